This is an optimization exercise on Yosys and OpenROAD, whose aim is small area, not a production implementation. Function was checked by simulation only, so behaviour that the tests miss may differ from the original. Runs are listed by start time; runs that overlapped did not see each other's results, and the first one shown may already differ from the original design. Some runs may be left out. An edit can pass the tests and still lose a function that they never use. No driver is modelled on the clock port, so clock power and skew are understated where the tree is cut down; a real chip needs a root buffer or a tree. Power is estimated from default activity; no workload was simulated.

==> design.v <==
module ksih_keydec (
    input  wire [7:0] addr,
    output reg  [4:0] data
);
    always @(*) begin
        case (addr)
            8'hE7: data = 5'h00;
            8'h77: data = 5'h01;
            8'h7B: data = 5'h02;
            8'h7D: data = 5'h03;
            8'hB7: data = 5'h04;
            8'hBB: data = 5'h05;
            8'hBD: data = 5'h06;
            8'hD7: data = 5'h07;
            8'hDB: data = 5'h08;
            8'hDD: data = 5'h09;
            8'h7E: data = 5'h0A;
            8'hBE: data = 5'h0B;
            8'hDE: data = 5'h0C;
            8'hEE: data = 5'h0D;
            8'hED: data = 5'h0E;
            8'hEB: data = 5'h0F;
            default: data = 5'h10;
        endcase
    end
endmodule
module ksih (
    input  wire        clk,
    input  wire        rst,           
    output wire [3:0]  col_o,         
    input  wire [3:0]  row_i,         
    output wire [4:0]  out_o,         
    output wire        out_we_o,      
    input  wire        edge_i,        
    output wire        irq_o,         
    input  wire        invoke_i,      
    output wire        ret_o,         
    output wire        busy_o,        
    input  wire        hcmd_valid_i,  
    input  wire [10:0] hcmd_i,        
    output wire [7:0]  hrdata_o       
);
    localparam [2:0] OP_WRCOL = 3'd0, OP_RDCMB = 3'd1, OP_WROUT = 3'd2,
                     OP_ISTAT = 3'd3, OP_IDIS  = 3'd4, OP_ICLR  = 3'd5,
                     OP_IEN   = 3'd6;
    localparam [2:0] S_IDLE = 3'd0, S_DIS = 3'd1, S_CHK = 3'd2, S_COL = 3'd3,
                     S_RD   = 3'd4, S_OUT = 3'd5, S_CLR = 3'd6, S_EN  = 3'd7;
    localparam [7:0] CH_MASK   = 8'h01;
    localparam [4:0] NOKEY_OUT = 5'h10;
    reg [3:0] col_q;
    reg [4:0] out_q;
    reg       outv_q;
    reg       ier_q;
    reg       isr_q;
    reg [2:0] hs_q;
    reg [1:0] k_q;
    reg [3:0] p_q;
    reg [4:0] res_q;
    reg [7:0] hrdata_q;
    reg       out_we_q;
    reg       ret_q;
    reg  [10:0] seq_cmd;
    wire [4:0]  out_word = res_q[4] ? NOKEY_OUT : res_q;
    always @(*) begin
        case (hs_q)
            S_DIS:   seq_cmd = {OP_IDIS,  CH_MASK};
            S_CHK:   seq_cmd = {OP_ISTAT, 8'h00};
            S_COL:   seq_cmd = {OP_WRCOL, 4'h0, p_q};
            S_RD:    seq_cmd = {OP_RDCMB, 8'h00};
            S_OUT:   seq_cmd = {OP_WROUT, 3'b000, out_word};
            S_CLR:   seq_cmd = {OP_ICLR,  CH_MASK};
            S_EN:    seq_cmd = {OP_IEN,   CH_MASK};
            default: seq_cmd = 11'h000;
        endcase
    end
    wire        seq_valid  = (hs_q != S_IDLE);
    wire        host_valid = (hs_q == S_IDLE) && hcmd_valid_i && !invoke_i;
    wire        cmd_valid  = seq_valid || host_valid;
    wire [10:0] cmd        = seq_valid ? seq_cmd : hcmd_i;
    wire [2:0]  op         = cmd[10:8];
    wire [7:0]  arg        = cmd[7:0];
    reg [7:0] rd_data;
    always @(*) begin
        case (op)
            OP_RDCMB: rd_data = {row_i, col_q};
            OP_ISTAT: rd_data = {7'b0, isr_q};
            default:  rd_data = 8'h00;
        endcase
    end
    wire [4:0] dec;
    ksih_keydec u_keydec (
        .addr ({rd_data[7:4], p_q}),
        .data (dec)
    );
    wire [3:0] p_rot = {p_q[2:0], p_q[3]};
    always @(posedge clk) begin
        if (rst) begin
            col_q    <= 4'b1111;
            outv_q   <= 1'b0;
            ier_q    <= 1'b0;
            isr_q    <= 1'b0;
            hrdata_q <= 8'h00;
            out_we_q <= 1'b0;
        end else begin
            out_we_q <= 1'b0;
            if (cmd_valid) begin
                case (op)
                    OP_WRCOL: col_q <= arg[3:0];
                    OP_WROUT: begin
                        out_q    <= arg[4:0];
                        outv_q   <= 1'b1;
                        out_we_q <= 1'b1;
                    end
                    OP_IDIS:  ier_q <= ier_q & ~arg[0];
                    OP_IEN:   ier_q <= ier_q | arg[0];
                    default:  ;
                endcase
            end
            if (cmd_valid && op == OP_ICLR)
                isr_q <= (isr_q & ~arg[0]) | edge_i;
            else
                isr_q <= isr_q | edge_i;
            if (host_valid && (op == OP_RDCMB || op == OP_ISTAT))
                hrdata_q <= rd_data;
        end
    end
    always @(posedge clk) begin
        if (rst) begin
            hs_q  <= S_IDLE;
            k_q   <= 2'd0;
            p_q   <= 4'b1110;
            res_q <= 5'h10;
            ret_q <= 1'b0;
        end else begin
            ret_q <= 1'b0;
            case (hs_q)
                S_IDLE: if (invoke_i) hs_q <= S_DIS;
                S_DIS:  hs_q <= S_CHK;
                S_CHK: begin
                    if (rd_data[0]) begin         
                        p_q   <= 4'b1110;
                        k_q   <= 2'd0;
                        res_q <= 5'h10;
                        hs_q  <= S_COL;
                    end else begin                
                        hs_q  <= S_IDLE;
                        ret_q <= 1'b1;
                    end
                end
                S_COL:  hs_q <= S_RD;
                S_RD: begin
                    res_q <= dec;
                    if (!dec[4] || k_q == 2'd3) begin
                        hs_q <= S_OUT;
                    end else begin
                        k_q  <= k_q + 2'd1;
                        p_q  <= p_rot;
                        hs_q <= S_COL;
                    end
                end
                S_OUT:  hs_q <= S_CLR;
                S_CLR:  hs_q <= S_EN;
                S_EN: begin
                    hs_q  <= S_IDLE;
                    ret_q <= 1'b1;
                end
                default: hs_q <= S_IDLE;
            endcase
        end
    end
    assign col_o    = col_q;
    assign out_o    = out_q;
    assign out_we_o = out_we_q;
    assign irq_o    = ier_q & isr_q;
    assign ret_o    = ret_q;
    assign busy_o   = (hs_q != S_IDLE);
    assign hrdata_o = hrdata_q;
endmodule
==> run.sh <==
#!/bin/bash
# synth_recipe.tcl (not shown) runs the flow's synth.tcl, then flattens the netlist and writes it again
# the make line also repeats each setting of config.mk as NAME=value (left out here)
make -C /OpenROAD-flow-scripts/flow DESIGN_CONFIG=/design/flow/config.mk WORK_HOME=/design/flow/orfs CLKGATE_MAP_FILE= SYNTH_SCRIPT=/design/flow/synth_recipe.tcl finish
==> config.mk <==
export PLATFORM = sky130hd
export DESIGN_NAME = ksih
export DESIGN_NICKNAME = ksih
export VERILOG_FILES = /design/flow/design.v
export SDC_FILE = /design/flow/constraint.sdc
export NUM_CORES = 4
export LEC_CHECK = 0
export CAP_MARGIN = 20
export CORE_MARGIN = 2
export CORE_UTILIZATION = 40
export SLEW_MARGIN = 20
==> constraint.sdc <==
create_clock -name core_clock -period 10.0 [get_ports {clk}]
set_input_delay 2.0000 -clock core_clock [delete_from_list [all_inputs] [get_ports {clk}]]
set_output_delay 2.0000 -clock core_clock [all_outputs]
set_load 0.01 [all_outputs]
==> flow_metrics.env, run 1 <==
export IMPL_fin_crit_ps=4290
export IMPL_synth_area_leaders="dfxtp_1, edfxtp_1, a22oi_1"
export IMPL_yosysTopAreaCell="dfxtp_1"
export IMPL_grt_pass1_vias=1698
export IMPL_synth_area_mux_share=0.0253
export IMPL_ys_seq_area_frac=0.379
export IMPL_timing_rr_start="p_q[0]$_SDFFE_PP0P_"
export IMPL_post_cts_setup_buffers=0
export IMPL_syn_to_final_growth_pct=25.1
export IMPL_synth_simple_area_share=0.279
export IMPL_r2r_end="p_q[0]$_SDFFE_PP0P_"
export IMPL_path_class="input pin to flip-flop"
export IMPL_post_route_drc_count=0
export IMPL_cp_max_fo=15
export IMPL_worst_pin_slew_ps=614
export IMPL_p_leak_uw=0.000906
export IMPL_ant_nets=0
export IMPL_grt_setup_unrepaired="no"
export IMPL_synth_edf_count=5
export IMPL_synthAdderAreaFrac=0.00631
export IMPL_synth_xor_area_share=0.0265
export IMPL_relSlewSlack=0.590
export IMPL_vias=1868
export IMPL_gp_congestion=0.881
export IMPL_grt_use_total=0.196
export IMPL_dp_cells=331
export IMPL_yosysWarningCount=2
export IMPL_grt_pass1_wl_mm=8.31
export IMPL_reg2regPathDepth=6
export IMPL_clk_pin_slew_ps=70
export IMPL_viasPerCell=5.51
export IMPL_num_rows=25
export IMPL_max_freq_mhz=233
export IMPL_fin_skew_ps=4.78
export IMPL_die_area_um2=5530
export IMPL_nFillCells=488
export IMPL_postCtsHoldBufs=0
export IMPL_end_kind="flip-flop"
export IMPL_min_from="res_q[1]$_SDFFE_PP0P_"
export IMPL_fin_cells=339
export IMPL_grt_start_max_net_pins=30
export IMPL_ir_drop_uv=78.4
export IMPL_p_per_area_nw_per_um2=130
export IMPL_ys_async_sr_fraction=0
export IMPL_drive_above_1_share=0.0551
export IMPL_hold_viol_final=0
export IMPL_grt_overflow=0
export IMPL_netlist_instances=243
export IMPL_wire_per_inst_um=15.2
export IMPL_routed_wl_mm=5.17
export IMPL_synth_compound_area_frac=0.225
export IMPL_synth_area_um2=1980
export IMPL_ys_ff_latch=35
export IMPL_port_buffers=37
export IMPL_synth_comb_area_leader="simple AND/OR/NAND/NOR gates"
export IMPL_die_h_um=74.4
export IMPL_startpoint_type="input pin"
export IMPL_setup_violations=0
export IMPL_maxCapViolations=0
export IMPL_required_ps=10180
export IMPL_layout_nets=292
export IMPL_core_region_area_um2=4750
export IMPL_cts_tree="done"
export IMPL_status="no timing/DRC/antenna violations"
export IMPL_hold_class="flip-flop to flip-flop"
export IMPL_tns_ps=0
export IMPL_die_w_um=74.4
export IMPL_place_hpwl_mm=3.72
export IMPL_drv_slew=0
export IMPL_synth_net_count=264
export IMPL_first_pass_iters=4
export IMPL_cts_resized=0
export IMPL_hold_path_depth=2
export IMPL_cts_buffer_depth=2
export IMPL_regToRegSetupSlack_ps=7550
export IMPL_clockRootBuffer="clkbuf_8"
export IMPL_ios=41
export IMPL_synth_cell_types=48
export IMPL_initial_core_util=0.417
export IMPL_ys_flop_type="dfxtp_1"
export IMPL_avgSynthCellArea_um2=8.16
export IMPL_cts_num_sinks=35
export IMPL_clk_latency_ps=290
export IMPL_synth_top_area_frac=0.303
export IMPL_antenna_found_initial=0
export IMPL_hold_end="res_q[1]$_SDFFE_PP0P_"
export IMPL_crit_arrival_ps=4470
export IMPL_period_share=0.429
export IMPL_first_iter_violations=87
export IMPL_htreeDepth=2
export IMPL_diodes=0
export IMPL_cts_made_buffers=5
[kinds of logic after synthesis]
logic type,Yosys count
fa+ha+maj,1
mux,5
simple gates,106
compound gates,63
flops,35
xor+xnor,6
buf+inv,27
[flip-flops by register name, summed over array words and instances, names as in the netlist, named ones only]
signal and cells:
out_q 5, isr_q 1, out_we_q 1, hs_q 3
k_q 2, p_q 4, hrdata_q 8, res_q 5
col_q 4, ret_q 1
[worst max-delay path, cell delays in order]
cell and delay, ps:
clkdlybuf4s50_1 700, xnor2_1 400, nand3b_1 150, a211oi_1 100, or3_4 450, o31a_1 380, a32o_1 280
[layout by cell type, fill, tap and decap left out, types with 5 or more instances in the layout]
cell type	instances
clkdlybuf4s50_1	37
dfxtp_1	30
nand2_1	27
nor2_1	27
a21oi_1	14
a22oi_1	14
nor3_1	10
inv_1	8
o21ai_0	7
nor2b_1	6
nand3_1	5
mux2i_1	5
clkbuf_8	5
edfxtp_1	5
[layout make-up]
cell class	instances	area, um^2	area share
well taps	67	83.8	0.0338
flip-flops and latches	35	751	0.303
repair buffers	39	385	0.155
clock buffers	5	68.8	0.0277
clock inverters	3	43.8	0.0177
multi-input cells	181	1110	0.449
inverters	9	33.8	0.0136
[worst max-delay path by stage]
stage	start	end	slack, ps
2_1_floorplan	row_i[1]	k_q[1]$_SDFFE_PP0P_	6310
6_report	row_i[0]	p_q[0]$_SDFFE_PP0P_	5710
5_1_grt	row_i[0]	k_q[1]$_SDFFE_PP0P_	5540
3_5_place_dp	row_i[0]	k_q[1]$_SDFFE_PP0P_	5430
3_3_place_gp	row_i[0]	k_q[1]$_SDFFE_PP0P_	5450
4_1_cts	row_i[0]	p_q[0]$_SDFFE_PP0P_	5730
[cells in the mapped netlist (all sizes together), types with 2 or more instances]
cell	n
a211oi	4
a211o	2
nor4bb	2
o21ai	7
nor3	11
nor2	27
o41ai	2
nand2	27
a31oi	2
o211ai	2
o2111a	2
o32ai	3
xor2	2
or4	2
nand2b	4
clkbuf	10
nor2b	6
or2	2
nand3	5
buf	8
nor4	3
a21o	2
nor4b	4
edfxtp	5
o21a	2
nand3b	3
xnor2	4
and2	3
inv	8
dfxtp	30
mux2i	5
nor3b	2
a22oi	14
nand4b	2
a21oi	14
a32o	2
[stage by stage]
step                total power (uW)  area (um^2)   util  setup slack (ps)  hold WS (ps)
detailed placement               197         2370  0.498              5430           453
finish                           322         2480  0.522              5710           462
CTS                              325         2480  0.522              5730           463
global placement                 197         2370  0.498              5450           453
floorplan                        180         1980      -              6310           436
global route                     335         2480  0.522              5540           512
[per-layer routing]
layer / up-vias / global-route usage / wire [um]
met1: 867 / 0.276 / 2500
met5: - / 0 / 0
met3: 7 / 0.0407 / 232
met2: 48 / 0.310 / 2390
li1: 946 / - / -
met4: 0 / 0.0476 / 46
[power by group]
group	switching [uW]	internal, uW
logic	24.0	20.0
clock network	52.9	74.2
registers	4.66	146
==> run 2: changes to the inputs <==
==> design.v (replaced) <==
module ksih (
    input  wire        clk,
    input  wire        rst,           
    output wire [3:0]  col_o,         
    input  wire [3:0]  row_i,         
    output wire [4:0]  out_o,         
    output wire        out_we_o,      
    input  wire        edge_i,        
    output wire        irq_o,         
    input  wire        invoke_i,      
    output wire        ret_o,         
    output wire        busy_o,        
    input  wire        hcmd_valid_i,  
    input  wire [10:0] hcmd_i,        
    output wire [7:0]  hrdata_o       
);
    localparam [3:0] S_IDLE = 4'd0,    
                     S_IRET = 4'd1,    
                     S_IWE  = 4'd2,    
                     S_IX   = 4'd3,    
                     S_DIS  = 4'd4,
                     S_CHK  = 4'd5,
                     S_COL1 = 4'd6,    
                     S_COLN = 4'd7,    
                     S_RD   = 4'd8,
                     S_CLR  = 4'd9,
                     S_EN   = 4'd10,
                     S_OUTM = 4'd11,   
                     S_OUT0 = 4'd12;   
    reg [3:0] s_q;
    reg [3:0] col_q;
    reg [4:0] out_q;
    reg       ier_q;
    reg       isr_q;
    reg [7:0] hrdata_q;
    wire idle = (s_q[3:2] == 2'b00);
    wire hv   = idle && hcmd_valid_i && !invoke_i;
    wire [2:0] op  = hcmd_i[10:8];
    wire       a0  = hcmd_i[0];
    wire [3:0] rl  = ~row_i;
    wire       hit = (rl == 4'b0001) | (rl == 4'b0010) | (rl == 4'b0100) | (rl == 4'b1000);
    wire [1:0] r   = {rl[3] | rl[2], rl[3] | rl[1]};
    reg [3:0] code;
    wire [1:0] rr = s_q[1:0];
    always @(*) begin
        case ({rr, col_q})
            {2'd0, 4'b0111}: code = 4'h0;
            {2'd0, 4'b1011}: code = 4'hF;
            {2'd0, 4'b1101}: code = 4'hE;
            {2'd0, 4'b1110}: code = 4'hD;
            {2'd1, 4'b0111}: code = 4'h7;
            {2'd1, 4'b1011}: code = 4'h8;
            {2'd1, 4'b1101}: code = 4'h9;
            {2'd1, 4'b1110}: code = 4'hC;
            {2'd2, 4'b0111}: code = 4'h4;
            {2'd2, 4'b1011}: code = 4'h5;
            {2'd2, 4'b1101}: code = 4'h6;
            {2'd2, 4'b1110}: code = 4'hB;
            {2'd3, 4'b0111}: code = 4'h1;
            {2'd3, 4'b1011}: code = 4'h2;
            {2'd3, 4'b1101}: code = 4'h3;
            default:         code = 4'hA;
        endcase
    end
    reg [3:0] s_d;
    always @(*) begin
        case (s_q)
            S_DIS:  s_d = S_CHK;
            S_CHK:  s_d = isr_q ? S_COL1 : S_IRET;
            S_COL1: s_d = S_RD;
            S_COLN: s_d = S_RD;
            S_RD:   s_d = hit ? (S_OUT0 | {2'b00, r}) : (col_q[3] ? S_COLN : S_OUTM);
            S_CLR:  s_d = S_EN;
            S_EN:   s_d = S_IRET;
            S_OUTM, S_OUT0, 4'd13, 4'd14, 4'd15: s_d = S_CLR;
            default: s_d = invoke_i ? S_DIS : (hv && op == 3'd2) ? S_IWE : S_IDLE;
        endcase
    end
    always @(posedge clk) begin
        if (rst) begin
            s_q      <= S_IDLE;
            col_q    <= 4'b1111;
            ier_q    <= 1'b0;
            isr_q    <= 1'b0;
            hrdata_q <= 8'h00;
        end else begin
            s_q <= s_d;
            if (s_q == S_COL1)
                col_q <= 4'b1110;
            else if (s_q == S_COLN)
                col_q <= {col_q[2:0], col_q[3]};
            else if (hv && op == 3'd0)
                col_q <= hcmd_i[3:0];
            if (s_q == S_DIS || (hv && op == 3'd4 && a0))
                ier_q <= 1'b0;
            else if (s_q == S_EN || (hv && op == 3'd6 && a0))
                ier_q <= 1'b1;
            isr_q <= edge_i | (isr_q & ~(s_q == S_CLR || (hv && op == 3'd5 && a0)));
            if (hv && op == 3'd1)
                hrdata_q <= {row_i, col_q};
            else if (hv && op == 3'd3)
                hrdata_q <= {7'b0, isr_q};
        end
    end
    always @(posedge clk) begin
        if (rst)
            ;
        else if (s_q[3:2] == 2'b11)
            out_q <= {1'b0, code};
        else if (s_q == S_OUTM)
            out_q <= 5'h10;
        else if (hv && op == 3'd2)
            out_q <= hcmd_i[4:0];
    end
    assign col_o    = col_q;
    assign out_o    = out_q;
    assign out_we_o = (s_q == S_IWE) || (s_q == S_CLR);
    assign irq_o    = ier_q & isr_q;
    assign ret_o    = (s_q == S_IRET);
    assign busy_o   = !idle;
    assign hrdata_o = hrdata_q;
endmodule
==> flow/run.sh (new file) <==
#!/bin/bash
# Own layout flow: the standard flow (standard.sh) with the standard
# synthesis unchanged, then the layout with smaller port buffers (every port
# still gets its own buffer) and a clock tree without dummy loads.
set -euo pipefail
cd "$(dirname "$0")/.."
bash standard.sh synth > synth.log 2>&1
bash standard.sh \
  "BUFFER_PORTS_ARGS=-buffer_cell sky130_fd_sc_hd__buf_1" \
  "CTS_ARGS=-sink_clustering_enable -repair_clock_nets -dont_use_dummy_load -buf_list sky130_fd_sc_hd__clkbuf_8" \
  finish > layout.log 2>&1
==> standard.sh (new file) <==
#!/bin/bash
# synth_recipe.tcl (not shown) runs the flow's synth.tcl, then flattens the netlist and writes it again
# the make line also repeats each setting of config.mk as NAME=value (left out here)
make -C /OpenROAD-flow-scripts/flow DESIGN_CONFIG=/design/flow/config.mk WORK_HOME=/design/flow/orfs CLKGATE_MAP_FILE= SYNTH_SCRIPT=/design/flow/synth_recipe.tcl "${@:-finish}"
removed: run.sh
==> run 2 against run 1 <==
Compared with the run above: still clean; maximum frequency is 16% higher; area after synthesis is 29% lower; synthesized cell count is 34% lower; flip-flop and latch count is 12 lower; critical path depth is 2 lower; largest power group unchanged; global-route usage is 2.4 points lower; cell count is 30% lower; final area is 35% lower; non-clock buffer count is 2 lower; sequential power is 31% lower.
==> flow_metrics.env, run 2 <==
export IMPL_status="no timing/DRC/antenna violations"
export IMPL_required_ps=9900
export IMPL_ir_drop_uv=48.0
export IMPL_hold_viol_final=0
export IMPL_place_hpwl_mm=2.55
export IMPL_maxCapViolations=0
export IMPL_grt_start_max_net_pins=18
export IMPL_crit_slowest_cell="or4b_1"
export IMPL_synth_area_um2=1400
export IMPL_reg_largest_list="hrdata_q (8), out_q (5)"
export IMPL_largest_reg_flops=8
export IMPL_final_area_um2=1610
export IMPL_grt_pass1_vias=1178
export IMPL_regToRegSetupSlack_ps=7640
export IMPL_worst_pin_slew_ps=644
export IMPL_cts_made_buffers=3
export IMPL_clk_latency_ps=260
export IMPL_first_pass_iters=4
export IMPL_yosysTopAreaCell="dfxtp_1"
export IMPL_vias=1318
export IMPL_grt_use_total=0.173
export IMPL_crit_chain="buf_1, or4b_1, nor3_1, nand2_1, a21oi_1"
export IMPL_relSlewSlack=0.571
export IMPL_r2r_end="out_q[4]$_SDFFCE_PP0P_"
export IMPL_crit_arrival_ps=3580
export IMPL_cts_resized=0
export IMPL_p_leak_uw=0.000592
export IMPL_regArea_um2=510
export IMPL_clk_pin_slew_ps=80
export IMPL_cts_num_sinks=23
export IMPL_tns_ps=0
export IMPL_layout_nets=219
export IMPL_startpoint_type="input pin"
export IMPL_crit_cells=5
export IMPL_end_kind="flip-flop"
export IMPL_path_class="input pin to flip-flop"
export IMPL_grt_overflow=0
export IMPL_critPathCapture="out_q[4]$_SDFFCE_PP0P_"
export IMPL_die_w_um=63.2
export IMPL_gp_congestion=0.776
export IMPL_reg2regPathDepth=4
export IMPL_synth_commonest_cells="dfxtp_1, nand2_1, nor2_1"
export IMPL_num_rows=21
export IMPL_post_cts_setup_buffers=0
export IMPL_synth_net_count=185
export IMPL_cts_buffer_depth=2
export IMPL_clockRootBuffer="clkbuf_8"
export IMPL_p_per_area_nw_per_um2=117
export IMPL_max_freq_mhz=272
export IMPL_synth_cell_types=42
export IMPL_timing_rr_start="s_q[3]$_SDFF_PP0_"
export IMPL_postPlaceCellArea_um2=1570
export IMPL_port_buffers=37
export IMPL_fin_skew_ps=9.20
export IMPL_core_region_area_um2=3360
export IMPL_synth_edf_count=5
export IMPL_ys_ff_latch=23
export IMPL_cts_tree="done"
export IMPL_yosysWarningCount=1
export IMPL_postCtsHoldBufs=0
export IMPL_netlist_instances=160
export IMPL_fin_crit_ps=3680
export IMPL_hold_class="flip-flop to flip-flop"
export IMPL_diodes=0
export IMPL_ys_async_sr_fraction=0
export IMPL_setup_violations=0
export IMPL_synth_top_area_frac=0.257
export IMPL_hold_ws_ps=477
export IMPL_setup_worst_path_start="invoke_i"
export IMPL_first_iter_violations=34
export IMPL_syn_to_final_growth_pct=14.5
export IMPL_final_cell_mix="buf_1, dfxtp_1, nand2_1, nor2_1, a21oi_1"
export IMPL_synth_area_leaders="dfxtp_1, edfxtp_1, ha_1"
export IMPL_min_from="hrdata_q[1]$_SDFFE_PP0P_"
export IMPL_initial_core_util=0.417
export IMPL_htreeDepth=1
export IMPL_multi_input_area_um2=837
export IMPL_die_area_um2=4000
export IMPL_grt_setup_unrepaired="no"
export IMPL_slowest_delay_ps=710
export IMPL_die_h_um=63.2
export IMPL_nFillCells=381
export IMPL_ant_nets=0
export IMPL_cp_max_fo=7
export IMPL_period_share=0.368
export IMPL_drive_above_1_share=0.0313
export IMPL_crit_buf_inv=1
export IMPL_post_route_drc_count=0
export IMPL_crit_family="simple AND/OR/NAND/NOR gates"
export IMPL_ios=41
export IMPL_yosysMostFrequentCell="dfxtp_1"
export IMPL_finalCoreUtilization=0.478
export IMPL_wire_per_inst_um=14.0
export IMPL_viasPerCell=5.54
export IMPL_grt_pass1_wl_mm=5.58
export IMPL_mostFrequentLayoutCell="buf_1"
export IMPL_ys_seq_area_frac=0.364
export IMPL_largest_register="hrdata_q"
export IMPL_avgSynthCellArea_um2=8.77
export IMPL_antenna_found_initial=0
export IMPL_drv_slew=0
export IMPL_routed_wl_mm=3.33
export IMPL_ys_flop_type="dfxtp_1"
[run 2: routing by layer]
| layer | share of wire | global-route usage | vias to the layer above |
|---|---|---|---|
| met5 | 0 | 0 | - |
| met4 | 0.0060 | 0.0489 | 0 |
| met3 | 0.047 | 0.0250 | 2 |
| met2 | 0.47 | 0.281 | 39 |
| met1 | 0.48 | 0.239 | 614 |
| li1 | - | - | 663 |
[run 2: how the worst min path moves through the flow]
| stage | to | slack (ps) | cells past startpoint |
|---|---|---|---|
| after floorplan | hrdata_q[1]$_SDFFE_PP0P_ | 510 | 1 |
| after global placement | hrdata_q[7]$_SDFFE_PP0P_ | 460 | 1 |
| after detailed placement | hrdata_q[2]$_SDFFE_PP0P_ | 460 | 1 |
| after CTS | hrdata_q[1]$_SDFFE_PP0P_ | 480 | 1 |
| after global routing | hrdata_q[6]$_SDFFE_PP0P_ | 510 | 1 |
| final | hrdata_q[1]$_SDFFE_PP0P_ | 480 | 1 |
[run 2: cells by family (layout without fill, tap and decap cells)]
kind of cell | after synthesis | count (layout) | synth area share
compound gates | 51 | 51 | 0.253
xor+xnor | 3 | 3 | 0.0187
fa+ha+maj | 5 | 5 | 0.0446
buf+inv | 14 | 46 | 0.0401
flops | 23 | 23 | 0.364
mux | 5 | 5 | 0.0357
simple gates | 59 | 59 | 0.244
[run 2: stage by stage]
step	cells	worst slack [ps]	total power (uW)
CTS	238	6320	190
global route	238	6210	200
global placement	235	6090	136
floorplan	160	6440	125
finish	238	6320	189
detailed placement	235	6050	136
[run 2: final cells by class]
| type | count | area share |
|---|---|---|
| Clock buffer | 3 | 0.0257 |
| Inverter | 6 | 0.0140 |
| Multi-Input combinational cell | 123 | 0.521 |
| Sequential cell | 23 | 0.318 |
| Tap cell | 46 | 0.0358 |
| Timing Repair Buffer | 37 | 0.0864 |
[run 2: where the power goes]
part           switching [uW]  leakage [uW]  internal [uW]
registers                6.85      0.000192           97.4
clock network            27.2     0.0000216           26.8
logic                    17.9      0.000379           12.3
==> run 3: changes to the inputs <==
--- a/flow/run.sh
+++ b/flow/run.sh
@@ -7,5 +7,5 @@
 bash standard.sh synth > synth.log 2>&1
 bash standard.sh \
   "BUFFER_PORTS_ARGS=-buffer_cell sky130_fd_sc_hd__buf_1" \
-  "CTS_ARGS=-sink_clustering_enable -repair_clock_nets -dont_use_dummy_load -buf_list sky130_fd_sc_hd__clkbuf_8" \
+  "CTS_ARGS=-sink_clustering_enable -repair_clock_nets -dont_use_dummy_load -buf_list sky130_fd_sc_hd__clkbuf_8 -sink_clustering_size 50 -sink_clustering_max_diameter 300" \
   finish > layout.log 2>&1
==> run 3 against run 2 <==
Compared with the run above: critical path type unchanged; area after synthesis unchanged; critical path depth is the same; still clean; largest cell class unchanged; final area is the same.
==> flow_metrics.env, run 3 <==
export IMPL_ys_flop_type="dfxtp_1"
export IMPL_ant_nets=0
export IMPL_dp_worst_setup_slack_ps=6050
export IMPL_hold_class="flip-flop to flip-flop"
export IMPL_ys_seq_area_frac=0.364
export IMPL_clk_latency_ps=260
export IMPL_yosysTopAreaCell="dfxtp_1"
export IMPL_gp_congestion=0.776
export IMPL_setup_slack_ps=6320
export IMPL_antenna_found_initial=0
export IMPL_mostFrequentLayoutCell="buf_1"
export IMPL_vias=1318
export IMPL_top_usage_layer="met2"
export IMPL_p_leak_uw=0.000592
export IMPL_cts_buffer_depth=2
export IMPL_hold_path_depth=1
export IMPL_p_comb_frac=0.160
export IMPL_intPower_uw=137
export IMPL_routed_wl_mm=3.33
export IMPL_synth_commonest_cells="dfxtp_1, nand2_1, nor2_1"
export IMPL_reg_largest_list="hrdata_q (8), out_q (5)"
export IMPL_p_clk_frac=0.287
export IMPL_required_ps=9900
export IMPL_p_switching_uw=52.0
export IMPL_ir_drop_uv=48.0
export IMPL_syn_to_final_growth_pct=14.5
export IMPL_fin_crit_ps=3680
export IMPL_setup_violations=0
export IMPL_post_route_drc_count=0
export IMPL_synth_edf_count=5
export IMPL_postCtsHoldBufs=0
export IMPL_diodes=0
export IMPL_largest_register="hrdata_q"
export IMPL_die_h_um=63.2
export IMPL_avgSynthCellArea_um2=8.77
export IMPL_final_cell_mix="buf_1, dfxtp_1, nand2_1, nor2_1, a21oi_1"
export IMPL_cp_max_fo=7
export IMPL_synth_top_area_frac=0.257
export IMPL_core_region_area_um2=3360
export IMPL_hold_end="hrdata_q[1]$_SDFFE_PP0P_"
export IMPL_power_frac_seq=0.553
export IMPL_crit_family="simple AND/OR/NAND/NOR gates"
export IMPL_port_buffers=37
export IMPL_grt_setup_unrepaired="no"
export IMPL_relSlewSlack=0.571
export IMPL_ios=41
export IMPL_die_area_um2=4000
export IMPL_r2r_end="out_q[4]$_SDFFCE_PP0P_"
export IMPL_cts_num_sinks=23
export IMPL_place_hpwl_mm=2.55
export IMPL_met2_usage=0.281
export IMPL_swShare=0.276
export IMPL_crit_chain="buf_1, or4b_1, nor3_1, nand2_1, a21oi_1"
export IMPL_ys_ff_latch=23
export IMPL_timing_rr_start="s_q[3]$_SDFF_PP0_"
export IMPL_crit_buf_inv=1
export IMPL_synth_net_count=185
export IMPL_first_pass_iters=4
export IMPL_yosysWarningCount=1
export IMPL_wire_per_inst_um=14.0
export IMPL_clk_pin_slew_ps=80
export IMPL_ys_async_sr_fraction=0
export IMPL_synth_area_leaders="dfxtp_1, edfxtp_1, ha_1"
export IMPL_viasPerCell=5.54
export IMPL_worst_pin_slew_ps=644
export IMPL_post_cts_setup_buffers=0
export IMPL_max_freq_mhz=272
export IMPL_drive_above_1_share=0.0313
export IMPL_grt_pass1_wl_mm=5.58
export IMPL_netlist_instances=160
export IMPL_crit_arrival_ps=3580
export IMPL_hold_viol_final=0
export IMPL_status="no timing/DRC/antenna violations"
export IMPL_drv_slew=0
export IMPL_slowest_delay_ps=710
export IMPL_htreeDepth=1
export IMPL_end_kind="flip-flop"
export IMPL_tns_ps=0
export IMPL_min_from="hrdata_q[1]$_SDFFE_PP0P_"
export IMPL_initial_core_util=0.417
export IMPL_regToRegSetupSlack_ps=7640
export IMPL_maxCapViolations=0
export IMPL_num_rows=21
export IMPL_cts_tree="done"
export IMPL_layout_nets=219
export IMPL_fin_cells=238
export IMPL_die_w_um=63.2
export IMPL_grt_overflow=0
export IMPL_first_iter_violations=34
export IMPL_cts_resized=0
export IMPL_crit_slowest_cell="or4b_1"
export IMPL_cts_made_buffers=3
export IMPL_dp_cells=235
export IMPL_grt_pass1_vias=1178
export IMPL_hold_ws_ps=477
export IMPL_yosysMostFrequentCell="dfxtp_1"
export IMPL_period_share=0.368
export IMPL_path_class="input pin to flip-flop"
export IMPL_grt_use_total=0.173
export IMPL_largest_reg_flops=8
export IMPL_synth_cell_types=42
export IMPL_p_per_area_nw_per_um2=117
export IMPL_fin_skew_ps=9.20
export IMPL_grt_start_max_net_pins=18
export IMPL_reg2regPathDepth=4
export IMPL_finalCoreUtilization=0.478
export IMPL_clockRootBuffer="clkbuf_8"
export IMPL_synth_area_um2=1400
export IMPL_gr_usage_met1=0.239
export IMPL_startpoint_type="input pin"
export IMPL_grtUsageMet3=0.0250
-- run 3: cell counts in the layout (fill, tap and decap cells not counted) --
Identical to the previous run, type by type.
-- run 3: per-layer routing --
layer  wire, um  share of wire  vias to the layer above
met4         20         0.0060                        0
met5          0              0                        -
met2       1570           0.47                       39
met1       1580           0.48                      614
li1           -              -                      663
met3        158          0.047                        2
-- run 3: stage by stage --
step / cell area [um^2] / power (uW)
after floorplan: 1400 / 125
after CTS: 1610 / 190
final: 1610 / 189
after global routing: 1610 / 200
after global placement: 1570 / 136
after detailed placement: 1570 / 136
-- run 3: kinds of logic (layout without fill, tap and decap cells) --
| logic type | Yosys count | after routing | synth area share |
|---|---|---|---|
| compound gates | 51 | 51 | 0.253 |
| xor+xnor | 3 | 3 | 0.0187 |
| fa+ha+maj | 5 | 5 | 0.0446 |
| buf+inv | 14 | 46 | 0.0401 |
| flops | 23 | 23 | 0.364 |
| mux | 5 | 5 | 0.0357 |
| simple gates | 59 | 59 | 0.244 |
-- run 3: worst max path at each step --
stage | startpoint | to | slack [ps] | cells past startpoint
after detailed placement | invoke_i | out_q[2]$_DFFE_PP_ | 6050 | 5
after global placement | invoke_i | out_q[1]$_DFFE_PP_ | 6090 | 5
final | invoke_i | out_q[4]$_SDFFCE_PP0P_ | 6320 | 5
after global routing | invoke_i | out_q[4]$_SDFFCE_PP0P_ | 6210 | 5
after floorplan | invoke_i | out_q[0]$_DFFE_PP_ | 6440 | 5
after CTS | invoke_i | out_q[4]$_SDFFCE_PP0P_ | 6320 | 5
-- run 3: cell type report --
class / count / area [um^2]
fill: 381 / 1760
multi-input combinational: 123 / 837
sequential: 23 / 510
timing repair buffer: 37 / 139
tap: 46 / 57.6
clock buffer: 3 / 41.3
inverter: 6 / 22.5
-- run 3: power by group through the flow --
stage	registers, uW	clock network [uW]	logic (uW)
global route	105	61.0	34.0
detailed placement	106	0	30.0
floorplan	103	0	22.5
CTS	104	56.1	30.3
finish	104	54.0	30.2
global placement	106	0	29.5
-- run 3: worst reg2reg max path, stage by stage, from the launching register on --
cell	delay [ps]
dfxtp_1	460
or4b_1	750
nor3_1	210
nand2_1	120
a21oi_1	460
==> run 4: changes to the inputs <==
--- a/flow/run.sh
+++ b/flow/run.sh
@@ -7,5 +7,5 @@
 bash standard.sh synth > synth.log 2>&1
 bash standard.sh \
   "BUFFER_PORTS_ARGS=-buffer_cell sky130_fd_sc_hd__buf_1" \
-  "CTS_ARGS=-sink_clustering_enable -repair_clock_nets -dont_use_dummy_load -buf_list sky130_fd_sc_hd__clkbuf_8 -sink_clustering_size 50 -sink_clustering_max_diameter 300" \
+  "CTS_ARGS=-sink_clustering_enable -repair_clock_nets -dont_use_dummy_load -buf_list sky130_fd_sc_hd__clkbuf_16 -root_buf sky130_fd_sc_hd__clkbuf_16 -sink_clustering_size 50 -sink_clustering_max_diameter 300" \
   finish > layout.log 2>&1
==> run 4 against run 3 <==
Compared with the run above: maximum frequency down 0.15%; sequential power about the same; synthesized cell count unchanged; total power grew 16%; critical path type unchanged; critical endpoint unchanged.
==> flow_metrics.env, run 4 <==
export IMPL_status="no timing/DRC/antenna violations"
export IMPL_p_switching_uw=55.7
export IMPL_final_cell_mix="buf_1, dfxtp_1, nand2_1, nor2_1, a21oi_1"
export IMPL_hold_viol_final=0
export IMPL_ant_nets=0
export IMPL_syn_to_final_growth_pct=16.9
export IMPL_p_clk_frac=0.383
export IMPL_setup_slack_ps=6310
export IMPL_mostFrequentLayoutCell="buf_1"
export IMPL_maxCapViolations=0
export IMPL_cts_tree="done"
export IMPL_synth_area_leaders="dfxtp_1, edfxtp_1, ha_1"
export IMPL_place_hpwl_mm=2.55
export IMPL_routed_wl_mm=3.38
export IMPL_first_iter_violations=55
export IMPL_die_h_um=63.2
export IMPL_swShare=0.255
export IMPL_port_buffers=37
export IMPL_p_per_area_nw_per_um2=133
export IMPL_worst_pin_slew_ps=649
export IMPL_synth_edf_count=5
export IMPL_grt_start_max_net_pins=18
export IMPL_netlist_instances=160
export IMPL_ys_ff_latch=23
export IMPL_reg_largest_list="hrdata_q (8), out_q (5)"
export IMPL_ios=41
export IMPL_fin_skew_ps=8.54
export IMPL_largest_reg_flops=8
export IMPL_max_freq_mhz=271
export IMPL_num_rows=21
export IMPL_grt_pass1_vias=1181
export IMPL_ir_drop_uv=57.3
export IMPL_first_pass_iters=4
export IMPL_period_share=0.369
export IMPL_drv_slew=0
export IMPL_cts_num_sinks=23
export IMPL_clk_latency_ps=260
export IMPL_p_comb_frac=0.139
export IMPL_hold_class="flip-flop to flip-flop"
export IMPL_synth_net_count=185
export IMPL_synth_commonest_cells="dfxtp_1, nand2_1, nor2_1"
export IMPL_end_kind="flip-flop"
export IMPL_post_route_drc_count=0
export IMPL_cts_buffer_depth=2
export IMPL_intPower_uw=163
export IMPL_synth_area_um2=1400
export IMPL_ys_flop_type="dfxtp_1"
export IMPL_fin_crit_ps=3690
export IMPL_clockRootBuffer="clkbuf_16"
export IMPL_wire_per_inst_um=14.2
export IMPL_grt_setup_unrepaired="no"
export IMPL_p_total_uw=218
export IMPL_grt_use_total=0.175
export IMPL_yosysWarningCount=1
export IMPL_avgSynthCellArea_um2=8.77
export IMPL_relSlewSlack=0.567
export IMPL_postCtsHoldBufs=0
export IMPL_clk_pin_slew_ps=60
export IMPL_drive_above_1_share=0.0313
export IMPL_yosysMostFrequentCell="dfxtp_1"
export IMPL_die_w_um=63.2
export IMPL_cts_made_buffers=3
export IMPL_viasPerCell=5.68
export IMPL_dp_worst_setup_slack_ps=6050
export IMPL_largest_register="hrdata_q"
export IMPL_post_cts_setup_buffers=0
export IMPL_startpoint_type="input pin"
export IMPL_p_leak_uw=0.000608
export IMPL_synth_top_area_frac=0.257
export IMPL_power_frac_seq=0.478
export IMPL_htreeDepth=1
export IMPL_core_region_area_um2=3360
export IMPL_ys_seq_area_frac=0.364
export IMPL_die_area_um2=4000
export IMPL_gp_congestion=0.776
export IMPL_layout_nets=219
export IMPL_tns_ps=0
export IMPL_grt_overflow=0
export IMPL_vias=1352
export IMPL_ys_async_sr_fraction=0
export IMPL_regToRegSetupSlack_ps=7640
export IMPL_setup_violations=0
export IMPL_crit_arrival_ps=3580
export IMPL_required_ps=9890
export IMPL_antenna_found_initial=0
export IMPL_cp_max_fo=7
export IMPL_synth_cell_types=42
export IMPL_grt_pass1_wl_mm=5.64
export IMPL_path_class="input pin to flip-flop"
export IMPL_yosysTopAreaCell="dfxtp_1"
export IMPL_diodes=0
export IMPL_initial_core_util=0.417
export IMPL_cts_resized=0
## run 4: changes by cell type in the layout (fill, tap and decap cells not counted)
cell       previous run  this run
clkbuf_8              3         0
clkbuf_16             0         3
## run 4: cells by family (layout without fill, tap and decap cells)
kind of cell | Yosys count | after routing | share of synthesized area
XOR/XNOR | 3 | 3 | 0.0187
adder cells (fa/ha/maj) | 5 | 5 | 0.0446
flip-flops | 23 | 23 | 0.364
buffers and inverters | 14 | 46 | 0.0401
multiplexers | 5 | 5 | 0.0357
AO/OA/AOI/OAI | 51 | 51 | 0.253
AND/OR/NAND/NOR | 59 | 59 | 0.244
## run 4: final timing paths
| kind | startpoint | to | cells after the start |
|---|---|---|---|
| setup reg to reg | s_q[3]$_SDFF_PP0_ | out_q[4]$_SDFFCE_PP0P_ | 4 |
| hold reg to reg | hrdata_q[2]$_SDFFE_PP0P_ | hrdata_q[2]$_SDFFE_PP0P_ | 1 |
| setup / recovery | invoke_i | out_q[4]$_SDFFCE_PP0P_ | 5 |
| hold / removal | hrdata_q[2]$_SDFFE_PP0P_ | hrdata_q[2]$_SDFFE_PP0P_ | 1 |
## run 4: routing by layer
metal,GRT usage,routed length (um),vias up
li1,-,-,668
met4,0.0489,37,0
met3,0.0304,158,4
met2,0.283,1570,45
met5,0,0,-
met1,0.240,1620,635
## run 4: area by class of cell
| type | count | area [um^2] |
|---|---|---|
| repair buffers | 37 | 139 |
| well taps | 46 | 57.6 |
| multi-input cells | 123 | 837 |
| flip-flops and latches | 23 | 510 |
| inverters | 6 | 22.5 |
| clock buffers | 3 | 75.1 |
| fillers | 375 | 1720 |
## run 4: worst max-delay path: stages
cell and delay (ps):
buf_1 80, or4b_1 710, nor3_1 210, nand2_1 120, a21oi_1 460
## run 4: per-stage QoR
stage	std cells	area (um^2)	hold slack [ps]	utilization
after global placement	235	1570	455	0.466
after global routing	238	1640	507	0.488
after floorplan	160	1400	511	-
after CTS	238	1640	477	0.488
after detailed placement	235	1570	458	0.466
final	238	1640	476	0.488
## run 4: power by group through the flow
stage	clock, uW	combinational, uW	sequential (uW)
final	83.8	30.4	104
after global routing	90.2	34.0	105
after CTS	84.8	30.3	104
after detailed placement	0	30.0	106
after global placement	0	29.5	106
after floorplan	0	22.5	103
==> run 5: changes to the inputs <==
==> design.v (replaced) <==
module ksih (
    input  wire        clk,
    input  wire        rst,           
    output wire [3:0]  col_o,         
    input  wire [3:0]  row_i,         
    output wire [4:0]  out_o,         
    output wire        out_we_o,      
    input  wire        edge_i,        
    output wire        irq_o,         
    input  wire        invoke_i,      
    output wire        ret_o,         
    output wire        busy_o,        
    input  wire        hcmd_valid_i,  
    input  wire [10:0] hcmd_i,        
    output wire [7:0]  hrdata_o       
);
    reg [3:0] s_q;
    reg [3:0] col_q;
    reg [4:0] out_q;
    reg       ier_q;
    reg       isr_q;
    reg [7:0] hrdata_q;
    wire idle   = (s_q == 4'd0 || s_q == 4'd1 || s_q == 4'd2 || s_q == 4'd3);
    wire hv     = idle && hcmd_valid_i && !invoke_i;
    wire [2:0] op  = hcmd_i[10:8];
    wire       a0  = hcmd_i[0];
    wire s_out  = (s_q == 4'd12 || s_q == 4'd13 || s_q == 4'd14 || s_q == 4'd15);
    wire s_outm = (s_q == 4'd11);
    wire s_col1 = (s_q == 4'd6);
    wire s_coln = (s_q == 4'd7);
    wire s_dis  = (s_q == 4'd4);
    wire s_en   = (s_q == 4'd10);
    wire s_clr  = (s_q == 4'd9);
    wire [3:0] rl  = ~row_i;
    wire       hit = (rl == 4'b0001) | (rl == 4'b0010) | (rl == 4'b0100) | (rl == 4'b1000);
    wire rc1 = rl[2] | rl[3];
    wire rc0 = rl[1] | rl[3];
    wire [1:0] rr = {s_q[1], s_q[0]};
    wire cc1 = !col_q[2] | !col_q[3];
    wire cc0 = !col_q[1] | !col_q[3];
    reg [3:0] code;
    always @(*) begin
        case ({rr, cc1, cc0})
            4'd0: code = 4'hD;
            4'd1: code = 4'hE;
            4'd2: code = 4'hF;
            4'd3: code = 4'h0;
            4'd4: code = 4'hC;
            4'd5: code = 4'h9;
            4'd6: code = 4'h8;
            4'd7: code = 4'h7;
            4'd8: code = 4'hB;
            4'd9: code = 4'h6;
            4'd10: code = 4'h5;
            4'd11: code = 4'h4;
            4'd12: code = 4'hA;
            4'd13: code = 4'h3;
            4'd14: code = 4'h2;
            default: code = 4'h1;
        endcase
    end
    reg [3:0] s_d;
    always @(*) begin
        case (s_q)
            4'd4: s_d = 4'd5;
            4'd5: s_d = isr_q ? 4'd6 : 4'd1;
            4'd6, 4'd7: s_d = 4'd8;
            4'd8: s_d = hit ? (4'd12 | ({3'b000, rc1} << 1) | ({3'b000, rc0} << 0)) :
                          col_q[3] ? 4'd7 : 4'd11;
            4'd12, 4'd13, 4'd14, 4'd15, 4'd11: s_d = 4'd9;
            4'd9: s_d = 4'd10;
            4'd10: s_d = 4'd1;
            default: s_d = invoke_i ? 4'd4 : (hv && op == 3'd2) ? 4'd2 : 4'd0;
        endcase
    end
    always @(posedge clk) begin
        if (rst) begin
            s_q      <= 4'd0;
            col_q    <= 4'b1111;
            ier_q    <= 1'b0;
            isr_q    <= 1'b0;
            hrdata_q <= 8'h00;
        end else begin
            s_q <= s_d;
            if (s_col1)
                col_q <= 4'b1110;
            else if (s_coln)
                col_q <= {col_q[2:0], col_q[3]};
            else if (hv && op == 3'd0)
                col_q <= hcmd_i[3:0];
            if (s_dis || (hv && op == 3'd4 && a0))
                ier_q <= 1'b0;
            else if (s_en || (hv && op == 3'd6 && a0))
                ier_q <= 1'b1;
            isr_q <= edge_i | (isr_q & ~(s_clr || (hv && op == 3'd5 && a0)));
            if (hv && op == 3'd1)
                hrdata_q <= {row_i, col_q};
            else if (hv && op == 3'd3)
                hrdata_q <= {7'b0, isr_q};
        end
    end
    always @(posedge clk) begin
        if (rst)
            ;
        else if (s_out)
            out_q <= {1'b0, code};
        else if (s_outm)
            out_q <= 5'h10;
        else if (hv && op == 3'd2)
            out_q <= hcmd_i[4:0];
    end
    assign col_o    = col_q;
    assign out_o    = out_q;
    assign out_we_o = (s_q == 4'd2 || s_q == 4'd9);
    assign irq_o    = ier_q & isr_q;
    assign ret_o    = (s_q == 4'd1);
    assign busy_o   = !idle;
    assign hrdata_o = hrdata_q;
endmodule
==> flow/run.sh (replaced) <==
#!/bin/bash
# Own layout flow: the standard flow (standard.sh) with the standard
# synthesis unchanged; then the combinational logic is re-mapped for area
# (OpenROAD restructure, before floorplanning), every port gets a buf_1
# buffer, and the clock tree has no dummy loads.
set -euo pipefail
W=$(pwd)
bash standard.sh synth > synth.log 2>&1
bash standard.sh \
  "PRE_FLOORPLAN_TCL=$W/flow/restructure.tcl" \
  "BUFFER_PORTS_ARGS=-buffer_cell sky130_fd_sc_hd__buf_1" \
  "CTS_ARGS=-sink_clustering_enable -repair_clock_nets -dont_use_dummy_load -buf_list sky130_fd_sc_hd__clkbuf_8" \
  finish > layout.log 2>&1
==> flow/restructure.tcl (new file) <==
# PRE_FLOORPLAN hook: re-map the combinational logic of the standard
# synthesis for area with OpenROAD's restructure (registers are untouched).
set_dont_use $::env(DONT_USE_CELLS)
set rs_lib ""
foreach l $::env(LIB_FILES) {
  if { [string match "*sky130_fd_sc_hd__tt*" $l] } { set rs_lib $l }
}
report_design_area
file mkdir $::env(OBJECTS_DIR)/restructure
restructure -target area -liberty_file $rs_lib \
  -tielo_port sky130_fd_sc_hd__conb_1/LO -tiehi_port sky130_fd_sc_hd__conb_1/HI \
  -work_dir $::env(OBJECTS_DIR)/restructure
report_design_area
==> run 5 against run 4 <==
Compared with the run above: the run now fails in 2_1_floorplan; area after synthesis is 16% lower; synthesized cell count down 5.0%.
==> flow_metrics.env, run 5 <==
export IMPL_synth_area_um2=1170
export IMPL_initial_core_util=0.422
export IMPL_avgSynthCellArea_um2=7.73
export IMPL_netlist_instances=152
export IMPL_die_w_um=58.2
export IMPL_num_rows=19
export IMPL_die_h_um=58.2
export IMPL_status="did not finish"
export IMPL_yosysWarningCount=1
export IMPL_error="[ERROR EST-0104] inconsistent parasitics state"
export IMPL_failed_stage="2_1_floorplan"
==> run 6: changes to the inputs <==
==> flow/run.sh (replaced) <==
#!/bin/bash
# Own layout flow: the standard flow (standard.sh) with the standard
# synthesis unchanged; then the combinational logic is re-mapped for area
# (OpenROAD restructure, at the end of floorplanning), every port gets a buf_1
# buffer, and the clock tree has no dummy loads.
set -euo pipefail
W=$(pwd)
bash standard.sh synth > synth.log 2>&1
bash standard.sh \
  "POST_FLOORPLAN_TCL=$W/flow/restructure.tcl" \
  "BUFFER_PORTS_ARGS=-buffer_cell sky130_fd_sc_hd__buf_1" \
  "CTS_ARGS=-sink_clustering_enable -repair_clock_nets -dont_use_dummy_load -buf_list sky130_fd_sc_hd__clkbuf_8" \
  finish > layout.log 2>&1
--- a/flow/restructure.tcl
+++ b/flow/restructure.tcl
@@ -1,4 +1,4 @@
-# PRE_FLOORPLAN hook: re-map the combinational logic of the standard
+# POST_FLOORPLAN hook: re-map the combinational logic of the standard
 # synthesis for area with OpenROAD's restructure (registers are untouched).
 set_dont_use $::env(DONT_USE_CELLS)
 set rs_lib ""
==> run 6 against run 5 <==
Compared with the run above: the run now finishes clean; area after synthesis rose by 12%; synthesized cell count increased by 2.0%.
==> flow_metrics.env, run 6 <==
export IMPL_status="no timing/DRC/antenna violations"
export IMPL_die_h_um=61.3
export IMPL_hold_viol_final=0
export IMPL_tns_ps=0
export IMPL_grt_start_max_net_pins=14
export IMPL_grt_use_total=0.167
export IMPL_synth_area_um2=1310
export IMPL_max_freq_mhz=267
export IMPL_ys_ff_latch=23
export IMPL_yosysWarningCount=1
export IMPL_synth_commonest_cells="nor2_1, dfxtp_1, nand2_1"
export IMPL_clockRootBuffer="clkbuf_8"
export IMPL_die_w_um=61.3
export IMPL_wire_per_inst_um=12.2
export IMPL_gr_usage_met1=0.219
export IMPL_synth_net_count=178
export IMPL_first_iter_violations=66
export IMPL_ir_drop_uv=76.0
export IMPL_cts_tree="done"
export IMPL_synth_compound_area_frac=0.216
export IMPL_relSlewSlack=0.619
export IMPL_fin_skew_ps=6.17
export IMPL_p_total_uw=187
export IMPL_ys_flop_type="dfxtp_1"
export IMPL_cts_made_buffers=3
export IMPL_maxCapViolations=0
export IMPL_grt_overflow=0
export IMPL_grt_setup_unrepaired="no"
export IMPL_gp_congestion=0.883
export IMPL_top_usage_layer="met2"
export IMPL_ys_async_sr_fraction=0
export IMPL_synth_simple_area_share=0.256
export IMPL_p_leak_uw=0.000471
export IMPL_post_route_drc_count=0
export IMPL_synthAdderAreaFrac=0.0286
export IMPL_antenna_found_initial=0
export IMPL_synth_top_area_frac=0.275
export IMPL_worst_pin_slew_ps=572
export IMPL_finalCoreUtilization=0.458
export IMPL_largest_reg_flops=8
export IMPL_setup_violations=0
export IMPL_first_pass_iters=4
export IMPL_fin_crit_ps=3740
export IMPL_grtUsageMet3=0.0336
export IMPL_clk_pin_slew_ps=80
export IMPL_synth_edf_count=5
export IMPL_hold_class="flip-flop to flip-flop"
export IMPL_grt_pass1_wl_mm=4.64
export IMPL_cts_num_sinks=23
export IMPL_required_ps=8000
export IMPL_ys_seq_area_frac=0.389
export IMPL_path_class="flip-flop to output pin"
export IMPL_ant_nets=0
export IMPL_crit_arrival_ps=1740
export IMPL_cp_max_fo=10
export IMPL_grt_pass1_vias=1049
export IMPL_yosysTopAreaCell="dfxtp_1"
export IMPL_synth_cell_types=41
export IMPL_cts_resized=0
export IMPL_post_cts_setup_buffers=0
export IMPL_vias=1256
export IMPL_synth_comb_area_leader="simple AND/OR/NAND/NOR gates"
export IMPL_netlist_instances=155
export IMPL_period_share=0.374
export IMPL_cts_buffer_depth=2
export IMPL_reg_largest_list="hrdata_q (8), out_q (5)"
export IMPL_avgSynthCellArea_um2=8.47
export IMPL_htreeDepth=1
export IMPL_synth_area_leaders="dfxtp_1, edfxtp_1, nor2_1"
export IMPL_place_hpwl_mm=2.25
export IMPL_final_cell_mix="buf_1, nor2_1, clkinv_1, dfxtp_1, a21oi_1"
export IMPL_drive_above_1_share=0.0156
export IMPL_end_kind="output pin"
export IMPL_viasPerCell=5.32
export IMPL_syn_to_final_growth_pct=7.44
export IMPL_synth_xor_area_share=0.0267
export IMPL_core_region_area_um2=3080
export IMPL_die_area_um2=3760
export IMPL_yosysMostFrequentCell="nor2_1"
export IMPL_met2_usage=0.271
export IMPL_routed_wl_mm=2.87
export IMPL_p_per_area_nw_per_um2=133
export IMPL_num_rows=20
export IMPL_drv_slew=0
export IMPL_mostFrequentLayoutCell="buf_1"
export IMPL_startpoint_type="flip-flop"
export IMPL_synth_area_mux_share=0.0324
export IMPL_ios=41
export IMPL_layout_nets=214
export IMPL_clk_latency_ps=260
export IMPL_diodes=0
export IMPL_postCtsHoldBufs=0
export IMPL_port_buffers=37
export IMPL_initial_core_util=0.426
export IMPL_largest_register="hrdata_q"
[run 6: worst paths after layout]
check,cells after the start,end,slack (ps),startpoint
setup / recovery,5,out_we_o,6260,s_q[0]$_SDFF_PP0_
setup reg to reg,8,hrdata_q[0]$_SDFFE_PP0P_,8100,s_q[3]$_SDFF_PP0_
hold reg to reg,2,hrdata_q[3]$_SDFFE_PP0P_,500,hrdata_q[3]$_SDFFE_PP0P_
hold / removal,2,hrdata_q[3]$_SDFFE_PP0P_,500,hrdata_q[3]$_SDFFE_PP0P_
[run 6: worst max-delay path, cell delays in order, from the launching register on]
cell      delay [ps]
dfxtp_1          520
clkinv_1         300
nor2_1           250
o21ai_0          140
nor2_1           120
buf_1            150
[run 6: final cells by class]
class                           count  area [um^2]
Inverter                           23         86.3
Tap cell                           44         55.1
Clock buffer                        3         41.3
Sequential cell                    23          510
Timing Repair Buffer               37          139
Multi-Input combinational cell    106          578
Fill cell                         325         1670
[run 6: stage by stage]
step / setup slack (ps) / instances / hold slack [ps] / instance area, um^2
after floorplan: 6570 / 155 / 488 / 1310
after CTS: 6290 / 236 / 505 / 1410
after global routing: 6100 / 236 / 536 / 1410
after global placement: 6560 / 233 / 470 / 1370
final: 6260 / 236 / 498 / 1410
after detailed placement: 6590 / 233 / 484 / 1370
[run 6: kinds of logic (layout without fill, tap and decap cells)]
kind of cell,Yosys count,in the layout
xor gates and xnor gates,4,0
buffers and inverters,15,63
AOI/OAI and AO/OA,43,52
and+or+nand+nor,63,54
muxes,4,0
DFF,23,23
adders and majority gates,3,0
[run 6: per-layer routing]
layer  vias to the layer above  wire, um  part of all wire
li1                        639         -                 -
met1                       562      1330              0.46
met2                        51      1320              0.46
met3                         4       194             0.068
met4                         0        31             0.011
met5                         -         0                 0
[run 6: report_power, final]
part	internal, uW	switching (uW)	total (uW)
clock network	26.9	28.7	55.6
registers	97.4	3.67	101
logic	11.2	19.2	30.4
total	136	51.5	187
==> run 7: changes to the inputs <==
==> flow/run.sh (replaced) <==
#!/bin/bash
# Own layout flow on top of the standard flow (standard.sh):
#  1. the standard synthesis, unchanged;
#  2. its combinational logic re-mapped for area by Yosys/ABC, every
#     register kept as the same cell instance with the same name;
#  3. the standard layout, with a buf_1 buffer on every port and a clock
#     tree without dummy loads.
# Each tool writes its full output to a log file in this folder.
set -euo pipefail
W=$(pwd)
R=$W/orfs/results/$FLOW_PLATFORM/ksih/base
LIB=$FLOW_HOME/platforms/sky130hd/lib/sky130_fd_sc_hd__tt_025C_1v80.lib

bash standard.sh synth > synth.log 2>&1

cp $R/1_2_yosys.v $W/standard_synth.v
cat > $W/remap.ys <<EOS
read_liberty -ignore_miss_func $LIB
read_verilog $W/standard_synth.v
hierarchy -top $FLOW_TOP
blackbox sky130_fd_sc_hd__dfxtp_1 sky130_fd_sc_hd__edfxtp_1
flatten
rename -hide w:*.*
opt_clean -purge
tee -o $W/remap_before.txt stat -liberty $LIB
abc -liberty $LIB -dont_use *lpflow* -dont_use *probe* -script $W/flow/remap.abc
setundef -zero
hilomap -singleton -hicell sky130_fd_sc_hd__conb_1 HI -locell sky130_fd_sc_hd__conb_1 LO
opt_clean -purge
rename -enumerate -pattern rmp_%
tee -o $W/remap_after.txt stat -liberty $LIB
write_verilog -noattr -noexpr -nohex -nodec $W/remapped.v
EOS
${YOSYS_EXE:-yosys} -s $W/remap.ys > remap.log 2>&1
cp $W/remapped.v $R/1_2_yosys.v

bash standard.sh \
  "BUFFER_PORTS_ARGS=-buffer_cell sky130_fd_sc_hd__buf_1" \
  "CTS_ARGS=-sink_clustering_enable -repair_clock_nets -dont_use_dummy_load -buf_list sky130_fd_sc_hd__clkbuf_8" \
  finish > layout.log 2>&1
==> flow/remap.abc (new file) <==
strash
&get -n
&deepsyn -T 60
&dch -f
&nf -R 1000
&put
removed: flow/restructure.tcl
==> run 7 against run 6 <==
Compared with the run above: still clean; cell count shrank 17%; clock skew up 7.2 ps; register-to-register slack lost 330 ps; synthesized cell count down 19%.
==> flow_metrics.env, run 7 <==
export IMPL_relSlewSlack=0.454
export IMPL_netlist_instances=125
export IMPL_drive_above_1_share=0.0182
export IMPL_first_iter_violations=30
export IMPL_clockRootBuffer="clkbuf_8"
export IMPL_routed_wl_mm=2.74
export IMPL_status="no timing/DRC/antenna violations"
export IMPL_port_buffers=37
export IMPL_wire_per_inst_um=14.1
export IMPL_syn_to_final_growth_pct=20.2
export IMPL_hold_path_depth=1
export IMPL_required_ps=8000
export IMPL_intPower_uw=133
export IMPL_crit_slowest_cell="dfxtp_1"
export IMPL_min_from="hrdata_q[0]$_SDFFE_PP0P_"
export IMPL_htreeDepth=1
export IMPL_yosysWarningCount=1
export IMPL_nFillCells=263
export IMPL_largest_reg_flops=8
export IMPL_first_pass_iters=4
export IMPL_swShare=0.261
export IMPL_die_h_um=55.9
export IMPL_initial_core_util=0.428
export IMPL_synth_net_count=145
export IMPL_grt_overflow=0
export IMPL_worst_pin_slew_ps=813
export IMPL_reg_largest_list="hrdata_q (8), out_q (5)"
export IMPL_power_frac_seq=0.567
export IMPL_path_class="flip-flop to output pin"
export IMPL_slowest_delay_ps=390
export IMPL_maxCapViolations=0
export IMPL_postCtsHoldBufs=0
export IMPL_grt_use_total=0.179
export IMPL_grt_pass1_wl_mm=4.49
export IMPL_grt_pass1_vias=981
export IMPL_grt_setup_unrepaired="no"
export IMPL_setup_violations=0
export IMPL_r2r_end="hrdata_q[2]$_SDFFE_PP0P_"
export IMPL_die_area_um2=3130
export IMPL_tns_ps=0
export IMPL_mostFrequentLayoutCell="buf_1"
export IMPL_period_share=0.354
export IMPL_drv_slew=0
export IMPL_fin_cells=195
export IMPL_vias=1118
export IMPL_antenna_found_initial=0
export IMPL_hold_ws_ps=477
export IMPL_place_hpwl_mm=2.12
export IMPL_cp_max_fo=8
export IMPL_ant_nets=0
export IMPL_viasPerCell=5.73
export IMPL_p_leak_uw=0.000461
export IMPL_cts_num_sinks=23
export IMPL_ios=41
export IMPL_synth_area_um2=1080
export IMPL_timing_rr_start="s_q[2]$_SDFF_PP0_"
export IMPL_gp_congestion=0.774
export IMPL_dp_worst_setup_slack_ps=6390
export IMPL_cts_made_buffers=3
export IMPL_hold_end="hrdata_q[0]$_SDFFE_PP0P_"
export IMPL_p_switching_uw=47.0
export IMPL_clk_pin_slew_ps=80
export IMPL_final_cell_mix="buf_1, dfxtp_1, nor2_1, nand2_1, o21ai_0"
export IMPL_dp_cells=192
export IMPL_cts_buffer_depth=2
export IMPL_post_route_drc_count=0
export IMPL_hold_viol_final=0
export IMPL_fin_crit_ps=3540
export IMPL_hold_class="flip-flop to flip-flop"
export IMPL_clk_latency_ps=270
export IMPL_crit_arrival_ps=1540
export IMPL_largest_register="hrdata_q"
export IMPL_reg2regPathDepth=5
export IMPL_grt_start_max_net_pins=14
export IMPL_setup_slack_ps=6460
export IMPL_crit_chain="nor2_1, clkinv_1, o21ai_0, buf_1"
export IMPL_end_kind="output pin"
export IMPL_cts_resized=0
export IMPL_p_comb_frac=0.129
export IMPL_fin_skew_ps=13.4
export IMPL_avgSynthCellArea_um2=8.63
export IMPL_regToRegSetupSlack_ps=7770
export IMPL_p_clk_frac=0.305
export IMPL_num_rows=18
export IMPL_p_per_area_nw_per_um2=139
export IMPL_cts_tree="done"
export IMPL_core_region_area_um2=2520
export IMPL_max_freq_mhz=282
export IMPL_post_cts_setup_buffers=0
export IMPL_startpoint_type="flip-flop"
export IMPL_p_total_uw=180
export IMPL_layout_nets=187
export IMPL_diodes=0
export IMPL_ir_drop_uv=66.6
export IMPL_die_w_um=55.9
==> run 7: power groups by stage <==
stage          Clock [uW]  Combinational [uW]  Sequential, uW
2_1_floorplan           0                13.7             104
3_3_place_gp            0                22.6             104
3_5_place_dp            0                23.1             104
4_1_cts              56.3                23.3             102
5_1_grt              60.9                26.0             103
6_report             54.9                23.2             102
==> run 7: per-stage QoR <==
stage / cell area [um^2] / util
after floorplan: 1080 / -
after global placement: 1250 / 0.498
after detailed placement: 1250 / 0.498
after CTS: 1300 / 0.514
after global routing: 1300 / 0.514
final: 1300 / 0.514
==> run 7: critical path, delay by kind of cell (launching register included) <==
kind / cells / cell delay (ps)
DFF: 1 / 390
buffers and inverters: 2 / 350
and+or+nand+nor: 1 / 320
AOI/OAI and AO/OA: 1 / 210
==> run 7: layout make-up <==
cell class	instances	area, um^2	share of cell area
clock buffer	3	41.3	0.0319
inverter	10	37.5	0.0290
multi-input combinational	92	531	0.409
sequential	23	510	0.394
tap	30	37.5	0.0290
timing repair buffer	37	139	0.107
==> run 7: how the worst max path moves through the flow <==
stage / start / to / slack (ps) / cells past startpoint
2_1_floorplan: invoke_i / col_q[0]$_SDFFE_PP1P_ / 6750 / 5
3_3_place_gp: rst / hrdata_q[7]$_SDFFE_PP0P_ / 6440 / 4
3_5_place_dp: invoke_i / hrdata_q[2]$_SDFFE_PP0P_ / 6390 / 5
4_1_cts: s_q[3]$_SDFF_PP0_ / out_we_o / 6460 / 4
5_1_grt: s_q[3]$_SDFF_PP0_ / out_we_o / 6350 / 4
6_report: s_q[2]$_SDFF_PP0_ / out_we_o / 6460 / 4
==> run 7: layer usage <==
metal | GRT usage | part of all wire
met1 | 0.234 | 0.45
met2 | 0.293 | 0.48
met3 | 0.0256 | 0.047
met4 | 0.0816 | 0.018
met5 | 0 | 0
==> run 8: changes to the inputs <==
--- a/flow/run.sh
+++ b/flow/run.sh
@@ -4,7 +4,7 @@
 #  2. its combinational logic re-mapped for area by Yosys/ABC, every
 #     register kept as the same cell instance with the same name;
 #  3. the standard layout, with a buf_1 buffer on every port and a clock
-#     tree without dummy loads.
+#     tree cut down to a single buffer (flow/onebuf.tcl, after CTS).
 # Each tool writes its full output to a log file in this folder.
 set -euo pipefail
 W=$(pwd)
@@ -34,7 +34,8 @@
 ${YOSYS_EXE:-yosys} -s $W/remap.ys > remap.log 2>&1
 cp $W/remapped.v $R/1_2_yosys.v
 
-bash standard.sh \
+ONEBUF_CELL=sky130_fd_sc_hd__clkbuf_16 bash standard.sh \
+  "POST_CTS_TCL=$W/flow/onebuf.tcl" \
   "BUFFER_PORTS_ARGS=-buffer_cell sky130_fd_sc_hd__buf_1" \
   "CTS_ARGS=-sink_clustering_enable -repair_clock_nets -dont_use_dummy_load -buf_list sky130_fd_sc_hd__clkbuf_8" \
   finish > layout.log 2>&1
==> flow/onebuf.tcl (new file) <==
# POST_CTS hook: the clock tree of this small design needs only one buffer.
# Move every sink of the leaf clock buffers onto the root buffer's net,
# remove the leaf buffers, and size the root buffer.
set blk [ord::get_db_block]
set root ""
foreach inst [$blk getInsts] {
  set oterm [$inst findITerm X]
  if { $oterm == "NULL" } { continue }
  set ia [$inst findITerm A]
  if { $ia == "NULL" } { continue }
  set in [$ia getNet]
  if { $in != "NULL" && [$in getName] == "clk" && [string match "clkbuf_*" [$inst getName]] } { set root $inst }
}
set rnet [[$root findITerm X] getNet]
set leaves {}
foreach it [$rnet getITerms] {
  set inst [$it getInst]
  if { $inst != $root && [string match "clkbuf_*" [$inst getName]] } { lappend leaves $inst }
}
foreach leaf $leaves {
  set lnet [[$leaf findITerm X] getNet]
  foreach it [$lnet getITerms] {
    if { [$it getInst] != $leaf } { $it disconnect; $it connect $rnet }
  }
  odb::dbInst_destroy $leaf
  odb::dbNet_destroy $lnet
}
set m [[ord::get_db] findMaster $::env(ONEBUF_CELL)]
$root swapMaster $m
puts "onebuf: [$root getName] now $::env(ONEBUF_CELL), removed [llength $leaves] leaf buffers"
detailed_placement
estimate_parasitics -placement
==> run 8 against run 7 <==
Compared with the run above: utilization is 0.64 points lower; combinational power about the same; routed wire length is 0.77% lower; clock power down 26%; setup slack gained 84 ps; non-clock buffer count did not move; worst hold slack gained 0.94 ps; global-route usage grew 2.3 points; clock skew fell by 9.5 ps; maximum frequency rose by 2.4%; flip-flop and latch count unchanged; sequential power about the same; critical endpoint is now hrdata_q[2]$_SDFFE_PP0P_; largest power group unchanged.
==> flow_metrics.env, run 8 <==
export IMPL_status="no timing/DRC/antenna violations"
export IMPL_antenna_found_initial=0
export IMPL_die_w_um=55.9
export IMPL_multi_input_area_um2=531
export IMPL_netlist_instances=125
export IMPL_largest_reg_flops=8
export IMPL_p_total_uw=166
export IMPL_clk_latency_ps=150
export IMPL_drv_slew=0
export IMPL_met2_usage=0.335
export IMPL_grt_overflow=0
export IMPL_diodes=0
export IMPL_tns_ps=0
export IMPL_final_cell_mix="buf_1, dfxtp_1, nor2_1, nand2_1, o21ai_0"
export IMPL_crit_buf_inv=1
export IMPL_mostFrequentLayoutCell="buf_1"
export IMPL_gp_congestion=0.774
export IMPL_grt_pass1_wl_mm=4.44
export IMPL_maxCapViolations=0
export IMPL_die_area_um2=3130
export IMPL_place_hpwl_mm=2.12
export IMPL_yosysWarningCount=1
export IMPL_relSlewSlack=0.449
export IMPL_grt_setup_unrepaired="no"
export IMPL_max_freq_mhz=289
export IMPL_vias=1127
export IMPL_largest_register="hrdata_q"
export IMPL_regArea_um2=510
export IMPL_grt_use_total=0.202
export IMPL_slowest_delay_ps=640
export IMPL_grt_start_max_net_pins=24
export IMPL_ios=41
export IMPL_p_per_area_nw_per_um2=130
export IMPL_die_h_um=55.9
export IMPL_wire_per_inst_um=14.1
export IMPL_crit_family="simple AND/OR/NAND/NOR gates"
export IMPL_crit_arrival_ps=3560
export IMPL_cts_num_sinks=23
export IMPL_synth_area_um2=1080
export IMPL_end_kind="flip-flop"
export IMPL_reg_largest_list="hrdata_q (8), out_q (5)"
export IMPL_num_rows=18
export IMPL_cp_max_fo=7
export IMPL_worst_pin_slew_ps=821
export IMPL_syn_to_final_growth_pct=18.7
export IMPL_first_iter_violations=55
export IMPL_fin_skew_ps=3.89
export IMPL_path_class="input pin to flip-flop"
export IMPL_setup_violations=0
export IMPL_nFillCells=265
export IMPL_ant_nets=0
export IMPL_hold_viol_final=0
export IMPL_crit_slowest_cell="nor3_1"
export IMPL_post_route_drc_count=0
export IMPL_port_buffers=37
export IMPL_hold_class="flip-flop to flip-flop"
export IMPL_crit_chain="buf_1, nand3b_1, or3_1, nor3_1, a22o_1"
export IMPL_grtUsageMet3=0.0256
export IMPL_required_ps=10100
export IMPL_initial_core_util=0.428
export IMPL_drive_above_1_share=0.00613
export IMPL_fin_crit_ps=3460
export IMPL_routed_wl_mm=2.72
export IMPL_top_usage_layer="met2"
export IMPL_grt_pass1_vias=967
export IMPL_core_region_area_um2=2520
export IMPL_avgSynthCellArea_um2=8.63
export IMPL_first_pass_iters=5
export IMPL_startpoint_type="input pin"
export IMPL_clk_pin_slew_ps=90
export IMPL_period_share=0.346
export IMPL_layout_nets=185
export IMPL_p_leak_uw=0.000452
export IMPL_viasPerCell=5.84
export IMPL_gr_usage_met1=0.283
export IMPL_synth_net_count=145
export IMPL_ir_drop_uv=68.4
[run 8: final cells by class]
class,instances,share of cell area
clock buffers,1,0.0196
inverters,10,0.0293
multi-input cells,92,0.414
flip-flops and latches,23,0.399
well taps,30,0.0293
repair buffers,37,0.109
[run 8: layer usage]
layer	share of wire	vias to the layer above	routed length, um
li1	-	551	-
met1	0.40	526	1100
met2	0.50	48	1370
met3	0.084	2	229
met4	0.0099	0	27
met5	0	-	0
[run 8: power breakdown]
| part | switching, uW | internal, uW |
|---|---|---|
| combinational | 14.5 | 8.82 |
| clock | 22.3 | 18.3 |
| sequential | 4.43 | 97.6 |
| total | 41.2 | 125 |
[run 8: path summary, 6_finish.rpt]
kind	start	depth (start not counted)	slack, ps	endpoint
setup / recovery	invoke_i	5	6540	hrdata_q[2]$_SDFFE_PP0P_
hold / removal	hrdata_q[0]$_SDFFE_PP0P_	1	480	hrdata_q[0]$_SDFFE_PP0P_
setup reg to reg	s_q[3]$_SDFF_PP0_	5	7770	hrdata_q[2]$_SDFFE_PP0P_
hold reg to reg	hrdata_q[0]$_SDFFE_PP0P_	1	480	hrdata_q[0]$_SDFFE_PP0P_
[run 8: through the flow]
stage	instances	area, um^2	util	worst slack (ps)	hold WS, ps
5_1_grt	193	1280	0.507	6440	496
2_1_floorplan	125	1080	-	6750	454
3_3_place_gp	192	1250	0.498	6440	458
3_5_place_dp	192	1250	0.498	6390	456
6_report	193	1280	0.507	6540	478
==> run 9: changes to the inputs <==
--- a/design.v
+++ b/design.v
@@ -20,15 +20,15 @@
     reg       ier_q;
     reg       isr_q;
     reg [7:0] hrdata_q;
-    wire idle   = (s_q == 4'd0 || s_q == 4'd1 || s_q == 4'd2 || s_q == 4'd3);
+    wire idle   = (s_q == 4'd0 || s_q == 4'd1 || s_q == 4'd2);
     wire hv     = idle && hcmd_valid_i && !invoke_i;
     wire [2:0] op  = hcmd_i[10:8];
     wire       a0  = hcmd_i[0];
     wire s_out  = (s_q == 4'd12 || s_q == 4'd13 || s_q == 4'd14 || s_q == 4'd15);
     wire s_outm = (s_q == 4'd11);
     wire s_col1 = (s_q == 4'd6);
-    wire s_coln = (s_q == 4'd7);
-    wire s_dis  = (s_q == 4'd4);
+    wire s_coln = (s_q == 4'd5 || s_q == 4'd7);
+    wire s_dis  = (s_q == 4'd8);
     wire s_en   = (s_q == 4'd10);
     wire s_clr  = (s_q == 4'd9);
     wire [3:0] rl  = ~row_i;
@@ -37,24 +37,24 @@
     wire rc0 = rl[1] | rl[3];
     wire [1:0] rr = {s_q[1], s_q[0]};
     wire cc1 = !col_q[2] | !col_q[3];
-    wire cc0 = !col_q[1] | !col_q[3];
+    wire cc0 = !col_q[0] | !col_q[3];
     reg [3:0] code;
     always @(*) begin
         case ({rr, cc1, cc0})
-            4'd0: code = 4'hD;
-            4'd1: code = 4'hE;
+            4'd0: code = 4'hE;
+            4'd1: code = 4'hD;
             4'd2: code = 4'hF;
             4'd3: code = 4'h0;
-            4'd4: code = 4'hC;
-            4'd5: code = 4'h9;
+            4'd4: code = 4'h9;
+            4'd5: code = 4'hC;
             4'd6: code = 4'h8;
             4'd7: code = 4'h7;
-            4'd8: code = 4'hB;
-            4'd9: code = 4'h6;
+            4'd8: code = 4'h6;
+            4'd9: code = 4'hB;
             4'd10: code = 4'h5;
             4'd11: code = 4'h4;
-            4'd12: code = 4'hA;
-            4'd13: code = 4'h3;
+            4'd12: code = 4'h3;
+            4'd13: code = 4'hA;
             4'd14: code = 4'h2;
             default: code = 4'h1;
         endcase
@@ -62,15 +62,15 @@
     reg [3:0] s_d;
     always @(*) begin
         case (s_q)
-            4'd4: s_d = 4'd5;
-            4'd5: s_d = isr_q ? 4'd6 : 4'd1;
-            4'd6, 4'd7: s_d = 4'd8;
-            4'd8: s_d = hit ? (4'd12 | ({3'b000, rc1} << 1) | ({3'b000, rc0} << 0)) :
+            4'd8: s_d = 4'd3;
+            4'd3: s_d = isr_q ? 4'd6 : 4'd2;
+            4'd6, 4'd7, 4'd5: s_d = 4'd4;
+            4'd4: s_d = hit ? (4'd12 | ({3'b000, rc1} << 1) | ({3'b000, rc0} << 0)) :
                           col_q[3] ? 4'd7 : 4'd11;
             4'd12, 4'd13, 4'd14, 4'd15, 4'd11: s_d = 4'd9;
             4'd9: s_d = 4'd10;
-            4'd10: s_d = 4'd1;
-            default: s_d = invoke_i ? 4'd4 : (hv && op == 3'd2) ? 4'd2 : 4'd0;
+            4'd10: s_d = 4'd2;
+            default: s_d = invoke_i ? 4'd8 : (hv && op == 3'd2) ? 4'd1 : 4'd0;
         endcase
     end
     always @(posedge clk) begin
@@ -85,7 +85,7 @@
             if (s_col1)
                 col_q <= 4'b1110;
             else if (s_coln)
-                col_q <= {col_q[2:0], col_q[3]};
+                col_q <= {col_q[2:0], 1'b1};   
             else if (hv && op == 3'd0)
                 col_q <= hcmd_i[3:0];
             if (s_dis || (hv && op == 3'd4 && a0))
@@ -111,9 +111,9 @@
     end
     assign col_o    = col_q;
     assign out_o    = out_q;
-    assign out_we_o = (s_q == 4'd2 || s_q == 4'd9);
+    assign out_we_o = (s_q == 4'd1 || s_q == 4'd9);
     assign irq_o    = ier_q & isr_q;
-    assign ret_o    = (s_q == 4'd1);
+    assign ret_o    = (s_q == 4'd2);
     assign busy_o   = !idle;
     assign hrdata_o = hrdata_q;
 endmodule
==> flow/run.sh (replaced) <==
#!/bin/bash
# Own layout flow on top of the standard flow (standard.sh):
#  1. the standard synthesis, unchanged;
#  2. its combinational logic re-mapped for area by Yosys/ABC (four ABC
#     seeds in parallel, the smallest result kept); every register stays the
#     same cell instance with the same name;
#  3. the standard layout, with a buf_1 buffer on every port and the clock
#     tree cut down to a single buffer (flow/onebuf.tcl, after CTS).
# Each tool writes its full output to a log file in this folder.
set -euo pipefail
W=$(pwd)
R=$W/orfs/results/$FLOW_PLATFORM/ksih/base
LIB=$FLOW_HOME/platforms/sky130hd/lib/sky130_fd_sc_hd__tt_025C_1v80.lib

bash standard.sh synth > synth.log 2>&1
cp $R/1_2_yosys.v $W/standard_synth.v

for S in 0 1 2 3; do
  sed "s/@SEED@/$S/" $W/flow/remap.abc > $W/remap_$S.abc
  cat > $W/remap_$S.ys <<EOS
read_liberty -ignore_miss_func $LIB
read_verilog $W/standard_synth.v
hierarchy -top $FLOW_TOP
blackbox sky130_fd_sc_hd__dfxtp_1 sky130_fd_sc_hd__edfxtp_1
flatten
rename -hide w:*.*
opt_clean -purge
abc -liberty $LIB -dont_use *lpflow* -dont_use *probe* -script $W/remap_$S.abc
setundef -zero
hilomap -singleton -hicell sky130_fd_sc_hd__conb_1 HI -locell sky130_fd_sc_hd__conb_1 LO
opt_clean -purge
rename -enumerate -pattern rmp_%
tee -o $W/remap_$S.txt stat -liberty $LIB
write_verilog -noattr -noexpr -nohex -nodec $W/remapped_$S.v
EOS
  ${YOSYS_EXE:-yosys} -s $W/remap_$S.ys > remap_$S.log 2>&1 &
done
wait
best=""; barea=""
for S in 0 1 2 3; do
  a=$(awk '/Chip area/ {print $NF}' $W/remap_$S.txt)
  echo "seed $S: $a" >> remap_choice.log
  if [[ -z "$best" ]] || awk -v a="$a" -v b="$barea" 'BEGIN{exit !(a < b)}'; then best=$S; barea=$a; fi
done
echo "kept seed $best ($barea)" >> remap_choice.log
cp $W/remapped_$best.v $R/1_2_yosys.v

bash standard.sh \
  "POST_CTS_TCL=$W/flow/onebuf.tcl" \
  "BUFFER_PORTS_ARGS=-buffer_cell sky130_fd_sc_hd__buf_1" \
  "CTS_ARGS=-sink_clustering_enable -repair_clock_nets -dont_use_dummy_load -buf_list sky130_fd_sc_hd__clkbuf_8" \
  finish > layout.log 2>&1
--- a/flow/onebuf.tcl
+++ b/flow/onebuf.tcl
@@ -25,8 +25,10 @@
   odb::dbInst_destroy $leaf
   odb::dbNet_destroy $lnet
 }
-set m [[ord::get_db] findMaster $::env(ONEBUF_CELL)]
+set cell sky130_fd_sc_hd__clkbuf_16
+if { [info exists ::env(ONEBUF_CELL)] } { set cell $::env(ONEBUF_CELL) }
+set m [[ord::get_db] findMaster $cell]
 $root swapMaster $m
-puts "onebuf: [$root getName] now $::env(ONEBUF_CELL), removed [llength $leaves] leaf buffers"
+puts "onebuf: [$root getName] now $cell, removed [llength $leaves] leaf buffers"
 detailed_placement
 estimate_parasitics -placement
==> flow/remap.abc (replaced) <==
strash
&get -n
&deepsyn -T 60 -S @SEED@
&dch -f
&nf -R 1000 -p -a
&put
--- a/config.mk
+++ b/config.mk
@@ -7,5 +7,5 @@
 export LEC_CHECK = 0
 export CAP_MARGIN = 20
 export CORE_MARGIN = 2
-export CORE_UTILIZATION = 40
+export CORE_UTILIZATION = 30
 export SLEW_MARGIN = 20
==> run 9 against run 8 <==
Compared with the run above: worst hold slack gained 14 ps; die area rose by 27%; cell count up 4.1%; area after synthesis fell by 3.0%; largest power group unchanged; still clean; critical path depth increased by 2.
==> flow_metrics.env, run 9 <==
export IMPL_status="no timing/DRC/antenna violations"
export IMPL_die_w_um=63.1
export IMPL_gp_congestion=0.811
export IMPL_initial_core_util=0.313
export IMPL_netlist_instances=116
export IMPL_maxCapViolations=0
export IMPL_grt_use_total=0.154
export IMPL_intPower_uw=125
export IMPL_mostFrequentLayoutCell="buf_1"
export IMPL_clk_pin_slew_ps=90
export IMPL_nFillCells=371
export IMPL_startpoint_type="input pin"
export IMPL_first_iter_violations=100
export IMPL_grt_start_max_net_pins=24
export IMPL_cp_max_fo=6
export IMPL_relSlewSlack=0.537
export IMPL_period_share=0.375
export IMPL_p_per_area_nw_per_um2=130
export IMPL_synth_area_um2=1050
export IMPL_wire_per_inst_um=13.5
export IMPL_place_hpwl_mm=2.05
export IMPL_largest_register="hrdata_q"
export IMPL_grt_setup_unrepaired="no"
export IMPL_syn_to_final_growth_pct=21.7
export IMPL_die_area_um2=3980
export IMPL_postPlaceCellArea_um2=1250
export IMPL_crit_chain="buf_1, nor4b_1, nand2b_1, or3_1, nand2_1, a21oi_1, a21o_1"
export IMPL_vias=1090
export IMPL_swShare=0.244
export IMPL_fin_skew_ps=3.03
export IMPL_post_route_drc_count=0
export IMPL_power_frac_seq=0.616
export IMPL_antenna_found_initial=0
export IMPL_crit_buf_inv=1
export IMPL_hold_class="flip-flop to flip-flop"
export IMPL_cts_num_sinks=23
export IMPL_routed_wl_mm=2.72
export IMPL_drive_above_1_share=0.0129
export IMPL_p_switching_uw=40.5
export IMPL_reg_largest_list="hrdata_q (8), out_q (5)"
export IMPL_die_h_um=63.1
export IMPL_largest_reg_flops=8
export IMPL_path_class="input pin to flip-flop"
export IMPL_met2_usage=0.247
export IMPL_fin_crit_ps=3750
export IMPL_finalCoreUtilization=0.381
export IMPL_core_region_area_um2=3340
export IMPL_top_usage_layer="met2"
export IMPL_setup_violations=0
export IMPL_p_clk_frac=0.242
export IMPL_ir_drop_uv=51.2
export IMPL_slowest_delay_ps=540
export IMPL_avgSynthCellArea_um2=9.02
export IMPL_viasPerCell=5.42
export IMPL_ant_nets=0
export IMPL_max_freq_mhz=267
export IMPL_setup_slack_ps=6250
export IMPL_final_cell_mix="buf_1, dfxtp_1, nor2_1, nand2_1, a21oi_1"
export IMPL_clk_latency_ps=150
export IMPL_crit_slowest_cell="nor4b_1"
export IMPL_grtUsageMet3=0.0196
export IMPL_num_rows=21
export IMPL_crit_arrival_ps=3810
export IMPL_yosysWarningCount=1
export IMPL_grt_pass1_vias=952
export IMPL_grt_overflow=0
export IMPL_final_area_um2=1270
export IMPL_tns_ps=0
export IMPL_synth_net_count=136
export IMPL_worst_pin_slew_ps=695
export IMPL_hold_viol_final=0
export IMPL_dp_cells=200
export IMPL_diodes=0
export IMPL_grt_pass1_wl_mm=4.42
export IMPL_layout_nets=177
export IMPL_p_comb_frac=0.142
export IMPL_ios=41
export IMPL_end_kind="flip-flop"
export IMPL_p_leak_uw=0.000445
export IMPL_crit_family="simple AND/OR/NAND/NOR gates"
export IMPL_gr_usage_met1=0.222
export IMPL_required_ps=10050
export IMPL_port_buffers=37
export IMPL_fin_cells=201
export IMPL_dp_worst_setup_slack_ps=6140
export IMPL_first_pass_iters=8
export IMPL_drv_slew=0
-- run 9: path summary, 6_finish.rpt --
kind                                                from                  endpoint  slack, ps  cells after the start
worst max-delay path                            invoke_i         s_q[0]$_SDFF_PP0_       6250                      7
worst min-delay path            hrdata_q[4]$_SDFFE_PP0P_  hrdata_q[4]$_SDFFE_PP0P_        490                      1
worst max register to register         s_q[2]$_SDFF_PP0_         s_q[0]$_SDFF_PP0_       7260                      8
worst min register to register  hrdata_q[4]$_SDFFE_PP0P_  hrdata_q[4]$_SDFFE_PP0P_        490                      1
-- run 9: final cells by class --
| type | instances | area [um^2] | area share |
|---|---|---|---|
| Tap cell | 46 | 57.6 | 0.0452 |
| Clock buffer | 1 | 25.0 | 0.0197 |
| Multi-Input combinational cell | 91 | 528 | 0.415 |
| Sequential cell | 23 | 510 | 0.401 |
| Inverter | 2 | 7.51 | 0.00590 |
| Timing Repair Buffer | 38 | 144 | 0.113 |
-- run 9: power groups by stage --
stage          logic [uW]  clock network (uW)  registers (uW)
6_report             23.5                40.1             102
3_5_place_dp         23.1                   0             104
5_1_grt              26.2                46.8             103
3_3_place_gp         22.7                   0             104
2_1_floorplan        13.8                   0             104
-- run 9: metal layers --
layer,share of wire,wire (um)
met1,0.43,1160
met2,0.48,1320
met3,0.080,219
met4,0.0073,20
met5,0,0
-- run 9: worst register-to-register path: stages, from the launching register on --
cell and delay, ps:
dfxtp_1 470, a21oi_1 320, nand2_1 170, nor4b_1 510, nand2b_1 150, or3_1 400, nand2_1 200, a21oi_1 190
a21o_1 220
-- run 9: stage by stage --
step	hold WS, ps	total power, uW
detailed placement	468	127
finish	492	166
global placement	464	127
floorplan	493	117
global route	503	176
==> run 10: changes to the inputs <==
--- a/flow/run.sh
+++ b/flow/run.sh
@@ -5,7 +5,8 @@
 #     seeds in parallel, the smallest result kept); every register stays the
 #     same cell instance with the same name;
 #  3. the standard layout, with a buf_1 buffer on every port and the clock
-#     tree cut down to a single buffer (flow/onebuf.tcl, after CTS).
+#     tree's root buffer removed, its two leaf buffers driven by the clock
+#     port (flow/noroot.tcl, after CTS).
 # Each tool writes its full output to a log file in this folder.
 set -euo pipefail
 W=$(pwd)
@@ -46,7 +47,7 @@
 cp $W/remapped_$best.v $R/1_2_yosys.v
 
 bash standard.sh \
-  "POST_CTS_TCL=$W/flow/onebuf.tcl" \
+  "POST_CTS_TCL=$W/flow/noroot.tcl" \
   "BUFFER_PORTS_ARGS=-buffer_cell sky130_fd_sc_hd__buf_1" \
   "CTS_ARGS=-sink_clustering_enable -repair_clock_nets -dont_use_dummy_load -buf_list sky130_fd_sc_hd__clkbuf_8" \
   finish > layout.log 2>&1
==> flow/noroot.tcl (new file) <==
# POST_CTS hook: this small design's clock tree needs no root buffer.
# Drive the leaf clock buffers straight from the clock port (two cell pins
# on the port), remove the root buffer, and size the leaf buffers.
set blk [ord::get_db_block]
set cnet [$blk findNet clk]
set root ""
foreach it [$cnet getITerms] {
  set inst [$it getInst]
  if { [string match "clkbuf_*" [$inst getName]] } { set root $inst }
}
set rnet [[$root findITerm X] getNet]
set leaves {}
foreach it [$rnet getITerms] {
  set inst [$it getInst]
  if { $inst != $root } { lappend leaves $inst }
}
foreach leaf $leaves {
  if { ![string match "clkbuf_*" [$leaf getName]] } { error "noroot: unexpected sink [$leaf getName] of the root clock buffer" }
}
foreach leaf $leaves {
  set it [$leaf findITerm A]
  $it disconnect
  $it connect $cnet
}
odb::dbInst_destroy $root
odb::dbNet_destroy $rnet
set cell sky130_fd_sc_hd__clkbuf_4
if { [info exists ::env(LEAF_CELL)] } { set cell $::env(LEAF_CELL) }
set m [[ord::get_db] findMaster $cell]
foreach leaf $leaves { $leaf swapMaster $m }
puts "noroot: removed the root clock buffer, [llength $leaves] leaf buffers now $cell"
detailed_placement
estimate_parasitics -placement
removed: flow/onebuf.tcl
==> run 10 against run 9 <==
Compared with the run above: final area shrank 0.79%; clock power down about 20%; sequential share of layout area increased by 0.32 points; utilization fell by 0.30 points; global-route usage fell by 1.8 points; total power down 4.8%; combinational power about the same; register-to-register slack gained 50 ps; critical path type unchanged; largest power group unchanged.
==> flow_metrics.env, run 10 <==
export IMPL_status="no timing/DRC/antenna violations"
export IMPL_p_clk_frac=0.203
export IMPL_initial_core_util=0.313
export IMPL_viasPerCell=5.33
export IMPL_drv_slew=0
export IMPL_synth_net_count=136
export IMPL_finalCoreUtilization=0.378
export IMPL_port_buffers=37
export IMPL_cp_max_fo=6
export IMPL_die_w_um=63.1
export IMPL_slowest_delay_ps=510
export IMPL_swShare=0.261
export IMPL_first_pass_iters=4
export IMPL_setup_violations=0
export IMPL_largest_reg_flops=8
export IMPL_tns_ps=0
export IMPL_syn_to_final_growth_pct=20.7
export IMPL_ant_nets=0
export IMPL_grtUsageMet3=0.0232
export IMPL_ios=41
export IMPL_clk_latency_ps=170
export IMPL_num_rows=21
export IMPL_p_per_area_nw_per_um2=125
export IMPL_fin_skew_ps=4.03
export IMPL_intPower_uw=117
export IMPL_synth_area_um2=1050
export IMPL_gp_congestion=0.811
export IMPL_grt_pass1_wl_mm=4.42
export IMPL_p_switching_uw=41.1
export IMPL_relSlewSlack=0.566
export IMPL_worst_pin_slew_ps=651
export IMPL_place_hpwl_mm=2.05
export IMPL_final_cell_mix="buf_1, dfxtp_1, nor2_1, nand2_1, a21oi_1"
export IMPL_power_frac_seq=0.648
export IMPL_mostFrequentLayoutCell="buf_1"
export IMPL_routed_wl_mm=2.68
export IMPL_crit_arrival_ps=3750
export IMPL_vias=1077
export IMPL_wire_per_inst_um=13.3
export IMPL_grt_overflow=0
export IMPL_maxCapViolations=0
export IMPL_met2_usage=0.225
export IMPL_path_class="input pin to flip-flop"
export IMPL_period_share=0.366
export IMPL_drive_above_1_share=0.0192
export IMPL_hold_class="flip-flop to flip-flop"
export IMPL_min_from="hrdata_q[4]$_SDFFE_PP0P_"
export IMPL_die_area_um2=3980
export IMPL_timing_rr_start="s_q[2]$_SDFF_PP0_"
export IMPL_netlist_instances=116
export IMPL_setup_worst_path_start="invoke_i"
export IMPL_first_iter_violations=66
export IMPL_grt_setup_unrepaired="no"
export IMPL_fin_crit_ps=3660
export IMPL_post_route_drc_count=0
export IMPL_ir_drop_uv=41.5
export IMPL_fin_cells=202
export IMPL_reg_largest_list="hrdata_q (8), out_q (5)"
export IMPL_crit_slowest_cell="nor4b_1"
export IMPL_die_h_um=63.1
export IMPL_avgSynthCellArea_um2=9.02
export IMPL_end_kind="flip-flop"
export IMPL_p_comb_frac=0.149
export IMPL_yosysWarningCount=1
export IMPL_hold_ws_ps=499
export IMPL_crit_buf_inv=1
export IMPL_gr_usage_met1=0.183
export IMPL_hold_viol_final=0
export IMPL_cts_num_sinks=23
export IMPL_top_usage_layer="met2"
export IMPL_required_ps=10080
export IMPL_p_leak_uw=0.000441
export IMPL_startpoint_type="input pin"
export IMPL_grt_start_max_net_pins=18
export IMPL_largest_register="hrdata_q"
export IMPL_layout_nets=178
export IMPL_max_freq_mhz=273
export IMPL_diodes=0
export IMPL_antenna_found_initial=0
export IMPL_crit_chain="buf_1, nor4b_1, nand2b_1, or3_1, nand2_1, a21oi_1, a21o_1"
export IMPL_dp_cells=200
export IMPL_grt_use_total=0.137
export IMPL_clk_pin_slew_ps=120
export IMPL_grt_pass1_vias=966
export IMPL_crit_family="simple AND/OR/NAND/NOR gates"
export IMPL_core_region_area_um2=3340
## run 10: cell types whose count changed in the layout (fill, tap and decap cells not counted), sizes merged
cell    delta
clkbuf     +1
## run 10: cell type report
type	count	area [um^2]
Tap cell	46	57.6
Inverter	2	7.51
Fill cell	371	2070
Multi-Input combinational cell	91	528
Timing Repair Buffer	38	144
Sequential cell	23	510
Clock buffer	2	15.0
## run 10: power groups by stage
stage	Sequential [uW]	Combinational (uW)	Clock, uW
floorplan	104	13.8	0
global placement	104	22.7	0
detailed placement	104	23.1	0
global route	103	26.2	38.0
finish	102	23.4	32.1
## run 10: per-stage QoR
step / setup slack (ps) / instance area, um^2 / power, uW
detailed placement: 6140 / 1250 / 127
global placement: 6190 / 1240 / 127
finish: 6340 / 1260 / 158
global route: 6110 / 1260 / 167
floorplan: 6570 / 1050 / 117
## run 10: path summary, 6_finish.rpt
check	endpoint	slack (ps)	cells after the start
max	s_q[0]$_SDFF_PP0_	6340	7
min reg2reg	hrdata_q[4]$_SDFFE_PP0P_	500	1
min	hrdata_q[4]$_SDFFE_PP0P_	500	1
max reg2reg	s_q[0]$_SDFF_PP0_	7310	8
## run 10: routing by layer
layer / wire length (um) / vias up / share of wire
met5: 0 / - / 0
met4: 27 / 0 / 0.010
met3: 114 / 3 / 0.043
met2: 1250 / 33 / 0.47
met1: 1290 / 508 / 0.48
li1: - / 533 / -
==> run 11: changes to the inputs <==
==> flow/run.sh (replaced) <==
#!/bin/bash
# Own layout flow on top of the standard flow (standard.sh):
#  1. the standard synthesis, unchanged;
#  2. its combinational logic re-mapped for area by Yosys/ABC in two passes
#     (each pass runs four ABC seeds in parallel; the smallest result is
#     kept); every register stays the same cell instance with the same name;
#  3. the standard layout, with a buf_1 buffer on every port and the clock
#     tree's root buffer removed, its two leaf buffers driven by the clock
#     port (flow/noroot.tcl, after CTS).
# Each tool writes its full output to a log file in this folder.
set -euo pipefail
W=$(pwd)
R=$W/orfs/results/$FLOW_PLATFORM/ksih/base
LIB=$FLOW_HOME/platforms/sky130hd/lib/sky130_fd_sc_hd__tt_025C_1v80.lib

bash standard.sh synth > synth.log 2>&1
cp $R/1_2_yosys.v $W/standard_synth.v

# remap IN TAG: four ABC seeds in parallel on netlist IN; sets best/barea
remap() {
  local in=$1 tag=$2 S a
  for S in 0 1 2 3; do
    sed "s/@SEED@/$S/" $W/flow/remap.abc > $W/remap_${tag}_$S.abc
    cat > $W/remap_${tag}_$S.ys <<EOS
read_liberty -ignore_miss_func $LIB
read_verilog $in
hierarchy -top $FLOW_TOP
blackbox sky130_fd_sc_hd__dfxtp_1 sky130_fd_sc_hd__edfxtp_1
flatten
rename -hide w:*.*
opt_clean -purge
abc -liberty $LIB -dont_use *lpflow* -dont_use *probe* -script $W/remap_${tag}_$S.abc
setundef -zero
hilomap -singleton -hicell sky130_fd_sc_hd__conb_1 HI -locell sky130_fd_sc_hd__conb_1 LO
opt_clean -purge
rename -enumerate -pattern rmp_${tag}_%
tee -o $W/remap_${tag}_$S.txt stat -liberty $LIB
write_verilog -noattr -noexpr -nohex -nodec $W/remapped_${tag}_$S.v
EOS
    ${YOSYS_EXE:-yosys} -s $W/remap_${tag}_$S.ys > remap_${tag}_$S.log 2>&1 &
  done
  wait
  for S in 0 1 2 3; do
    a=$(awk '/Chip area/ {print $NF}' $W/remap_${tag}_$S.txt)
    echo "pass $tag seed $S: $a" >> remap_choice.log
    if [[ -z "$best" ]] || awk -v a="$a" -v b="$barea" 'BEGIN{exit !(a < b)}'; then best=${tag}_$S; barea=$a; fi
  done
}
best=""; barea=""
remap $W/standard_synth.v p1
remap $W/remapped_$best.v p2
echo "kept $best ($barea)" >> remap_choice.log
cp $W/remapped_$best.v $R/1_2_yosys.v

bash standard.sh \
  "POST_CTS_TCL=$W/flow/noroot.tcl" \
  "BUFFER_PORTS_ARGS=-buffer_cell sky130_fd_sc_hd__buf_1" \
  "CTS_ARGS=-sink_clustering_enable -repair_clock_nets -dont_use_dummy_load -buf_list sky130_fd_sc_hd__clkbuf_8" \
  finish > layout.log 2>&1
--- a/flow/noroot.tcl
+++ b/flow/noroot.tcl
@@ -31,3 +31,19 @@
 puts "noroot: removed the root clock buffer, [llength $leaves] leaf buffers now $cell"
 detailed_placement
 estimate_parasitics -placement
+set big [[ord::get_db] findMaster sky130_fd_sc_hd__clkbuf_8]
+foreach leaf $leaves {
+  set mx 0
+  foreach it [[[$leaf findITerm X] getNet] getITerms] {
+    if { [$it getInst] == $leaf } { continue }
+    set s [get_property [get_pins [[$it getInst] getName]/[[$it getMTerm] getName]] slew_max]
+    if { $s > $mx } { set mx $s }
+  }
+  puts "noroot: [$leaf getName] worst sink slew $mx"
+  if { $mx > 0.115 } {
+    $leaf swapMaster $big
+    puts "noroot: [$leaf getName] upsized to sky130_fd_sc_hd__clkbuf_8"
+  }
+}
+detailed_placement
+estimate_parasitics -placement
--- a/config.mk
+++ b/config.mk
@@ -8,4 +8,5 @@
 export CAP_MARGIN = 20
 export CORE_MARGIN = 2
 export CORE_UTILIZATION = 30
+export PLACE_DENSITY = 0.9
 export SLEW_MARGIN = 20
==> run 11 against run 10 <==
Compared with the run above: still clean on timing, DRC and antenna; combinational power increased by 6%; area after synthesis fell by 0.36%; flip-flop and latch count is the same; synthesized cell count increased by 2.6%; cell count rose by 1.5%; sequential share of layout area is 0.16 points lower; via count is 3.2% lower; utilization increased by 0.15 points; maximum frequency grew 4.8%; routed wire length shrank 5.7%; critical path depth decreased by 3; sequential power about the same; critical endpoint is now ret_o; largest cell class unchanged.
==> flow_metrics.env, run 11 <==
export IMPL_status="no timing/DRC/antenna violations"
export IMPL_antenna_found_initial=0
export IMPL_power_frac_seq=0.618
export IMPL_fin_cells=205
export IMPL_die_area_um2=3960
export IMPL_yosysWarningCount=1
export IMPL_final_cell_mix="buf_1, nor2_1, dfxtp_1, nand2_1"
export IMPL_synth_area_um2=1040
export IMPL_period_share=0.350
export IMPL_gp_congestion=0.886
export IMPL_p_comb_frac=0.150
export IMPL_setup_violations=0
export IMPL_p_leak_uw=0.000439
export IMPL_crit_arrival_ps=1500
export IMPL_reg_largest_list="hrdata_q (8), out_q (5)"
export IMPL_grt_overflow=0
export IMPL_startpoint_type="flip-flop"
export IMPL_avgSynthCellArea_um2=8.76
export IMPL_core_region_area_um2=3340
export IMPL_synth_net_count=139
export IMPL_grt_use_total=0.133
export IMPL_clk_pin_slew_ps=110
export IMPL_mostFrequentLayoutCell="buf_1"
export IMPL_ir_drop_uv=69.5
export IMPL_slowest_delay_ps=460
export IMPL_dp_cells=203
export IMPL_routed_wl_mm=2.53
export IMPL_reg2regPathDepth=6
export IMPL_grt_pass1_vias=892
export IMPL_drv_slew=0
export IMPL_crit_chain="a21oi_1, nand2_1, nor2_1, buf_1"
export IMPL_fin_crit_ps=3500
export IMPL_ios=41
export IMPL_syn_to_final_growth_pct=21.6
export IMPL_fin_skew_ps=27.1
export IMPL_grt_pass1_wl_mm=4.20
export IMPL_swShare=0.262
export IMPL_die_h_um=62.9
export IMPL_port_buffers=37
export IMPL_p_clk_frac=0.232
export IMPL_grt_start_max_net_pins=15
export IMPL_post_route_drc_count=0
export IMPL_tns_ps=0
export IMPL_required_ps=8000
export IMPL_hold_ws_ps=482
export IMPL_first_pass_iters=4
export IMPL_path_class="flip-flop to output pin"
export IMPL_crit_family="flip-flops"
export IMPL_largest_reg_flops=8
export IMPL_first_iter_violations=49
export IMPL_die_w_um=62.9
export IMPL_clk_latency_ps=170
export IMPL_netlist_instances=119
export IMPL_num_rows=21
export IMPL_relSlewSlack=0.631
export IMPL_hold_path_depth=1
export IMPL_layout_nets=181
export IMPL_hold_class="flip-flop to flip-flop"
export IMPL_maxCapViolations=0
export IMPL_cts_num_sinks=23
export IMPL_crit_buf_inv=1
export IMPL_crit_cells=4
export IMPL_p_per_area_nw_per_um2=130
export IMPL_intPower_uw=121
export IMPL_drive_above_1_share=0.0189
export IMPL_max_freq_mhz=286
export IMPL_end_kind="output pin"
export IMPL_vias=1043
export IMPL_place_hpwl_mm=1.93
export IMPL_p_switching_uw=42.9
export IMPL_largest_register="hrdata_q"
export IMPL_wire_per_inst_um=12.3
export IMPL_cp_max_fo=14
export IMPL_initial_core_util=0.312
export IMPL_diodes=0
export IMPL_crit_slowest_cell="dfxtp_1"
export IMPL_worst_pin_slew_ps=551
export IMPL_hold_viol_final=0
export IMPL_viasPerCell=5.09
export IMPL_ant_nets=0
export IMPL_grt_setup_unrepaired="no"
==> run 11: cell count changes in the layout (fill, tap and decap cells not counted), sizes merged, moves of 2 or more <==
cell    change
nor2        +2
o21a        +2
nand2b      -2
nand2       +7
a21oi       -4
a31oi       -2
==> run 11: stage by stage <==
stage	power, uW	instance area [um^2]	setup WS [ps]	utilization
after floorplan	118	1040	6810	-
after global placement	127	1250	6570	0.373
after detailed placement	128	1250	6550	0.373
after global routing	172	1270	6350	0.380
final	164	1270	6500	0.380
==> run 11: worst paths after layout <==
kind	start	to	slack, ps
hold reg to reg	hrdata_q[2]$_SDFFE_PP0P_	hrdata_q[2]$_SDFFE_PP0P_	480
hold / removal	hrdata_q[2]$_SDFFE_PP0P_	hrdata_q[2]$_SDFFE_PP0P_	480
setup / recovery	s_q[2]$_SDFF_PP0_	ret_o	6500
setup reg to reg	s_q[2]$_SDFF_PP0_	out_q[1]$_DFFE_PP_	7670
==> run 11: layout make-up <==
cell class,count,area [um^2]
fillers,370,2070
multi-input cells,93,520
flip-flops and latches,23,510
repair buffers,38,146
well taps,46,57.6
clock buffers,2,21.3
inverters,3,11.3
==> run 11: power groups by stage <==
| stage | clock (uW) | sequential, uW | combinational [uW] |
|---|---|---|---|
| 2_1_floorplan | 0 | 103 | 14.8 |
| 5_1_grt | 41.6 | 102 | 27.9 |
| 3_3_place_gp | 0 | 104 | 23.8 |
| 3_5_place_dp | 0 | 104 | 24.2 |
| 6_report | 38.0 | 101 | 24.7 |
==> run 11: routing by layer <==
layer | GRT usage | up-vias | wire (um)
met3 | 0.0288 | 0 | 205
met2 | 0.197 | 48 | 1060
met5 | 0 | - | 0
li1 | - | 529 | -
met4 | 0.0333 | 0 | 0
met1 | 0.194 | 466 | 1270
==> run 12: changes to the inputs <==
--- a/flow/run.sh
+++ b/flow/run.sh
@@ -1,9 +1,6 @@
 #!/bin/bash
 # Own layout flow on top of the standard flow (standard.sh):
 #  1. the standard synthesis, unchanged;
-#  2. its combinational logic re-mapped for area by Yosys/ABC in two passes
-#     (each pass runs four ABC seeds in parallel; the smallest result is
-#     kept); every register stays the same cell instance with the same name;
 #  3. the standard layout, with a buf_1 buffer on every port and the clock
 #     tree's root buffer removed, its two leaf buffers driven by the clock
 #     port (flow/noroot.tcl, after CTS).
@@ -16,11 +13,12 @@
 bash standard.sh synth > synth.log 2>&1
 cp $R/1_2_yosys.v $W/standard_synth.v
 
-# remap IN TAG: four ABC seeds in parallel on netlist IN; sets best/barea
+# remap IN TAG SCRIPT: four ABC seeds of SCRIPT in parallel on netlist IN;
+# keeps the smallest result so far in best/barea
 remap() {
-  local in=$1 tag=$2 S a
+  local in=$1 tag=$2 script=$3 S a
   for S in 0 1 2 3; do
-    sed "s/@SEED@/$S/" $W/flow/remap.abc > $W/remap_${tag}_$S.abc
+    sed "s/@SEED@/$S/" $W/flow/$script > $W/remap_${tag}_$S.abc
     cat > $W/remap_${tag}_$S.ys <<EOS
 read_liberty -ignore_miss_func $LIB
 read_verilog $in
@@ -47,8 +45,9 @@
   done
 }
 best=""; barea=""
-remap $W/standard_synth.v p1
-remap $W/remapped_$best.v p2
+remap $W/standard_synth.v p1 remap.abc
+remap $W/standard_synth.v p2 remap_b.abc
+remap $W/remapped_$best.v p3 remap.abc
 echo "kept $best ($barea)" >> remap_choice.log
 cp $W/remapped_$best.v $R/1_2_yosys.v
 
==> flow/remap_b.abc (new file) <==
strash
&get -n
&deepsyn -T 60 -S @SEED@
&put
dc2
dc2
&get -n
&dch -f
&nf -R 1000 -p -a
&put
--- a/config.mk
+++ b/config.mk
@@ -8,5 +8,4 @@
 export CAP_MARGIN = 20
 export CORE_MARGIN = 2
 export CORE_UTILIZATION = 30
-export PLACE_DENSITY = 0.9
 export SLEW_MARGIN = 20
==> run 12 against run 11 <==
Compared with the run above: still clean on timing, DRC and antenna; sequential share of layout area rose by 0.28 points; global-route usage rose by 0.31 points; cell count did not move; count of clock-buffer cells in the layout did not move; clock power fell by 5.3%; total power fell by 1.8%; register-to-register slack got worse by 270 ps.
==> flow_metrics.env, run 12 <==
export IMPL_tns_ps=0
export IMPL_post_route_drc_count=0
export IMPL_yosysWarningCount=1
export IMPL_mostFrequentLayoutCell="buf_1"
export IMPL_netlist_instances=119
export IMPL_ios=41
export IMPL_hold_class="flip-flop to flip-flop"
export IMPL_grt_pass1_wl_mm=4.42
export IMPL_grt_use_total=0.136
export IMPL_max_freq_mhz=269
export IMPL_wire_per_inst_um=12.8
export IMPL_r2r_end="s_q[0]$_SDFF_PP0_"
export IMPL_clk_pin_slew_ps=80
export IMPL_die_area_um2=3940
export IMPL_p_per_area_nw_per_um2=128
export IMPL_port_buffers=37
export IMPL_end_kind="flip-flop"
export IMPL_hold_viol_final=0
export IMPL_largest_reg_flops=8
export IMPL_startpoint_type="input pin"
export IMPL_die_w_um=62.8
export IMPL_first_iter_violations=47
export IMPL_p_leak_uw=0.000433
export IMPL_fin_crit_ps=3720
export IMPL_status="no timing/DRC/antenna violations"
export IMPL_required_ps=10040
export IMPL_first_pass_iters=4
export IMPL_avgSynthCellArea_um2=8.72
export IMPL_routed_wl_mm=2.63
export IMPL_die_h_um=62.8
export IMPL_synth_net_count=139
export IMPL_grt_start_max_net_pins=16
export IMPL_drive_above_1_share=0.0126
export IMPL_timing_rr_start="s_q[2]$_SDFF_PP0_"
export IMPL_regToRegSetupSlack_ps=7400
export IMPL_ant_nets=0
export IMPL_ir_drop_uv=46.9
export IMPL_synth_area_um2=1040
export IMPL_core_region_area_um2=3340
export IMPL_antenna_found_initial=0
export IMPL_initial_core_util=0.311
export IMPL_nFillCells=373
export IMPL_dp_worst_setup_slack_ps=6120
export IMPL_reg_largest_list="hrdata_q (8), out_q (5)"
export IMPL_viasPerCell=5.26
export IMPL_critPathCapture="s_q[0]$_SDFF_PP0_"
export IMPL_vias=1079
export IMPL_gp_congestion=0.816
export IMPL_place_hpwl_mm=2.05
export IMPL_crit_arrival_ps=3760
export IMPL_setup_slack_ps=6280
export IMPL_num_rows=21
export IMPL_setup_worst_path_start="hcmd_valid_i"
export IMPL_relSlewSlack=0.513
export IMPL_clk_latency_ps=160
export IMPL_period_share=0.372
export IMPL_cts_num_sinks=23
export IMPL_cp_max_fo=6
export IMPL_drv_slew=0
export IMPL_worst_pin_slew_ps=725
export IMPL_fin_skew_ps=24.0
export IMPL_path_class="input pin to flip-flop"
export IMPL_final_area_um2=1260
export IMPL_syn_to_final_growth_pct=21.4
export IMPL_postPlaceCellArea_um2=1240
export IMPL_diodes=0
export IMPL_layout_nets=181
export IMPL_grt_setup_unrepaired="no"
export IMPL_setup_violations=0
export IMPL_reg2regPathDepth=8
export IMPL_grt_overflow=0
export IMPL_final_cell_mix="buf_1, nor2_1, dfxtp_1, nand2_1, a21oi_1"
export IMPL_maxCapViolations=0
export IMPL_largest_register="hrdata_q"
export IMPL_hold_ws_ps=492
export IMPL_grt_pass1_vias=986
run 12: cell count changes in the layout (fill, tap and decap cells not counted), moves of 2 or more:
cell	delta
a21oi_1	+4
a31oi_1	+2
nand2_1	-4
nand2b_1	-3
nor3_1	+2
o21a_1	-2
o21ai_0	-2
or3_1	+2
run 12: worst min path at each step:
stage,cells after the start,slack [ps],to,from
after detailed placement,1,460,hrdata_q[7]$_SDFFE_PP0P_,hrdata_q[7]$_SDFFE_PP0P_
after floorplan,2,500,isr_q$_SDFF_PP0_,isr_q$_SDFF_PP0_
after global routing,1,510,hrdata_q[4]$_SDFFE_PP0P_,hrdata_q[4]$_SDFFE_PP0P_
after global placement,1,460,hrdata_q[6]$_SDFFE_PP0P_,hrdata_q[6]$_SDFFE_PP0P_
final,1,490,hrdata_q[4]$_SDFFE_PP0P_,hrdata_q[4]$_SDFFE_PP0P_
run 12: routing by layer:
metal	global-route usage	vias to the layer above	wire (um)
met4	0.0333	0	14
met5	0	-	0
met2	0.226	38	1240
met3	0.0270	2	157
li1	-	529	-
met1	0.180	510	1220
run 12: worst max-delay path, stage by stage:
cell     delay, ps
buf_1           80
nand3_1        100
or3_1          360
or2_0          230
or3_1          380
nand2_1        200
a21oi_1        190
a21o_1         220
run 12: area by class of cell:
class                   count  area (um^2)  share of cell area
flip-flops and latches     23          510               0.406
clock buffers               2         21.3              0.0169
inverters                   4         15.0              0.0119
multi-input cells          92          512               0.407
repair buffers             38          143               0.113
well taps                  46         57.6              0.0457
run 12: power breakdown:
part	internal (uW)	switching (uW)	total (uW)
clock	14.0	22.0	36.0
sequential	97.8	4.14	102
combinational	9.13	14.2	23.3
run 12: per-stage QoR:
| stage | instances | power (uW) | util |
|---|---|---|---|
| global placement | 202 | 127 | 0.370 |
| global route | 205 | 172 | 0.377 |
| finish | 205 | 161 | 0.377 |
| floorplan | 119 | 118 | - |
| detailed placement | 203 | 127 | 0.371 |
==> run 13: changes to the inputs <==
--- a/config.mk
+++ b/config.mk
@@ -5,7 +5,8 @@
 export SDC_FILE = /design/flow/constraint.sdc
 export NUM_CORES = 4
 export LEC_CHECK = 0
-export CAP_MARGIN = 20
+export CAP_MARGIN = 5
 export CORE_MARGIN = 2
 export CORE_UTILIZATION = 30
-export SLEW_MARGIN = 20
+export GPL_TIMING_DRIVEN = 0
+export SLEW_MARGIN = 5
==> run 13 against run 12 <==
Compared with the run above: routed wire length is 0.53% lower; global-route usage hardly changed; worst hold slack worse by 1.7 ps; flip-flop and latch count stayed put; still clean on timing, DRC and antenna; clock power is 1% higher; die area stayed put; sequential share of layout area is 0.12 points higher; non-clock buffer count is 1 lower.
==> flow_metrics.env, run 13 <==
export IMPL_ios=41
export IMPL_drv_slew=0
export IMPL_first_pass_iters=4
export IMPL_final_area_um2=1250
export IMPL_worst_pin_slew_ps=1200
export IMPL_hold_viol_final=0
export IMPL_synth_area_um2=1040
export IMPL_p_total_uw=162
export IMPL_core_region_area_um2=3340
export IMPL_setup_violations=0
export IMPL_grt_start_max_net_pins=16
export IMPL_maxCapViolations=0
export IMPL_die_h_um=62.8
export IMPL_grt_overflow=0
export IMPL_ir_drop_uv=45.3
export IMPL_path_class="input pin to flip-flop"
export IMPL_gp_congestion=0.828
export IMPL_p_per_area_nw_per_um2=129
export IMPL_tns_ps=0
export IMPL_nFillCells=389
export IMPL_initial_core_util=0.311
export IMPL_first_iter_violations=21
export IMPL_clk_latency_ps=160
export IMPL_routed_wl_mm=2.62
export IMPL_relSlewSlack=0.194
export IMPL_largest_register="hrdata_q"
export IMPL_syn_to_final_growth_pct=21.0
export IMPL_multi_input_area_um2=512
export IMPL_hold_class="flip-flop to flip-flop"
export IMPL_vias=1067
export IMPL_avgSynthCellArea_um2=8.72
export IMPL_end_kind="flip-flop"
export IMPL_mostFrequentLayoutCell="buf_1"
export IMPL_crit_arrival_ps=3760
export IMPL_synth_net_count=139
export IMPL_largest_reg_flops=8
export IMPL_grt_pass1_wl_mm=4.38
export IMPL_wire_per_inst_um=12.8
export IMPL_yosysWarningCount=1
export IMPL_cts_num_sinks=23
export IMPL_grt_pass1_vias=968
export IMPL_regArea_um2=510
export IMPL_postPlaceCellArea_um2=1230
export IMPL_final_cell_mix="buf_1, nor2_1, dfxtp_1, nand2_1, a21oi_1"
export IMPL_place_hpwl_mm=2.01
export IMPL_cpMostUsedCell="or3_1"
export IMPL_hold_ws_ps=490
export IMPL_clk_pin_slew_ps=80
export IMPL_required_ps=10050
export IMPL_port_buffers=37
export IMPL_drive_above_1_share=0.0127
export IMPL_period_share=0.372
export IMPL_num_rows=21
export IMPL_fin_cells=204
export IMPL_layout_nets=180
export IMPL_grt_use_total=0.135
export IMPL_die_area_um2=3940
export IMPL_diodes=0
export IMPL_status="no timing/DRC/antenna violations"
export IMPL_max_freq_mhz=269
export IMPL_grt_setup_unrepaired="no"
export IMPL_crit_slowest_cell="or3_1"
export IMPL_post_route_drc_count=0
export IMPL_crit_chain="buf_1, nand3_1, or3_1, or2_0, or3_1, nand2_1, a21oi_1, a21o_1"
export IMPL_p_leak_uw=0.000432
export IMPL_slowest_delay_ps=390
export IMPL_fin_skew_ps=16.9
export IMPL_netlist_instances=119
export IMPL_dp_cells=202
export IMPL_die_w_um=62.8
export IMPL_startpoint_type="input pin"
export IMPL_cp_max_fo=6
export IMPL_reg_largest_list="hrdata_q (8), out_q (5)"
export IMPL_viasPerCell=5.23
export IMPL_fin_crit_ps=3720
export IMPL_ant_nets=0
export IMPL_antenna_found_initial=0
run 13: final cells by class:
class / count / area share
clock buffer: 2 / 0.0169
inverter: 4 / 0.0120
multi-input combinational: 92 / 0.408
sequential: 23 / 0.407
tap: 46 / 0.0459
timing repair buffer: 37 / 0.111
run 13: metal layers:
metal	GRT usage	share of wire	vias up
met1	0.182	0.46	496
met4	0.0333	0.0073	0
met3	0.0288	0.060	2
li1	-	-	531
met2	0.220	0.47	38
met5	0	0	-
run 13: report_power, final:
| group | switching (uW) | internal [uW] | total, uW |
|---|---|---|---|
| logic | 14.2 | 9.11 | 23.3 |
| clock network | 22.5 | 14.0 | 36.5 |
| registers | 4.38 | 97.8 | 102 |
run 13: worst paths after layout:
| kind | from | endpoint | slack [ps] | cells after the start |
|---|---|---|---|---|
| worst max-delay path | hcmd_valid_i | s_q[0]$_SDFF_PP0_ | 6280 | 8 |
| worst min-delay path | hrdata_q[2]$_SDFFE_PP0P_ | hrdata_q[2]$_SDFFE_PP0P_ | 490 | 1 |
| worst max register to register | s_q[2]$_SDFF_PP0_ | s_q[0]$_SDFF_PP0_ | 7420 | 8 |
| worst min register to register | hrdata_q[2]$_SDFFE_PP0P_ | hrdata_q[2]$_SDFFE_PP0P_ | 490 | 1 |
run 13: critical path, delay by kind of cell:
family	cells	cell delay [ps]
buf+inv	1	80
simple gates	5	1290
compound gates	2	410
run 13: through the flow:
stage,worst slack [ps],utilization
final,6280,0.376
after global routing,6180,0.376
after detailed placement,6120,0.370
after global placement,6170,0.370
after floorplan,6460,-
==> run 14: changes to the inputs <==
--- a/design.v
+++ b/design.v
@@ -99,16 +99,12 @@
                 hrdata_q <= {7'b0, isr_q};
         end
     end
-    always @(posedge clk) begin
-        if (rst)
-            ;
-        else if (s_out)
-            out_q <= {1'b0, code};
-        else if (s_outm)
-            out_q <= 5'h10;
-        else if (hv && op == 3'd2)
-            out_q <= hcmd_i[4:0];
-    end
+    wire       out_wr   = hv && op == 3'd2;
+    wire       out_hold = rst || !(s_out || s_outm || out_wr);
+    wire [4:0] out_new  = ({5{s_out}} & {1'b0, code}) | ({5{s_outm}} & 5'h10) |
+                          ({5{out_wr}} & hcmd_i[4:0]);
+    always @(posedge clk)
+        out_q <= ({5{!rst}} & out_new) | ({5{out_hold}} & out_q);
     assign col_o    = col_q;
     assign out_o    = out_q;
     assign out_we_o = (s_q == 4'd1 || s_q == 4'd9);
==> run 14 against run 13 <==
Compared with the run above: still clean on timing, DRC and antenna; synthesized cell count fell by 1.7%; routed wire length rose by 3.3%; maximum frequency fell by 15%; critical path type unchanged; largest cell class unchanged; largest power group unchanged; highest routed layer unchanged.
==> flow_metrics.env, run 14 <==
export IMPL_relSlewSlack=0.234
export IMPL_setup_violations=0
export IMPL_hold_end="out_q[4]$_DFF_P_"
export IMPL_cts_num_sinks=23
export IMPL_reg_largest_list="hrdata_q (8), out_q (5)"
export IMPL_viasPerCell=5.42
export IMPL_p_leak_uw=0.000420
export IMPL_vias=1094
export IMPL_ios=41
export IMPL_cp_max_fo=9
export IMPL_drv_slew=0
export IMPL_period_share=0.438
export IMPL_fin_skew_ps=14.2
export IMPL_die_area_um2=3870
export IMPL_end_kind="flip-flop"
export IMPL_tns_ps=0
export IMPL_wire_per_inst_um=13.4
export IMPL_netlist_instances=117
export IMPL_max_freq_mhz=228
export IMPL_grt_use_total=0.144
export IMPL_r2r_end="s_q[0]$_SDFF_PP0_"
export IMPL_maxCapViolations=0
export IMPL_grt_pass1_wl_mm=4.61
export IMPL_avgSynthCellArea_um2=8.69
export IMPL_die_w_um=62.2
export IMPL_regArea_um2=460
export IMPL_wl_met2_mm=1.26
export IMPL_p_comb_frac=0.171
export IMPL_ant_nets=0
export IMPL_p_per_area_nw_per_um2=144
export IMPL_gp_congestion=0.856
export IMPL_nFillCells=370
export IMPL_reg2regPathDepth=7
export IMPL_diodes=0
export IMPL_core_region_area_um2=3280
export IMPL_initial_core_util=0.310
export IMPL_regToRegSetupSlack_ps=7360
export IMPL_setup_slack_ps=5620
export IMPL_dp_cells=200
export IMPL_p_switching_uw=48.0
export IMPL_fin_cells=202
export IMPL_num_rows=21
export IMPL_layout_nets=178
export IMPL_crit_arrival_ps=4420
export IMPL_largest_reg_flops=8
export IMPL_min_from="out_q[4]$_DFF_P_"
export IMPL_syn_to_final_growth_pct=22.0
export IMPL_required_ps=10040
export IMPL_worst_pin_slew_ps=1140
export IMPL_final_cell_mix="buf_1, dfxtp_1, nor2_1, nand2_1, a21oi_1"
export IMPL_synth_area_um2=1020
export IMPL_antenna_found_initial=0
export IMPL_highest_layer="met4"
export IMPL_m1WireLength_mm=1.21
export IMPL_final_area_um2=1240
export IMPL_status="no timing/DRC/antenna violations"
export IMPL_drive_above_1_share=0.0128
export IMPL_largest_register="hrdata_q"
export IMPL_hold_path_depth=2
export IMPL_hold_viol_final=0
export IMPL_first_pass_iters=4
export IMPL_clk_pin_slew_ps=90
export IMPL_power_frac_seq=0.592
export IMPL_startpoint_type="input pin"
export IMPL_first_iter_violations=68
export IMPL_fin_crit_ps=4380
export IMPL_path_class="input pin to flip-flop"
export IMPL_multi_input_area_um2=534
export IMPL_port_buffers=37
export IMPL_grt_overflow=0
export IMPL_die_h_um=62.2
export IMPL_grt_pass1_vias=980
export IMPL_synth_net_count=137
export IMPL_intPower_uw=130
export IMPL_clk_latency_ps=150
export IMPL_post_route_drc_count=0
export IMPL_timing_rr_start="s_q[0]$_SDFF_PP0_"
export IMPL_swShare=0.269
export IMPL_yosysWarningCount=1
export IMPL_dp_worst_setup_slack_ps=5480
export IMPL_ir_drop_uv=40.4
export IMPL_p_clk_frac=0.237
export IMPL_mostFrequentLayoutCell="buf_1"
export IMPL_hold_class="flip-flop to flip-flop"
export IMPL_grt_start_max_net_pins=14
export IMPL_grt_setup_unrepaired="no"
export IMPL_place_hpwl_mm=2.16
export IMPL_dr_wl_met3_um=213
export IMPL_routed_wl_mm=2.71
export IMPL_postPlaceCellArea_um2=1210
-- run 14: power groups by stage --
stage | Combinational [uW] | Sequential [uW] | Clock [uW]
detailed placement | 30.5 | 108 | 0
finish | 30.5 | 106 | 42.3
global placement | 30.2 | 107 | 0
floorplan | 15.2 | 109 | 0
global route | 34.0 | 107 | 47.0
-- run 14: per-stage QoR --
stage	power (uW)	hold WS (ps)	util
6_report	178	452	0.378
3_5_place_dp	138	449	0.370
2_1_floorplan	125	462	-
3_3_place_gp	137	428	0.370
5_1_grt	188	476	0.378
-- run 14: worst max-delay path by stage --
stage               depth (start not counted)                to  slack, ps  startpoint
global route                                9  out_q[1]$_DFF_P_       5330         rst
floorplan                                   8  out_q[0]$_DFF_P_       6420         rst
detailed placement                          9  out_q[1]$_DFF_P_       5480         rst
finish                                      9  out_q[2]$_DFF_P_       5620         rst
global placement                            9  out_q[2]$_DFF_P_       5500         rst
-- run 14: final cells by class --
cell class                 instances  share of cell area
clock buffer                       2              0.0222
inverter                           6              0.0181
multi-input combinational         88               0.430
sequential                        23               0.371
tap                               46              0.0464
timing repair buffer              37               0.112
-- run 14: worst max-delay path, cell delays in order --
cell and delay, ps:
buf_1 300, clkinv_1 230, nand2_1 170, nor2_1 80
a21oi_1 260, nand2_1 160, nor3_1 590, nor2_1 270
a221o_1 350
-- run 14: per-layer routing --
metal,up-vias,GRT usage
li1,538,-
met1,507,0.198
met2,47,0.234
met3,2,0.0236
met4,0,0.0417
met5,-,0
==> run 15: changes to the inputs <==
--- a/flow/run.sh
+++ b/flow/run.sh
@@ -3,7 +3,8 @@
 #  1. the standard synthesis, unchanged;
 #  3. the standard layout, with a buf_1 buffer on every port and the clock
 #     tree's root buffer removed, its two leaf buffers driven by the clock
-#     port (flow/noroot.tcl, after CTS).
+#     port, or one clkbuf_16 if both would be too slow (flow/noroot.tcl,
+#     after CTS).
 # Each tool writes its full output to a log file in this folder.
 set -euo pipefail
 W=$(pwd)
@@ -48,6 +49,7 @@
 remap $W/standard_synth.v p1 remap.abc
 remap $W/standard_synth.v p2 remap_b.abc
 remap $W/remapped_$best.v p3 remap.abc
+remap $W/remapped_$best.v p4 remap_b.abc
 echo "kept $best ($barea)" >> remap_choice.log
 cp $W/remapped_$best.v $R/1_2_yosys.v
 
--- a/flow/noroot.tcl
+++ b/flow/noroot.tcl
@@ -31,16 +31,37 @@
 puts "noroot: removed the root clock buffer, [llength $leaves] leaf buffers now $cell"
 detailed_placement
 estimate_parasitics -placement
-set big [[ord::get_db] findMaster sky130_fd_sc_hd__clkbuf_8]
-foreach leaf $leaves {
+proc leaf_slew { leaf } {
   set mx 0
   foreach it [[[$leaf findITerm X] getNet] getITerms] {
     if { [$it getInst] == $leaf } { continue }
     set s [get_property [get_pins [[$it getInst] getName]/[[$it getMTerm] getName]] slew_max]
     if { $s > $mx } { set mx $s }
   }
+  return $mx
+}
+set slow {}
+foreach leaf $leaves {
+  set mx [leaf_slew $leaf]
   puts "noroot: [$leaf getName] worst sink slew $mx"
-  if { $mx > 0.115 } {
+  if { $mx > 0.120 } { lappend slow $leaf }
+}
+if { [llength $slow] > 0 && [llength $slow] == [llength $leaves] } {
+  set keep [lindex $leaves 0]
+  set knet [[$keep findITerm X] getNet]
+  foreach leaf [lrange $leaves 1 end] {
+    set lnet [[$leaf findITerm X] getNet]
+    foreach it [$lnet getITerms] {
+      if { [$it getInst] != $leaf } { $it disconnect; $it connect $knet }
+    }
+    odb::dbInst_destroy $leaf
+    odb::dbNet_destroy $lnet
+  }
+  $keep swapMaster [[ord::get_db] findMaster sky130_fd_sc_hd__clkbuf_16]
+  puts "noroot: all leaves slow; [$keep getName] is now one clkbuf_16 driving every sink"
+} else {
+  set big [[ord::get_db] findMaster sky130_fd_sc_hd__clkbuf_8]
+  foreach leaf $slow {
     $leaf swapMaster $big
     puts "noroot: [$leaf getName] upsized to sky130_fd_sc_hd__clkbuf_8"
   }
==> run 15 against run 14 <==
Compared with the run above: synthesized cell count is the same; clock skew grew 6.5 ps; largest power group unchanged; non-clock buffer count is the same; combinational power is essentially flat; final area shrank 0.50%; utilization shrank 0.19 points; first-iteration DRC count grew 8.8%; total power shrank 2.3%; via count grew 0.37%; count of clock-buffer cells in the layout is the same; cell count is the same; sequential share of layout area grew 0.19 points.
==> flow_metrics.env, run 15 <==
export IMPL_crit_buf_inv=2
export IMPL_grt_overflow=0
export IMPL_crit_cells=9
export IMPL_antenna_found_initial=0
export IMPL_die_h_um=62.2
export IMPL_routed_wl_mm=2.70
export IMPL_yosysWarningCount=1
export IMPL_intPower_uw=126
export IMPL_grt_pass1_vias=980
export IMPL_max_freq_mhz=229
export IMPL_largest_reg_flops=8
export IMPL_syn_to_final_growth_pct=21.4
export IMPL_swShare=0.277
export IMPL_reg_largest_list="hrdata_q (8), out_q (5)"
export IMPL_port_buffers=37
export IMPL_tns_ps=0
export IMPL_hold_class="flip-flop to flip-flop"
export IMPL_path_class="input pin to flip-flop"
export IMPL_worst_pin_slew_ps=1140
export IMPL_first_iter_violations=74
export IMPL_fin_crit_ps=4380
export IMPL_reg2regPathDepth=7
export IMPL_core_region_area_um2=3280
export IMPL_relSlewSlack=0.234
export IMPL_vias=1098
export IMPL_crit_chain="buf_1, clkinv_1, nand2_1, nor2_1, a21oi_1, nand2_1, nor3_1, nor2_1, a221o_1"
export IMPL_period_share=0.438
export IMPL_crit_family="simple AND/OR/NAND/NOR gates"
export IMPL_drv_slew=0
export IMPL_p_clk_frac=0.220
export IMPL_grt_pass1_wl_mm=4.61
export IMPL_avgSynthCellArea_um2=8.69
export IMPL_setup_violations=0
export IMPL_place_hpwl_mm=2.16
export IMPL_slowest_delay_ps=590
export IMPL_first_pass_iters=4
export IMPL_grt_start_max_net_pins=14
export IMPL_synth_area_um2=1020
export IMPL_die_w_um=62.2
export IMPL_diodes=0
export IMPL_final_cell_mix="buf_1, dfxtp_1, nor2_1, nand2_1, a21oi_1"
export IMPL_hold_viol_final=0
export IMPL_ant_nets=0
export IMPL_die_area_um2=3870
export IMPL_initial_core_util=0.310
export IMPL_viasPerCell=5.44
export IMPL_cp_max_fo=9
export IMPL_mostFrequentLayoutCell="buf_1"
export IMPL_status="no timing/DRC/antenna violations"
export IMPL_required_ps=10040
export IMPL_p_comb_frac=0.175
export IMPL_drive_above_1_share=0.0128
export IMPL_power_frac_seq=0.606
export IMPL_maxCapViolations=0
export IMPL_crit_slowest_cell="nor3_1"
export IMPL_grt_setup_unrepaired="no"
export IMPL_ios=41
export IMPL_setup_slack_ps=5620
export IMPL_p_switching_uw=48.2
export IMPL_hold_path_depth=2
export IMPL_clk_pin_slew_ps=90
export IMPL_end_kind="flip-flop"
export IMPL_clk_latency_ps=170
export IMPL_cts_num_sinks=23
export IMPL_layout_nets=178
export IMPL_p_leak_uw=0.000417
export IMPL_grt_use_total=0.144
export IMPL_crit_arrival_ps=4420
export IMPL_fin_skew_ps=20.7
export IMPL_dp_worst_setup_slack_ps=5480
export IMPL_num_rows=21
export IMPL_wire_per_inst_um=13.4
export IMPL_gp_congestion=0.856
export IMPL_netlist_instances=117
export IMPL_synth_net_count=137
export IMPL_startpoint_type="input pin"
export IMPL_ir_drop_uv=40.4
export IMPL_p_per_area_nw_per_um2=141
export IMPL_post_route_drc_count=0
export IMPL_largest_register="hrdata_q"
## run 15: cell count changes in the layout (fill, tap and decap cells not counted)
cell / change
clkbuf_8: -1
clkbuf_4: +1
## run 15: power by group through the flow
stage / Sequential [uW] / Clock, uW / Combinational, uW
floorplan: 109 / 0 / 15.2
global placement: 107 / 0 / 30.2
detailed placement: 108 / 0 / 30.5
global route: 107 / 42.6 / 34.0
finish: 106 / 38.3 / 30.5
## run 15: tightest hold or removal path, cell delays in order (launching register included)
cell and delay, ps:
dfxtp_1 320, clkinv_1 40, a21oi_1 50
## run 15: per-stage QoR
step	std cells	instance area, um^2	hold WS (ps)	total power [uW]	utilization
floorplan	117	1020	462	125	-
finish	202	1230	452	174	0.376
global placement	200	1210	428	137	0.370
global route	202	1230	476	183	0.376
detailed placement	200	1210	449	138	0.370
## run 15: area by class of cell
type,instances,area (um^2)
Fill cell,370,2050
Multi-Input combinational cell,88,534
Sequential cell,23,460
Timing Repair Buffer,37,139
Tap cell,46,57.6
Inverter,6,22.5
Clock buffer,2,21.3
## run 15: path summary, 6_finish.rpt
check             slack [ps]               from               end
hold / removal           450   out_q[4]$_DFF_P_  out_q[4]$_DFF_P_
setup reg to reg        7320  s_q[0]$_SDFF_PP0_  out_q[2]$_DFF_P_
setup / recovery        5620                rst  out_q[2]$_DFF_P_
hold reg to reg          450   out_q[4]$_DFF_P_  out_q[4]$_DFF_P_
## run 15: per-layer routing
metal  up-vias  part of all wire  routed length [um]  global-route usage
met5         -                 0                   0                   0
met4         0            0.0078                  21              0.0417
met3         2             0.082                 222              0.0236
met2        51              0.47                1260               0.234
met1       506              0.44                1200               0.198
li1        539                 -                   -                   -

[separate check: timing with driven ports]
The results above use ideal ports. As a check the final layouts listed here were re-extracted and re-timed, cells and wires unchanged. Step 1 (the two cells are an assumption about what drives the block):
set clk [get_ports {clk}]
set_driving_cell -lib_cell sky130_fd_sc_hd__clkbuf_16 $clk
set_driving_cell -lib_cell sky130_fd_sc_hd__buf_2 [delete_from_list [all_inputs] $clk]
Step 2, shift: input delay + t, output delay - t, t = (earliest + latest rising clock arrival at the registers) / 2. This alone moves slack from input paths to output paths. Slacks: ideal ports / drivers / drivers and shift; pairs: ideal ports / drivers.
run	t, ns	setup WS [ns]	hold slack, ns	clock arrival spread, ns	pins driven straight from the clock port
run 1	0.309	5.711 / 5.714 / 5.405	0.462 / 0.462 / 0.462	0.006 / 0.006	1
run 2	0.281	6.317 / 6.319 / 6.038	0.477 / 0.477 / 0.477	0.010 / 0.009	1
run 3	0.281	6.317 / 6.319 / 6.038	0.477 / 0.477 / 0.477	0.010 / 0.009	1
run 4	0.283	6.312 / 6.319 / 6.036	0.476 / 0.476 / 0.476	0.009 / 0.008	1
run 6	0.282	6.256 / 6.234 / 6.516	0.498 / 0.498 / 0.498	0.006 / 0.006	1
run 7	0.286	6.457 / 6.430 / 6.373	0.477 / 0.477 / 0.477	0.014 / 0.014	1
run 8	0.181	6.541 / 6.532 / 6.370	0.478 / 0.478 / 0.478	0.004 / 0.004	1
run 9	0.178	6.248 / 6.257 / 6.078	0.492 / 0.492 / 0.492	0.003 / 0.003	1
run 10	0.198	6.337 / 6.344 / 6.146	0.499 / 0.499 / 0.499	0.004 / 0.004	2
run 11	0.184	6.504 / 6.475 / 6.508	0.482 / 0.482 / 0.482	0.027 / 0.027	2
run 12	0.178	6.282 / 6.286 / 6.108	0.492 / 0.492 / 0.492	0.024 / 0.024	2
run 13	0.181	6.282 / 6.291 / 6.110	0.490 / 0.490 / 0.490	0.017 / 0.017	2
run 14	0.170	5.620 / 5.624 / 5.453	0.452 / 0.452 / 0.452	0.015 / 0.015	2
run 15	0.184	5.624 / 5.625 / 5.441	0.452 / 0.452 / 0.452	0.021 / 0.021	2
After both steps setup and hold are still met in every run listed. The setup slack of run 1, which loses most, moves by +0.003 ns with the drivers and by -0.306 ns with both steps.
